This design comes from an exercise in tuning for small area, a short achievable clock period and few clock cycles per item on the open sky130 flow, not from production work.
Function was checked by simulation only, so behaviour that the tests miss may differ from the original.
Runs are listed by start time; runs that overlapped did not see each other's results, and the first one shown may already differ from the original design.
The series may have gaps, and a smaller design here may also do less where the tests do not look.
No activity file was given, so power comes from the tool's default toggle rates.

===== flow/config.mk =====
export PLATFORM = sky130hd
export DESIGN_NAME = mm_core
export DESIGN_NICKNAME = mm_core
export VERILOG_FILES = /design/flow/design.v
export SDC_FILE = /design/flow/constraint.sdc
export NUM_CORES = 4
export LEC_CHECK = 0
export CAP_MARGIN = 20
export CORE_MARGIN = 2
export CORE_UTILIZATION = 40
export SLEW_MARGIN = 20

===== flow/constraint.sdc =====
create_clock -name core_clock -period 9.0 [get_ports {clk}]
set_input_delay 1.8000 -clock core_clock [delete_from_list [all_inputs] [get_ports {clk}]]
set_output_delay 1.8000 -clock core_clock [all_outputs]
set_load 0.01 [all_outputs]

===== flow/design.v =====
module mm_muldiv (
    input  wire        clk,
    input  wire        rst,       
    input  wire        start,     
    input  wire [1:0]  op,
    input  wire [23:0] a_in,
    input  wire [23:0] l_in,
    input  wire [23:0] m_in,
    output wire        busy,
    output reg         done,      
    output reg  [23:0] a_out,
    output reg  [23:0] l_out,
    output reg         err
);
    localparam OP_MPY = 2'd0;
    localparam OP_SMP = 2'd1;
    localparam OP_MPM = 2'd2;
    localparam OP_DIV = 2'd3;
    reg        busy_r;
    reg [5:0]  cnt;        
    reg        is_div;
    reg        dz;         
    reg        sgn_q;      
    reg        sgn_r;      
    reg [22:0] opnd;       
    reg [23:0] hi;         
    reg [45:0] lo;         
    assign busy = busy_r;
    wire accept = start && !busy_r;
    wire [23:0] mul_sum = {1'b0, hi[22:0]} + (lo[0] ? {1'b0, opnd} : 24'd0);
    wire [23:0] div_shift = {hi[22:0], lo[45]};
    wire [24:0] div_diff  = {1'b0, div_shift} - {2'b00, opnd};
    wire        div_ge    = !div_diff[24];
    wire        q_ovf = |lo[45:23];
    wire [22:0] q_mag = q_ovf ? 23'h7FFFFF : lo[22:0];
    wire [22:0] r_mag = hi[22:0];
    always @(posedge clk) begin
        if (rst) begin
            busy_r <= 1'b0;
            done   <= 1'b0;
            cnt    <= 6'd0;
        end else begin
            done <= 1'b0;
            if (accept) begin
                busy_r <= 1'b1;
                is_div <= (op == OP_DIV);
                dz     <= 1'b0;
                sgn_r  <= a_in[23];
                hi     <= 24'd0;
                case (op)
                    OP_MPY: begin
                        sgn_q <= a_in[23] ^ m_in[23];
                        opnd  <= m_in[22:0];
                        lo    <= {23'd0, a_in[22:0]};
                        cnt   <= 6'd23;
                    end
                    OP_SMP: begin
                        sgn_q <= a_in[23] ^ m_in[23];
                        opnd  <= {14'd0, m_in[22:14]};
                        lo    <= {37'd0, a_in[22:14]};
                        cnt   <= 6'd23;
                    end
                    OP_MPM: begin
                        sgn_q <= 1'b0;
                        opnd  <= m_in[22:0];
                        lo    <= {23'd0, a_in[22:0]};
                        cnt   <= 6'd23;
                    end
                    default: begin  
                        sgn_q <= a_in[23] ^ m_in[23];
                        opnd  <= m_in[22:0];
                        if (m_in[22:0] == 23'd0) begin
                            dz  <= 1'b1;
                            hi  <= a_in;
                            lo  <= {22'd0, l_in};
                            cnt <= 6'd1;
                        end else begin
                            lo  <= {a_in[22:0], l_in[22:0]};
                            cnt <= 6'd46;
                        end
                    end
                endcase
            end else if (busy_r) begin
                if (!dz) begin
                    if (is_div) begin
                        hi <= div_ge ? div_diff[23:0] : div_shift;
                        lo <= {lo[44:0], div_ge};
                    end else begin
                        hi <= {1'b0, mul_sum[23:1]};
                        lo <= {23'd0, mul_sum[0], lo[22:1]};
                    end
                end
                cnt <= cnt - 6'd1;
                if (cnt == 6'd1) begin
                    busy_r <= 1'b0;
                    done   <= 1'b1;
                end
            end
        end
    end
    always @(*) begin
        if (dz) begin
            a_out = hi;
            l_out = lo[23:0];
            err   = 1'b1;
        end else if (is_div) begin
            a_out = {sgn_q, q_mag};
            l_out = {sgn_r & (r_mag != 23'd0), r_mag};
            err   = q_ovf;
        end else begin
            a_out = {sgn_q, hi[22:0]};
            l_out = {1'b0, lo[22:0]};
            err   = 1'b0;
        end
    end
endmodule
module mm_core (
    input  wire        clk,
    input  wire        rst,              
    input  wire        d37c_mode,        
    input  wire [23:0] discrete_in_a,
    input  wire [23:0] discrete_in_b,
    input  wire [23:0] countdown_init,   
    output reg         mem_req,
    output reg         mem_we,
    output reg  [12:0] mem_addr,
    output reg  [23:0] mem_wdata,
    input  wire        mem_ready,
    input  wire [23:0] mem_rdata,
    output reg         retire,
    output reg         ret_telemetry,
    output wire [23:0] acc_a,
    output wire [23:0] acc_l,
    output wire [12:0] loc_i,
    output reg         halted,
    output reg         error,
    output reg  [23:0] discrete_out_a,
    output reg  [15:0] voltage_out0,
    output reg  [15:0] voltage_out1,
    output reg  [15:0] voltage_out2,
    output reg  [1:0]  binary_out0,
    output reg  [1:0]  binary_out1,
    output reg  [1:0]  binary_out2,
    output reg  [2:0]  phase,
    output reg  [23:0] fine_countdown,
    output reg         countdown_enabled,
    output reg  [6:0]  current_sector,
    output reg  [31:0] cycle_count
);
    localparam [5:0] CH_F = 6'o52, CH_H = 6'o54, CH_E = 6'o56, CH_U = 6'o60,
                     CH_L = 6'o64, CH_V = 6'o70, CH_R = 6'o72, CH_FS = 6'o50;
    function is_loop(input [5:0] ch);
        is_loop = (ch == CH_F) || (ch == CH_H) || (ch == CH_E) || (ch == CH_U) ||
                  (ch == CH_L) || (ch == CH_V) || (ch == CH_R);
    endfunction
    function is_bulk(input [5:0] ch);
        is_bulk = (ch < 6'd47) && !is_loop(ch);
    endfunction
    function [5:0] loop_idx(input [5:0] ch, input [6:0] sec);
        case (ch)
            CH_F:    loop_idx = {4'd0, sec[1:0]};
            CH_E:    loop_idx = 6'd4 + {3'd0, sec[2:0]};
            CH_H:    loop_idx = 6'd12 + {2'd0, sec[3:0]};
            CH_V:    loop_idx = 6'd28 + {4'd0, sec[1:0]};
            CH_R:    loop_idx = 6'd32 + {4'd0, sec[1:0]};
            default: loop_idx = 6'd36;        
        endcase
    endfunction
    localparam [3:0] S_FETCH = 4'd0, S_DECODE = 4'd1, S_OPRD = 4'd2, S_EXEC = 4'd3,
                     S_MDU = 4'd4, S_STORE = 4'd5, S_FSW = 4'd6, S_COMMIT = 4'd7,
                     S_HALT = 4'd8;
    reg  [3:0]  state;
    reg  [23:0] a_r, l_r;       
    reg  [12:0] i_r;            
    reg  [23:0] ir;             
    reg  [23:0] mr;             
    assign acc_a = a_r;
    assign acc_l = l_r;
    assign loc_i = i_r;
    wire [3:0] op   = ir[23:20];
    wire       flag = ir[19];
    wire [3:0] sp   = ir[18:15];
    wire [5:0] c    = ir[14:9];
    wire [6:0] s    = ir[8:2];
    wire [2:0] fc   = s[2:0];
    wire needs_operand = (op == 4'd1) || (op == 4'd4) || (op == 4'd5) || (op == 4'd7) ||
                         (op == 4'd9) || (op >= 4'd12);
    wire is_md         = (op == 4'd4) || (op == 4'd5) || (op == 4'd7);
    wire flag_store    = flag && ((op == 4'd4) || (op == 4'd5) || (op == 4'd7) ||
                                  (op == 4'd9) || (op >= 4'd12));
    wire fs_bulk       = flag_store && (fc == 3'd3);
    reg         lw_we;
    reg  [5:0]  lw_idx;
    reg  [23:0] lw_wdata;
    wire [24*37-1:0] lw_flat;
    genvar g;
    generate
        for (g = 0; g < 37; g = g + 1) begin : loopw
            reg [23:0] w;
            always @(posedge clk) begin
                if (rst)
                    w <= 24'd0;
                else if (lw_we && lw_idx == g)
                    w <= lw_wdata;
            end
            assign lw_flat[g*24 +: 24] = w;
        end
    endgenerate
    wire [12:0] rd_addr = (state == S_FETCH) ? i_r : {c, s};
    wire [5:0]  rd_ch   = rd_addr[12:7];
    wire [6:0]  rd_sec  = rd_addr[6:0];
    wire [5:0]  rd_idx  = loop_idx(rd_ch, rd_sec);
    reg  [23:0] rd_word;     
    always @(*) begin
        if (rd_ch == CH_L)
            rd_word = l_r;
        else if (is_loop(rd_ch))
            rd_word = lw_flat[rd_idx*24 +: 24];
        else
            rd_word = 24'd0;
    end
    wire [1:0]  md_op = (op == 4'd5) ? 2'd0 :
                        (op == 4'd4) ? 2'd1 :
                        d37c_mode    ? 2'd3 : 2'd2;
    wire        md_busy, md_done, md_err;
    wire [23:0] md_a, md_l;
    mm_muldiv u_md (
        .clk(clk), .rst(rst),
        .start(state == S_EXEC && is_md), .op(md_op),
        .a_in(a_r), .l_in(l_r), .m_in(mr),
        .busy(md_busy), .done(md_done),
        .a_out(md_a), .l_out(md_l), .err(md_err)
    );
    function [23:0] sm_add(input [23:0] a, input [23:0] b, input sub);
        reg signed [25:0] x, y, t;
        reg               sb;
        begin
            sb = b[23] ^ sub;
            x  = a[23] ? -$signed({3'b000, a[22:0]}) : $signed({3'b000, a[22:0]});
            y  = sb    ? -$signed({3'b000, b[22:0]}) : $signed({3'b000, b[22:0]});
            t  = x + y;
            if (t > 26'sd8388607)
                t = 26'sd8388607;
            else if (t < -26'sd8388607)
                t = -26'sd8388607;
            if (t < 0) begin
                t = -t;
                sm_add = {1'b1, t[22:0]};
            end else
                sm_add = {1'b0, t[22:0]};
        end
    endfunction
    function [11:0] clamp12(input [11:0] x, input [11:0] y);
        reg [11:0] ax, ay;
        begin
            ax = x[11] ? (~x + 12'd1) : x;
            ay = y[11] ? (~y + 12'd1) : y;
            if (ax > ay)
                clamp12 = x[11] ? (~ay + 12'd1) : ay;
            else
                clamp12 = x;
        end
    endfunction
    wire [3:0]  sh_sub = s[6:3];
    wire [3:0]  sh_n   = (s[2:0] == 3'd0) ? 4'd8 : {1'b0, s[2:0]};
    wire [11:0] a_hi   = a_r[23:12];
    wire [11:0] a_lo   = a_r[11:0];
    wire [47:0] a_dbl  = {a_r, a_r};
    wire [47:0] rotl   = a_dbl << sh_n;
    wire [47:0] rotr   = a_dbl >> sh_n;
    reg  [23:0] sh_res;
    always @(*) begin
        case (sh_sub)
            4'd8:    sh_res = {a_hi << sh_n, a_lo << sh_n};
            4'd9:    sh_res = a_r << sh_n;
            4'd10:   sh_res = {a_hi << sh_n, a_lo};
            4'd11:   sh_res = d37c_mode ? rotl[47:24] : {a_hi, a_lo << sh_n};
            4'd12:   sh_res = {a_hi >> sh_n, a_lo >> sh_n};
            4'd13:   sh_res = a_r >> sh_n;
            4'd14:   sh_res = {a_hi >> sh_n, a_lo};
            4'd15:   sh_res = d37c_mode ? rotr[23:0] : {a_hi, a_lo >> sh_n};
            default: sh_res = a_r;
        endcase
    end
    wire [5:0] sp_sub = s[6:1];      
    wire [6:0] fs_sec = s - 7'd2;    
    always @(*) begin
        mem_req   = 1'b0;
        mem_we    = 1'b0;
        mem_addr  = i_r;
        mem_wdata = a_r;
        case (state)
            S_FETCH: mem_req = is_bulk(i_r[12:7]);
            S_OPRD: begin
                mem_req  = 1'b1;
                mem_addr = {c, s};
            end
            S_STORE: begin
                mem_req  = 1'b1;
                mem_we   = 1'b1;
                mem_addr = {c, s};
            end
            S_FSW: begin
                mem_req  = 1'b1;
                mem_we   = 1'b1;
                mem_addr = {CH_FS, fs_sec};
            end
            default: ;
        endcase
    end
    always @(*) begin
        lw_we    = 1'b0;
        lw_idx   = loop_idx(c, s);
        lw_wdata = a_r;
        if (state == S_EXEC && op == 4'd11 && is_loop(c) && c != CH_L)
            lw_we = 1'b1;
        if (state == S_COMMIT && flag_store) begin
            case (fc)
                3'd1: begin lw_we = 1'b1; lw_idx = loop_idx(CH_F, s); end
                3'd4: begin lw_we = 1'b1; lw_idx = loop_idx(CH_E, s); end
                3'd6: begin lw_we = 1'b1; lw_idx = loop_idx(CH_H, s); end
                3'd7: begin lw_we = 1'b1; lw_idx = loop_idx(CH_U, s); end
                default: ;
            endcase
        end
    end
    wire taken = (op == 4'd10) ||
                 (op == 4'd6 && a_r[23]) ||
                 (op == 4'd2 && (d37c_mode ? (a_r[22:0] == 23'd0) : a_r[23]));
    always @(posedge clk) begin
        if (rst) begin
            state             <= S_FETCH;
            a_r               <= 24'd0;
            l_r               <= 24'd0;
            i_r               <= 13'd0;
            ir                <= 24'd0;
            mr                <= 24'd0;
            retire            <= 1'b0;
            ret_telemetry     <= 1'b0;
            halted            <= 1'b0;
            error             <= 1'b0;
            discrete_out_a    <= 24'd0;
            voltage_out0      <= 16'd0;
            voltage_out1      <= 16'd0;
            voltage_out2      <= 16'd0;
            binary_out0       <= 2'd0;
            binary_out1       <= 2'd0;
            binary_out2       <= 2'd0;
            phase             <= 3'd0;
            fine_countdown    <= countdown_init;
            countdown_enabled <= 1'b0;
            current_sector    <= 7'd0;
            cycle_count       <= 32'd0;
        end else begin
            retire        <= 1'b0;
            ret_telemetry <= 1'b0;
            case (state)
                S_FETCH: begin
                    if (is_bulk(i_r[12:7])) begin
                        if (mem_ready) begin
                            ir    <= mem_rdata;
                            state <= S_DECODE;
                        end
                    end else begin
                        ir    <= rd_word;
                        state <= S_DECODE;
                    end
                end
                S_DECODE: begin
                    if (needs_operand && is_bulk(c))
                        state <= S_OPRD;
                    else begin
                        mr    <= rd_word;
                        state <= S_EXEC;
                    end
                end
                S_OPRD: begin
                    if (mem_ready) begin
                        mr    <= mem_rdata;
                        state <= S_EXEC;
                    end
                end
                S_EXEC: begin
                    state <= fs_bulk ? S_FSW : S_COMMIT;
                    case (op)
                        4'd0: a_r <= sh_res;
                        4'd1: a_r <= {clamp12(a_hi, mr[23:12]), clamp12(a_lo, mr[11:0])};
                        4'd4, 4'd5, 4'd7: state <= S_MDU;
                        4'd8: begin
                            case (sp_sub)
                                6'h01: binary_out2 <= a_r[23:22];
                                6'h04: binary_out0 <= a_r[23:22];
                                6'h05: binary_out1 <= a_r[23:22];
                                6'h0B: discrete_out_a <= a_r;
                                6'h0C: voltage_out0 <= {7'd0, a_r[23:15]};
                                6'h0D: voltage_out1 <= {7'd0, a_r[23:15]};
                                6'h0E: voltage_out2 <= {7'd0, a_r[23:15]};
                                6'h10: if (d37c_mode) a_r <= a_r | l_r;
                                6'h11: a_r <= a_r & l_r;
                                6'h12: a_r <= a_r | 24'h800000;
                                6'h13: a_r <= a_r ^ 24'h800000;
                                6'h14: a_r <= discrete_in_b;
                                6'h15: a_r <= discrete_in_a;
                                6'h18: countdown_enabled <= 1'b0;
                                6'h19: countdown_enabled <= 1'b1;
                                6'h1E, 6'h1F: phase <= s[2:0];
                                default: ;
                            endcase
                        end
                        4'd9: a_r <= mr;
                        4'd11: begin
                            if (is_bulk(c))
                                state <= S_STORE;
                            else if (c == CH_L)
                                l_r <= a_r;
                        end
                        4'd12: a_r <= {a_hi + mr[23:12], a_lo + mr[11:0]};
                        4'd13: a_r <= sm_add(a_r, mr, 1'b0);
                        4'd14: a_r <= {a_hi - mr[23:12], a_lo - mr[11:0]};
                        4'd15: a_r <= sm_add(a_r, mr, 1'b1);
                        default: ;    
                    endcase
                end
                S_MDU: begin
                    if (md_done) begin
                        a_r   <= md_a;
                        l_r   <= md_l;
                        if (md_err) error <= 1'b1;
                        state <= fs_bulk ? S_FSW : S_COMMIT;
                    end
                end
                S_STORE: if (mem_ready) state <= S_COMMIT;
                S_FSW: if (mem_ready) state <= S_COMMIT;
                S_COMMIT: begin
                    if (flag_store && fc == 3'd5)
                        l_r <= a_r;
                    ret_telemetry <= flag_store && (fc == 3'd2);
                    retire        <= 1'b1;
                    i_r           <= taken ? {c, s} : {i_r[12:7], 3'd0, sp};
                    current_sector <= current_sector + 7'd1;
                    cycle_count    <= cycle_count + 32'd1;
                    if (countdown_enabled && fine_countdown != 24'd0)
                        fine_countdown <= fine_countdown - 24'd1;
                    if (op == 4'd8 && sp_sub == 6'h09) begin
                        halted <= 1'b1;
                        state  <= S_HALT;
                    end else
                        state  <= S_FETCH;
                end
                default: ;   
            endcase
        end
    end
endmodule

===== flow/run.sh =====
#!/bin/bash
# synth_recipe.tcl (not shown) runs the flow's synth.tcl, then flattens the netlist and writes it again
# the make line also repeats each setting of config.mk as NAME=value (left out here)
make -C /OpenROAD-flow-scripts/flow DESIGN_CONFIG=/design/flow/config.mk WORK_HOME=/design/flow/orfs CLKGATE_MAP_FILE= SYNTH_SCRIPT=/design/flow/synth_recipe.tcl finish

==> results of run 1 <==
==> critical path: cells and delay by family (launching register included) <==
family,cells,cell delay (ns)
AO/OA/AOI/OAI,12,3.33
AND/OR/NAND/NOR,8,2.24
adder cells (fa/ha/maj),4,1.18
buffers and inverters,3,0.57
flip-flops,1,0.52
multiplexers,1,0.37
==> area by class of cell <==
| type | instances | area (um^2) |
|---|---|---|
| fill | 17800 | 96600 |
| multi-input combinational | 7421 | 41700 |
| sequential | 1232 | 25900 |
| timing repair buffer | 588 | 5410 |
| clock buffer | 209 | 4140 |
| tap | 2355 | 2950 |
| inverter | 159 | 597 |
| clock inverter | 31 | 455 |
| antenna | 16 | 40.0 |
==> power groups by stage <==
stage / sequential, mW / clock (mW) / combinational, mW
detailed placement: 5.93 / 0 / 9.04
floorplan: 5.81 / 0 / 5.63
finish: 5.82 / 5.82 / 9.49
global route: 5.82 / 6.08 / 9.87
global placement: 5.92 / 0 / 9.14
CTS: 5.81 / 5.87 / 9.09
==> layout by cell type, fill, tap and decap left out, types with 100 or more instances in the layout <==
cell type	instances
sky130_fd_sc_hd__a221oi_1	223
sky130_fd_sc_hd__nor3_1	259
sky130_fd_sc_hd__edfxtp_1	121
sky130_fd_sc_hd__nand2_1	1723
sky130_fd_sc_hd__nor2_1	1308
sky130_fd_sc_hd__a21oi_1	1088
sky130_fd_sc_hd__clkdlybuf4s50_1	326
sky130_fd_sc_hd__o21ai_0	365
sky130_fd_sc_hd__xnor2_1	218
sky130_fd_sc_hd__dfxtp_1	1083
sky130_fd_sc_hd__buf_4	244
sky130_fd_sc_hd__a211oi_1	100
sky130_fd_sc_hd__clkbuf_16	146
sky130_fd_sc_hd__inv_1	148
sky130_fd_sc_hd__nand3_1	407
sky130_fd_sc_hd__ha_1	159
sky130_fd_sc_hd__mux2i_1	303
sky130_fd_sc_hd__xor2_1	127
==> logic make-up (layout without fill, tap and decap cells) <==
| kind of cell | after synthesis | count (layout) | share of synthesized area |
|---|---|---|---|
| AOI/OAI and AO/OA | 2448 | 2448 | 0.215 |
| xor gates and xnor gates | 350 | 350 | 0.0437 |
| adders and majority gates | 174 | 174 | 0.0308 |
| buffers and inverters | 1067 | 987 | 0.0592 |
| DFF | 1232 | 1232 | 0.362 |
| muxes | 319 | 319 | 0.0453 |
| other | 1 | 37 | 0.0000525 |
| and+or+nand+nor | 4109 | 4109 | 0.244 |
==> metal layers <==
layer,vias to the layer above,share of wire,track usage,wire length (um)
li1,33400,-,-,-
met1,36000,0.38,0.468,136000
met2,4543,0.43,0.569,153000
met3,1176,0.099,0.0894,35600
met4,14,0.095,0.301,34000
met5,-,0.00026,0,95
==> path summary, 6_finish.rpt <==
path         slack (ns)  cells after the start               to             from
max                0.70                     28          a_r[18]           a_r[1]
min reg2reg        0.45                      2  loopw[33].w[23]  loopw[33].w[23]
max reg2reg        0.70                     28          a_r[18]           a_r[1]
min                0.45                      2  loopw[33].w[23]  loopw[33].w[23]
==> per-stage QoR <==
stage | worst slack (ns) | std cells | hold WS, ns | util | power [mW]
after floorplan | 0.847 | 9720 | 0.433 | - | 11.4
after global placement | 0.865 | 11700 | 0.439 | 0.430 | 15.1
after detailed placement | 0.836 | 11800 | 0.444 | 0.430 | 15.0
after CTS | 0.843 | 12000 | 0.452 | 0.456 | 20.8
after global routing | 0.273 | 12000 | 0.464 | 0.457 | 21.8
final | 0.698 | 12000 | 0.449 | 0.457 | 21.1
==> sequential cells by signal, summed over array words and instances, names as in the netlist, 3 cells and up <==
| name | cells |
|---|---|
| loopw.w | 888 |
| u_md.lo | 46 |
| cycle_count | 32 |
| a_r | 24 |
| discrete_out_a | 24 |
| fine_countdown | 24 |
| l_r | 24 |
| mr | 24 |
| u_md.hi | 24 |
| u_md.opnd | 23 |
| ir | 22 |
| i_r | 13 |
| voltage_out0 | 9 |
| voltage_out1 | 9 |
| voltage_out2 | 9 |
| current_sector | 7 |
| u_md.cnt | 6 |
| state | 4 |
| phase | 3 |
==> summary.log, run 1 <==
qor: sta.period_needed 8.30 ns
qor: clock_tree.clock_sink_count 1232
qor: global_route.grt_pass1_vias 67800
qor: sta.max_clock_freq 120 MHz
qor: synthesis.most_frequent_cell_after_synthesis sky130_fd_sc_hd__nand2_1
qor: routing.drt_pass1_iterations 10
qor: synthesis.syn-mean-instance-area 7.36 um^2
qor: synthesis.synthDistinctLibCells 99
qor: synthesis.synth_async_sr_flop_share 0
qor: pwr.internal_power 11.8 mW
qor: routing.ant_nets_after_route 0
qor: clock_tree.worstSkewPairLatency 0.81 ns
qor: synthesis.netlist_instances 9700
qor: critical_path.timing.critical_path.slowest_cell_delay 0.68 ns
qor: critical_path.crit_path_end_kind register
qor: synthesis.synth_top_cells_by_count 1730 x sky130_fd_sc_hd__nand2_1, 1319 x sky130_fd_sc_hd__nor2_1, 1111 x sky130_fd_sc_hd__dfxtp_1, 1094 x sky130_fd_sc_hd__a21oi_1, 764 x sky130_fd_sc_hd__clkbuf_1
qor: hold_path.worst_hold_path_type register to register
qor: die.start_util 0.402
qor: routing.route.detailed.vias_per_inst 6.26
qor: global_route.grt_total_usage 0.380
qor: clock_tree.cts_tree done
qor: global_route.grt_overflow 0
qor: routing.drc 0
qor: synthesis.synthDominantCellAreaShare 0.311
qor: pwr.power_switching_share 0.440
qor: synthesis.syn-cell-area 0.0714 mm^2
qor: sta.setup_repair_after_global_routing_missed_its_margin no
qor: global_route.number_of_antenna_violations_at_the_first_check_in_global_routing 25
qor: pwr.power-per-cell-area 260 mW/mm^2
qor: final_layout.layout-drive-gt1-share 0.0646
qor: critical_path.cpMaxStageDelayCell sky130_fd_sc_hd__o21ai_0
qor: final_layout.num-nets-final 9809
qor: routing.routed_wl 359000 um
qor: sta.finalSetupTns 0 ns
qor: die.die-width 427 um
qor: pwr.comb_power_share 0.449
qor: pwr.leakagePower 29.6 nW
qor: die.design.die.area 0.182 mm^2
qor: sta.final_min_period_over_clock_period 0.922
qor: critical_path.worst_ep_required_time 9.71 ns
qor: pwr.ir_drop 0.276 mV
qor: routing.detailroute.via_count 75100
qor: global_route.grt_first_pass_wirelength 503000 um
qor: sta.final_hold_viol_count 0
qor: critical_path.worst_ep_arrival_time 9.01 ns
qor: routing.initialDrtViolationCount 9894
qor: die.floorplan.die.height 427 um
qor: die.area_of_the_core_region 0.178 mm^2
qor: routing.route.detailed.wl_per_inst 29.9 um
qor: pwr.seq_power_share 0.276
qor: synthesis.synth.yosys.seq_area_share 0.362
qor: pwr.net-switching-power 9.31 mW
qor: global_route.largest_net_degree_at_the_start_of_global_routing 223
qor: place.place.gp.congestion 1.10
qor: pwr.share_clk_of_total_power 0.275
qor: sta.maxSlewHeadroom 0.135
qor: clock_tree.postCtsSetupBuffers 0
qor: sta.tightest_slew 1.30 ns
qor: clock_tree.cts.htree.levels 4
qor: synthesis.synth.area.top_cells sky130_fd_sc_hd__dfxtp_1 31%, sky130_fd_sc_hd__nand2_1 9.1%, sky130_fd_sc_hd__a21oi_1 7.7%
qor: clock_tree.cts_root_buffer sky130_fd_sc_hd__clkbuf_16
qor: clock_tree.cts_resized 0
qor: clock_tree.post_cts_hold_buffer_count 0
qor: sta.finalSetupViolCount 0
qor: critical_path.setup.worst_path.class register to register
qor: synthesis.synthFlopType sky130_fd_sc_hd__dfxtp_1
qor: final_layout.layout.cell_area.non_filler 0.0813 mm^2
qor: clock_tree.clock_tree.buffer_depth 3
qor: place.buffer_ports.inserted 327
qor: sta.final-max-slew-violation-count 0
qor: sta.clock-skew-final 0.0526 ns
qor: critical_path.critical_path.startpoint_type register
qor: synthesis.synth-edff-count 121
qor: critical_path.critical_path.max_fanout 23
qor: status.status finished clean
qor: clock_tree.clk_pin_slew_worst_paths 0.06 ns
qor: place.placed_area 0.0765 mm^2
qor: die.design.portCount 349
qor: synthesis.synth_area_leader_cell sky130_fd_sc_hd__dfxtp_1
qor: synthesis.yosys_register_bits 1232
qor: die.rows 155
qor: final_layout.area.growth.synth_to_final 13.8%
qor: clock_tree.cts_inserted_buffers 142
qor: place.dp_hpwl 243000 um
qor: synthesis.synth-warning-count 2
qor: flow_run.max_cap_viol_count 0
Testbench counts, summed over its fixed seeds: cycles 909,681, items 112,666.
==> run 2: changes to the inputs <==
==> flow/design.v (replaced) <==
module mm_muldiv (
    input  wire        clk,
    input  wire        rst,       
    input  wire        start,     
    input  wire [1:0]  op,
    input  wire [23:0] a_in,
    input  wire [23:0] l_in,
    input  wire [23:0] m_in,
    output wire        busy,
    output wire        done,      
    output reg  [23:0] a_out,
    output reg  [23:0] l_out,
    output reg         err
);
    localparam OP_MPY = 2'd0;
    localparam OP_SMP = 2'd1;
    localparam OP_MPM = 2'd2;
    localparam OP_DIV = 2'd3;
    reg        busy_r;
    reg [4:0]  cnt;        
    reg        is_div;
    reg        dz;         
    reg        ovf;        
    reg        sgn_q;      
    reg        sgn_r;      
    reg [22:0] opnd;       
    reg [23:0] hi;         
    reg [23:0] hc;         
    reg        cin;        
    reg [45:0] lo;         
    reg [24:0] opnd3;      
    assign busy = busy_r;
    assign done = busy_r && (cnt == 5'd1);
    wire [31:0] pp0 = lo[0] ? {9'd0, opnd}       : 32'd0;
    wire [31:0] pp1 = lo[1] ? {8'd0, opnd, 1'b0} : 32'd0;
    wire [31:0] pp2 = lo[2] ? {7'd0, opnd, 2'b0} : 32'd0;
    wire [31:0] pp3 = lo[3] ? {6'd0, opnd, 3'b0} : 32'd0;
    wire [31:0] pp4 = lo[4] ? {5'd0, opnd, 4'b0} : 32'd0;
    wire [31:0] pp5 = lo[5] ? {4'd0, opnd, 5'b0} : 32'd0;
    wire [31:0] pp6 = lo[6] ? {3'd0, opnd, 6'b0} : 32'd0;
    wire [31:0] pp7 = lo[7] ? {2'd0, opnd, 7'b0} : 32'd0;
    wire [31:0] ph  = {8'd0, hi};
    wire [31:0] pc  = {8'd0, hc};
    function [63:0] csa(input [31:0] x, input [31:0] y, input [31:0] z);
        csa = {((x & y) | (x & z) | (y & z)) << 1, x ^ y ^ z};
    endfunction
    wire [63:0] l1a = csa(pp0, pp1, pp2);
    wire [63:0] l1b = csa(pp3, pp4, pp5);
    wire [63:0] l1c = csa(pp6, pp7, ph);
    wire [63:0] l2a = csa(l1a[31:0], l1a[63:32], l1b[31:0]);
    wire [63:0] l2b = csa(l1b[63:32], l1c[31:0], l1c[63:32]);
    wire [63:0] l3a = csa(l2a[31:0], l2a[63:32], l2b[31:0]);
    wire [63:0] l4a = csa(l3a[31:0], l3a[63:32], l2b[63:32]);
    wire [63:0] l5a = csa(l4a[31:0], l4a[63:32], pc);
    wire [31:0] ms  = l5a[31:0];
    wire [31:0] mc  = l5a[63:32];
    wire [8:0]  mlow = {1'b0, ms[7:0]} + {1'b0, mc[7:0]} + {8'd0, cin};
    wire [24:0] mfin = {hi, 1'b1} + {hc, cin};
    wire [24:0] dt  = {hi[22:0], lo[45:44]};
    wire [25:0] ds1 = {1'b0, dt} - {3'b000, opnd};
    wire [25:0] ds2 = {1'b0, dt} - {2'b00, opnd, 1'b0};
    wire [25:0] ds3 = {1'b0, dt} - {1'b0, opnd3};
    wire [1:0]  dq  = !ds3[25] ? 2'd3 : !ds2[25] ? 2'd2 : !ds1[25] ? 2'd1 : 2'd0;
    wire [22:0] d_r = !ds3[25] ? ds3[22:0] : !ds2[25] ? ds2[22:0] :
                      !ds1[25] ? ds1[22:0] : dt[22:0];
    wire [22:0] a_mag = a_in[22:0];
    wire [22:0] m_mag = m_in[22:0];
    always @(posedge clk) begin
        if (rst) begin
            busy_r <= 1'b0;
            cnt    <= 5'd0;
        end else if (start && !busy_r) begin
            busy_r <= 1'b1;
            is_div <= (op == OP_DIV);
            dz     <= 1'b0;
            ovf    <= 1'b0;
            sgn_r  <= a_in[23];
            sgn_q  <= (op == OP_MPM) ? 1'b0 : (a_in[23] ^ m_in[23]);
            hi     <= 24'd0;
            hc     <= 24'd0;
            cin    <= 1'b0;
            cnt    <= 5'd4;
            case (op)
                OP_SMP: begin
                    opnd <= {14'd0, m_mag[22:14]};
                    lo   <= {36'd0, a_mag[22:14], 1'b0};
                end
                OP_DIV: begin
                    opnd <= m_mag;
                    opnd3 <= {2'b00, m_mag} + {1'b0, m_mag, 1'b0};
                    if (m_mag == 23'd0) begin
                        dz  <= 1'b1;
                        hi  <= a_in;
                        lo  <= {22'd0, l_in};
                        cnt <= 5'd1;
                    end else if (a_mag >= m_mag) begin
                        ovf <= 1'b1;
                        lo  <= {a_mag, l_in[22:0]};
                        cnt <= 5'd23;
                    end else begin
                        hi  <= {2'b00, a_mag[22:1]};
                        lo  <= {a_mag[0], l_in[22:0], 22'd0};
                        cnt <= 5'd12;
                    end
                end
                default: begin
                    opnd <= m_mag;
                    lo   <= {22'd0, a_mag, 1'b0};
                end
            endcase
        end else if (busy_r) begin
            if (is_div) begin
                hi <= {1'b0, d_r};
                lo <= {lo[43:0], dq};
            end else begin
                hi  <= ms[31:8];
                hc  <= mc[31:8];
                cin <= mlow[8];
                lo  <= {22'd0, mlow[7:0], lo[23:8]};
            end
            cnt <= cnt - 5'd1;
            if (cnt == 5'd1)
                busy_r <= 1'b0;
        end
    end
    always @(*) begin
        if (dz) begin
            a_out = hi;
            l_out = lo[23:0];
            err   = 1'b1;
        end else if (is_div) begin
            a_out = {sgn_q, ovf ? 23'h7FFFFF : {lo[20:0], dq}};
            l_out = {sgn_r & (d_r != 23'd0), d_r};
            err   = ovf;
        end else begin
            a_out = {sgn_q, mfin[23:1]};
            l_out = {1'b0, lo[23:1]};
            err   = 1'b0;
        end
    end
endmodule
module mm_core (
    input  wire        clk,
    input  wire        rst,              
    input  wire        d37c_mode,        
    input  wire [23:0] discrete_in_a,
    input  wire [23:0] discrete_in_b,
    input  wire [23:0] countdown_init,   
    output reg         mem_req,
    output reg         mem_we,
    output reg  [12:0] mem_addr,
    output reg  [23:0] mem_wdata,
    input  wire        mem_ready,
    input  wire [23:0] mem_rdata,
    output reg         retire,
    output reg         ret_telemetry,
    output wire [23:0] acc_a,
    output wire [23:0] acc_l,
    output wire [12:0] loc_i,
    output reg         halted,
    output reg         error,
    output reg  [23:0] discrete_out_a,
    output wire [15:0] voltage_out0,
    output wire [15:0] voltage_out1,
    output wire [15:0] voltage_out2,
    output reg  [1:0]  binary_out0,
    output reg  [1:0]  binary_out1,
    output reg  [1:0]  binary_out2,
    output reg  [2:0]  phase,
    output reg  [23:0] fine_countdown,
    output reg         countdown_enabled,
    output reg  [6:0]  current_sector,
    output reg  [31:0] cycle_count
);
    localparam [5:0] CH_F = 6'o52, CH_H = 6'o54, CH_E = 6'o56, CH_U = 6'o60,
                     CH_L = 6'o64, CH_V = 6'o70, CH_R = 6'o72, CH_FS = 6'o50;
    function is_loop(input [5:0] ch);
        is_loop = (ch == CH_F) || (ch == CH_H) || (ch == CH_E) || (ch == CH_U) ||
                  (ch == CH_L) || (ch == CH_V) || (ch == CH_R);
    endfunction
    function is_bulk(input [5:0] ch);
        is_bulk = (ch < 6'd47) && (ch != CH_F) && (ch != CH_H) && (ch != CH_E);
    endfunction
    function needs_opnd(input [3:0] o);
        needs_opnd = (o == 4'd1) || (o == 4'd4) || (o == 4'd5) || (o == 4'd7) ||
                     (o == 4'd9) || (o >= 4'd12);
    endfunction
    function bulk_opnd(input [23:0] w);
        bulk_opnd = needs_opnd(w[23:20]) && is_bulk(w[14:9]);
    endfunction
    function [36:0] loop_sel(input [5:0] ch, input [3:0] sec);
        reg [15:0] d16;
        reg [7:0]  d8;
        reg [3:0]  d4;
        integer    j;
        begin
            for (j = 0; j < 16; j = j + 1) d16[j] = (sec == j);
            for (j = 0; j < 8; j = j + 1)  d8[j]  = (sec[2:0] == j);
            for (j = 0; j < 4; j = j + 1)  d4[j]  = (sec[1:0] == j);
            loop_sel = {ch == CH_U,
                        d4  & {4{ch == CH_R}},
                        d4  & {4{ch == CH_V}},
                        d16 & {16{ch == CH_H}},
                        d8  & {8{ch == CH_E}},
                        d4  & {4{ch == CH_F}}};
        end
    endfunction
    function [36:0] fs_sel(input [2:0] k, input [3:0] sec);
        case (k)
            3'd1:    fs_sel = loop_sel(CH_F, sec);
            3'd4:    fs_sel = loop_sel(CH_E, sec);
            3'd6:    fs_sel = loop_sel(CH_H, sec);
            3'd7:    fs_sel = loop_sel(CH_U, sec);
            default: fs_sel = 37'd0;
        endcase
    endfunction
    localparam [2:0] S_F = 3'd0, S_O = 3'd1, S_X = 3'd2, S_M = 3'd3, S_W = 3'd4,
                     S_HALT = 3'd5, S_R = 3'd6, S_FL = 3'd7;
    reg  [2:0]  state;
    reg  [23:0] a_r, l_r;       
    reg  [12:0] i_r;            
    reg  [23:0] ir;             
    reg  [23:0] mr;             
    reg  [8:0]  vo0, vo1, vo2;  
    assign acc_a = a_r;
    assign acc_l = l_r;
    assign loc_i = i_r;
    assign voltage_out0 = {7'd0, vo0};
    assign voltage_out1 = {7'd0, vo1};
    assign voltage_out2 = {7'd0, vo2};
    wire [3:0] op   = ir[23:20];
    wire       flag = ir[19];
    wire [3:0] sp   = ir[18:15];
    wire [5:0] c    = ir[14:9];
    wire [6:0] s    = ir[8:2];
    wire [2:0] fc   = s[2:0];
    wire is_md      = (op == 4'd4) || (op == 4'd5) || (op == 4'd7);
    wire flag_store = flag && (is_md || (op == 4'd9) || (op >= 4'd12));
    wire fs_bulk    = flag_store && (fc == 3'd3);
    wire c_bulk     = is_bulk(c);
    wire is_sto     = (op == 4'd11);
    wire sto_bulk   = is_sto && c_bulk;
    wire is_hpr     = (op == 4'd8) && (s[6:1] == 6'h09);
    reg  [36:0] we_r;           
    wire [24*37-1:0] lw_flat;
    genvar g;
    generate
        for (g = 0; g < 37; g = g + 1) begin : loopw
            reg [23:0] w;
            always @(posedge clk) begin
                if (rst)
                    w <= 24'd0;
                else if (we_r[g])
                    w <= a_r;
            end
            assign lw_flat[g*24 +: 24] = w;
        end
    endgenerate
    wire        i_bulk = is_bulk(i_r[12:7]);
    reg  [12:0] rd_addr;
    always @(*) begin
        if (state == S_F && !i_bulk)
            rd_addr = i_r;
        else if (state == S_FL)
            rd_addr = mr[14:2];
        else if (state == S_R)
            rd_addr = {c, s};
        else
            rd_addr = mem_rdata[14:2];
    end
    wire [36:0] rd_sel = loop_sel(rd_addr[12:7], rd_addr[3:0]);
    wire        rd_l   = (rd_addr[12:7] == CH_L);
    reg [23:0] rd_or;
    integer k;
    always @(*) begin
        rd_or = {24{rd_l}} & l_r;
        for (k = 0; k < 37; k = k + 1)
            rd_or = rd_or | ({24{rd_sel[k]}} & lw_flat[k*24 +: 24]);
    end
    wire        fwd     = |(we_r & rd_sel);
    wire [23:0] rd_word = fwd ? a_r : rd_or;
    wire [23:0] mv      = mr;    
    wire [1:0]  md_op = (op == 4'd5) ? 2'd0 :
                        (op == 4'd4) ? 2'd1 :
                        d37c_mode    ? 2'd3 : 2'd2;
    wire        md_busy, md_done, md_err;
    wire [23:0] md_a, md_l;
    mm_muldiv u_md (
        .clk(clk), .rst(rst),
        .start(state == S_X && is_md), .op(md_op),
        .a_in(a_r), .l_in(l_r), .m_in(mv),
        .busy(md_busy), .done(md_done),
        .a_out(md_a), .l_out(md_l), .err(md_err)
    );
    reg       mf_en;        
    reg [2:0] mf_fc;
    reg [3:0] mf_sec;
    reg       mf_bulk;      
    reg       mf_tel;
    reg       pf_have;      
    reg       pf_opnd;      
    reg       pf_hz;        
    function [23:0] sm_add(input [23:0] a, input [23:0] b, input sub);
        reg        sa, sb, same, lt, nz;
        reg [23:0] sum, dif;
        reg [22:0] neg, mag;
        begin
            sa   = a[23];
            sb   = b[23] ^ sub;
            same = (sa == sb);
            sum  = {1'b0, a[22:0]} + {1'b0, b[22:0]};
            dif  = {1'b0, a[22:0]} - {1'b0, b[22:0]};
            neg  = b[22:0] - a[22:0];
            lt   = dif[23];
            if (same) begin
                mag = sum[23] ? 23'h7FFFFF : sum[22:0];
                nz  = (a[22:0] != 23'd0) || (b[22:0] != 23'd0);
                sm_add = {sa & nz, mag};
            end else begin
                mag = lt ? neg : dif[22:0];
                nz  = (a[22:0] != b[22:0]);
                sm_add = {(lt ? sb : sa) & nz, mag};
            end
        end
    endfunction
    function [11:0] clamp12(input [11:0] x, input [11:0] y);
        reg [11:0] ax, ay, ny;
        begin
            ax = x[11] ? (~x + 12'd1) : x;
            ay = y[11] ? (~y + 12'd1) : y;
            ny = ~y + 12'd1;
            if (ax > ay)
                clamp12 = (x[11] == y[11]) ? y : ny;
            else
                clamp12 = x;
        end
    endfunction
    wire [3:0]  sh_sub = s[6:3];
    wire [3:0]  sh_n   = (s[2:0] == 3'd0) ? 4'd8 : {1'b0, s[2:0]};
    wire [11:0] a_hi   = a_r[23:12];
    wire [11:0] a_lo   = a_r[11:0];
    wire [47:0] a_dbl  = {a_r, a_r};
    wire [47:0] rotl   = a_dbl << sh_n;
    wire [47:0] rotr   = a_dbl >> sh_n;
    reg  [23:0] sh_res;
    always @(*) begin
        case (sh_sub)
            4'd8:    sh_res = {a_hi << sh_n, a_lo << sh_n};
            4'd9:    sh_res = a_r << sh_n;
            4'd10:   sh_res = {a_hi << sh_n, a_lo};
            4'd11:   sh_res = d37c_mode ? rotl[47:24] : {a_hi, a_lo << sh_n};
            4'd12:   sh_res = {a_hi >> sh_n, a_lo >> sh_n};
            4'd13:   sh_res = a_r >> sh_n;
            4'd14:   sh_res = {a_hi >> sh_n, a_lo};
            4'd15:   sh_res = d37c_mode ? rotr[23:0] : {a_hi, a_lo >> sh_n};
            default: sh_res = a_r;
        endcase
    end
    wire [5:0] sp_sub = s[6:1];      
    reg [23:0] x_a;      
    always @(*) begin
        x_a = a_r;
        case (op)
            4'd0:  x_a = sh_res;
            4'd1:  x_a = {clamp12(a_hi, mv[23:12]), clamp12(a_lo, mv[11:0])};
            4'd8: begin
                case (sp_sub)
                    6'h10: if (d37c_mode) x_a = a_r | l_r;
                    6'h11: x_a = a_r & l_r;
                    6'h12: x_a = a_r | 24'h800000;
                    6'h13: x_a = a_r ^ 24'h800000;
                    6'h14: x_a = discrete_in_b;
                    6'h15: x_a = discrete_in_a;
                    default: ;
                endcase
            end
            4'd9:  x_a = mv;
            4'd12: x_a = {a_hi + mv[23:12], a_lo + mv[11:0]};
            4'd13: x_a = sm_add(a_r, mv, 1'b0);
            4'd14: x_a = {a_hi - mv[23:12], a_lo - mv[11:0]};
            4'd15: x_a = sm_add(a_r, mv, 1'b1);
            default: ;
        endcase
    end
    wire taken = (op == 4'd10) ||
                 (op == 4'd6 && a_r[23]) ||
                 (op == 4'd2 && (d37c_mode ? (a_r[22:0] == 23'd0) : a_r[23]));
    wire [12:0] next_i = taken ? {c, s} : {i_r[12:7], 3'd0, sp};
    wire        next_bulk = is_bulk(next_i[12:7]);
    wire x_go    = (state == S_X) && !is_md && !(sto_bulk && !mem_ready);
    wire x_pf    = (state == S_X) && !is_md && !sto_bulk && !fs_bulk && !is_hpr && next_bulk;
    wire m_fetch = (state == S_M) && !pf_have && !mf_bulk && i_bulk;
    wire m_opnd  = (state == S_M) && pf_have && !pf_opnd && !pf_hz && bulk_opnd(ir);
    wire wb      = (state == S_M) && md_done;
    always @(*) begin
        mem_req   = 1'b0;
        mem_we    = 1'b0;
        mem_addr  = {c, s};
        mem_wdata = a_r;
        case (state)
            S_F: begin
                mem_req  = i_bulk;
                mem_addr = i_r;
            end
            S_O: mem_req = 1'b1;
            S_X: begin
                if (sto_bulk) begin
                    mem_req = 1'b1;
                    mem_we  = 1'b1;
                end else begin
                    mem_req  = x_pf;
                    mem_addr = next_i;
                end
            end
            S_M: begin
                mem_req = m_fetch || m_opnd;
                if (m_fetch) mem_addr = i_r;
            end
            S_W: begin
                mem_req  = 1'b1;
                mem_we   = 1'b1;
                mem_addr = {CH_FS, s - 7'd2};
            end
            default: ;
        endcase
    end
    reg [36:0] we_n;
    always @(*) begin
        we_n = 37'd0;
        if (wb && mf_en)
            we_n = fs_sel(mf_fc, mf_sec);
        else if (x_go) begin
            if (is_sto)
                we_n = loop_sel(c, s[3:0]);
            else if (flag_store)
                we_n = fs_sel(fc, s[3:0]);
        end
    end
    always @(posedge clk) begin
        if (rst)
            we_r <= 37'd0;
        else
            we_r <= we_n;
    end
    wire fetch_bus = mem_ready && (((state == S_F) && i_bulk) || (x_go && x_pf) || m_fetch);
    wire [23:0] fw = mem_rdata;
    wire fw_bulk_opnd = bulk_opnd(fw);
    wire fw_loop_opnd = needs_opnd(fw[23:20]) && !is_bulk(fw[14:9]);
    wire x_l_wr = (is_sto && c == CH_L) || (flag_store && fc == 3'd5);
    wire [36:0] mf_sel = mf_en ? fs_sel(mf_fc, mf_sec) : 37'd0;
    wire fw_hz = (state == S_M) ? (rd_l || |(mf_sel & rd_sel))
                                : ((state == S_X) && (|(we_n & rd_sel) || (x_l_wr && rd_l)));
    wire [2:0] fw_next = fw_bulk_opnd ? S_O : (fw_loop_opnd && fw_hz) ? S_R : S_X;
    wire ce_next = (op == 4'd8 && sp_sub == 6'h18) ? 1'b0 :
                   (op == 4'd8 && sp_sub == 6'h19) ? 1'b1 : countdown_enabled;
    always @(posedge clk) begin
        if (rst) begin
            state             <= S_F;
            a_r               <= 24'd0;
            l_r               <= 24'd0;
            i_r               <= 13'd0;
            ir                <= 24'd0;
            mr                <= 24'd0;
            retire            <= 1'b0;
            ret_telemetry     <= 1'b0;
            halted            <= 1'b0;
            error             <= 1'b0;
            discrete_out_a    <= 24'd0;
            vo0               <= 9'd0;
            vo1               <= 9'd0;
            vo2               <= 9'd0;
            binary_out0       <= 2'd0;
            binary_out1       <= 2'd0;
            binary_out2       <= 2'd0;
            phase             <= 3'd0;
            fine_countdown    <= countdown_init;
            countdown_enabled <= 1'b0;
            current_sector    <= 7'd0;
            cycle_count       <= 32'd0;
            mf_en             <= 1'b0;
            mf_fc             <= 3'd0;
            mf_sec            <= 4'd0;
            mf_bulk           <= 1'b0;
            mf_tel            <= 1'b0;
            pf_have           <= 1'b0;
            pf_opnd           <= 1'b0;
            pf_hz             <= 1'b0;
        end else begin
            retire        <= 1'b0;
            ret_telemetry <= 1'b0;
            if (fetch_bus) begin
                ir <= fw;
                mr <= rd_word;
            end
            case (state)
                S_F: begin
                    if (!i_bulk) begin
                        mr    <= rd_word;
                        state <= S_FL;
                    end else if (fetch_bus)
                        state <= fw_next;
                end
                S_FL: begin
                    ir    <= mr;
                    mr    <= rd_word;
                    state <= bulk_opnd(mr) ? S_O : S_X;
                end
                S_R: begin
                    mr    <= rd_word;
                    state <= S_X;
                end
                S_O: begin
                    if (mem_ready) begin
                        mr    <= mem_rdata;
                        state <= S_X;
                    end
                end
                S_X: begin
                    if (is_md) begin
                        i_r     <= next_i;
                        mf_en   <= flag_store;
                        mf_fc   <= fc;
                        mf_sec  <= s[3:0];
                        mf_bulk <= fs_bulk;
                        mf_tel  <= flag_store && (fc == 3'd2);
                        pf_have <= 1'b0;
                        pf_opnd <= 1'b0;
                        pf_hz   <= 1'b0;
                        state   <= S_M;
                    end else if (x_go) begin
                        a_r <= x_a;
                        if (is_sto && c == CH_L)
                            l_r <= a_r;
                        if (flag_store && fc == 3'd5)
                            l_r <= x_a;
                        if (op == 4'd8) begin
                            case (sp_sub)
                                6'h01: binary_out2 <= a_r[23:22];
                                6'h04: binary_out0 <= a_r[23:22];
                                6'h05: binary_out1 <= a_r[23:22];
                                6'h0B: discrete_out_a <= a_r;
                                6'h0C: vo0 <= a_r[23:15];
                                6'h0D: vo1 <= a_r[23:15];
                                6'h0E: vo2 <= a_r[23:15];
                                6'h1E, 6'h1F: phase <= s[2:0];
                                default: ;
                            endcase
                        end
                        countdown_enabled <= ce_next;
                        ret_telemetry     <= flag_store && (fc == 3'd2);
                        retire            <= 1'b1;
                        i_r               <= next_i;
                        current_sector    <= current_sector + 7'd1;
                        cycle_count       <= cycle_count + 32'd1;
                        if (ce_next && fine_countdown != 24'd0)
                            fine_countdown <= fine_countdown - 24'd1;
                        if (is_hpr) begin
                            halted <= 1'b1;
                            state  <= S_HALT;
                        end else if (fs_bulk)
                            state <= S_W;
                        else if (fetch_bus)
                            state <= fw_next;
                        else
                            state <= S_F;
                    end
                end
                S_M: begin
                    if (fetch_bus) begin
                        pf_have <= 1'b1;
                        pf_opnd <= !fw_bulk_opnd && !(fw_loop_opnd && fw_hz);
                        pf_hz   <= fw_loop_opnd && fw_hz;
                    end
                    if (m_opnd && mem_ready) begin
                        mr      <= mem_rdata;
                        pf_opnd <= 1'b1;
                    end
                    if (wb) begin
                        a_r <= md_a;
                        l_r <= (mf_en && mf_fc == 3'd5) ? md_a : md_l;
                        if (md_err) error <= 1'b1;
                        ret_telemetry  <= mf_tel;
                        retire         <= 1'b1;
                        current_sector <= current_sector + 7'd1;
                        cycle_count    <= cycle_count + 32'd1;
                        if (countdown_enabled && fine_countdown != 24'd0)
                            fine_countdown <= fine_countdown - 24'd1;
                        if (mf_bulk)
                            state <= S_W;
                        else if (fetch_bus)
                            state <= fw_next;
                        else if (!pf_have)
                            state <= S_F;
                        else if (pf_hz)
                            state <= S_R;
                        else if (!pf_opnd && !(m_opnd && mem_ready))
                            state <= S_O;
                        else
                            state <= S_X;
                    end
                end
                S_W: if (mem_ready) state <= S_F;
                default: ;   
            endcase
        end
    end
endmodule
==> summary.log, run 2 <==
qor: place.placement.setup.worst_slack 2.23 ns
qor: routing.drt_pass1_iterations 10
qor: hold_path.min_path_cells 2
qor: synthesis.synthDistinctLibCells 93
qor: status.status finished clean
qor: die.rows 167
qor: place.place.gp.congestion 1.08
qor: critical_path.worst_ep_required_time 7.20 ns
qor: final_layout.largest-register loopw.w
qor: routing.initialDrtViolationCount 11400
qor: sta.hold-worst-slack 0.456 ns
qor: critical_path.setup.worst_path.class register to output pin
qor: final_layout.final_cell_mix 1494 x sky130_fd_sc_hd__nor2_1, 1091 x sky130_fd_sc_hd__dfxtp_1, 994 x sky130_fd_sc_hd__mux2i_1
qor: global_route.grtUsageMet2 0.575
qor: final_layout.number_of_flip_flops_in_the_largest_register 888
qor: global_route.largest_net_degree_at_the_start_of_global_routing 240
qor: critical_path.critical_path.startpoint_type register
qor: final_layout.layout-drive-gt1-share 0.0727
qor: clock_tree.postCtsSetupBuffers 0
qor: sta.finalSetupViolCount 0
qor: pwr.internal_power 13.2 mW
qor: final_layout.area.growth.synth_to_final 13.3%
qor: global_route.number_of_antenna_violations_at_the_first_check_in_global_routing 34
qor: place.dp_hpwl 288000 um
qor: synthesis.synth-warning-count 2
qor: sta.final_min_period_over_clock_period 0.774
qor: pwr.power_switching_share 0.448
qor: routing.detailroute.via_count 80100
qor: routing.routed_wl 413000 um
qor: global_route.grt_overflow 0
qor: critical_path.reg_to_reg_slack_setup 2.50 ns
qor: die.area_of_the_core_region 0.207 mm^2
qor: routing.ant_nets_after_route 0
qor: die.die-width 459 um
qor: critical_path.rr_startpoint a_r[2]
qor: critical_path.worst_ep_arrival_time 5.17 ns
qor: final_layout.reg.largest.list loopw.w: 888 flops, u_md.lo: 46 flops, we_r: 37 flops
qor: pwr.comb_power_share 0.448
qor: pwr.leakagePower 34.5 nW
qor: clock_tree.cts.htree.levels 4
qor: hold_path.min-delay-start discrete_out_a[2]
qor: clock_tree.cts_inserted_buffers 147
qor: final_layout.final_common_cell sky130_fd_sc_hd__nor2_1
qor: global_route.grt-busiest-layer met2
qor: pwr.share_clk_of_total_power 0.267
qor: synthesis.syn-mean-instance-area 8.46 um^2
qor: routing.route.detailed.vias_per_inst 6.38
qor: synthesis.netlist_instances 9805
qor: global_route.grt_pass1_vias 75700
qor: pwr.power-per-cell-area 254 mW/mm^2
qor: final_layout.num-nets-final 10300
qor: global_route.gr-usage-met3 0.100
qor: routing.drc 0
qor: sta.setup_repair_after_global_routing_missed_its_margin no
qor: hold_path.worst_hold_path.endpoint discrete_out_a[2]
qor: critical_path.crit_path_end_kind output pin
qor: sta.finalSetupTns 0 ns
qor: clock_tree.clock_sink_count 1327
qor: die.start_util 0.401
qor: hold_path.worst_hold_path_type register to register
qor: clock_tree.worstSkewPairLatency 0.84 ns
qor: final_layout.area_of_the_multi_input_gates 0.0496 mm^2
qor: sta.clock-skew-final 0.0470 ns
qor: sta.maxSlewHeadroom 0.167
qor: synthesis.most_frequent_cell_after_synthesis sky130_fd_sc_hd__nor2_1
qor: synthesis.yosys_register_bits 1327
qor: final_layout.register_area 0.0284 mm^2
qor: synthesis.synth.yosys.seq_area_share 0.341
qor: routing.route.detailed.wl_per_inst 32.9 um
qor: global_route.grt.met1_usage 0.467
qor: final_layout.nFillCells 20300
qor: synthesis.synth_async_sr_flop_share 0
qor: die.design.portCount 349
qor: die.design.die.area 0.211 mm^2
qor: clock_tree.cts_tree done
qor: critical_path.critical_path.max_fanout 32
qor: synthesis.synthDominantCellAreaShare 0.279
qor: pwr.ir_drop 0.230 mV
qor: sta.timing.final.ws_setup 2.03 ns
qor: synthesis.synth_area_leader_cell sky130_fd_sc_hd__dfxtp_1
qor: sta.max_clock_freq 143 MHz
qor: synthesis.synth-edff-count 172
qor: pwr.net-switching-power 10.7 mW
qor: synthesis.syn-cell-area 0.0829 mm^2
qor: sta.tightest_slew 1.25 ns
qor: sta.final_hold_viol_count 0
qor: sta.period_needed 6.97 ns
qor: global_route.grt_first_pass_wirelength 576000 um
qor: clock_tree.cts_root_buffer sky130_fd_sc_hd__clkbuf_16
qor: sta.final-max-slew-violation-count 0
qor: synthesis.synth.area.top_cells sky130_fd_sc_hd__dfxtp_1 28%, sky130_fd_sc_hd__mux2i_1 12%, sky130_fd_sc_hd__nor2_1 6.8%
qor: flow_run.max_cap_viol_count 0
qor: place.buffer_ports.inserted 327
qor: critical_path.r2r_cell_count 16
qor: critical_path.r2r-end l_r[22]
qor: pwr.seq_power_share 0.285
qor: clock_tree.cts_resized 0
qor: final_layout.layout.cell_area.non_filler 0.0939 mm^2
qor: clock_tree.clock_tree.buffer_depth 3
qor: synthesis.synth_top_cells_by_count 1509 x sky130_fd_sc_hd__nor2_1, 1155 x sky130_fd_sc_hd__dfxtp_1, 995 x sky130_fd_sc_hd__mux2i_1, 736 x sky130_fd_sc_hd__nand2_1, 650 x sky130_fd_sc_hd__clkbuf_1
qor: clock_tree.post_cts_hold_buffer_count 0
qor: place.placed_area 0.0888 mm^2
qor: final_layout.final_core_utilization 0.455
qor: global_route.grt_total_usage 0.378
qor: clock_tree.clk_pin_slew_worst_paths 0.06 ns
qor: die.floorplan.die.height 459 um
qor: synthesis.synthFlopType sky130_fd_sc_hd__dfxtp_1
-- run 2: cell count changes after synthesis, sizes merged, moves of 140 or more --
cell / before / now
a21oi: 1096 / 540
a22oi: 48 / 196
nor2: 1319 / 1511
nand3: 409 / 132
nand2: 1730 / 736
inv: 151 / 481
fa: 6 / 182
ha: 159 / 310
mux2i: 304 / 998
nor3: 266 / 126
-- run 2: metal layers --
| layer | vias to the layer above | wire length, um | part of all wire |
|---|---|---|---|
| met5 | - | 160 | 0.00039 |
| met4 | 18 | 33400 | 0.081 |
| met3 | 1301 | 43800 | 0.11 |
| met2 | 5017 | 178000 | 0.43 |
| met1 | 39400 | 158000 | 0.38 |
| li1 | 34400 | - | - |
-- run 2: cells by family after synthesis --
family / Yosys count / synth area share
AO/OA/AOI/OAI: 2249 / 0.186
XOR/XNOR: 274 / 0.0289
adder cells (fa/ha/maj): 493 / 0.0908
buffers and inverters: 1371 / 0.0654
flip-flops: 1327 / 0.341
multiplexers: 1024 / 0.125
other: 1 / 0.0000452
AND/OR/NAND/NOR: 3066 / 0.162
-- run 2: how the worst max path moves through the flow --
stage,startpoint,to,slack [ns],depth (start not counted)
global route,a_r[16],mem_addr[10],1.80,13
detailed placement,mem_rdata[11],mr[6],2.23,14
floorplan,rst,u_md.hi[0],3.00,5
finish,a_r[16],mem_addr[10],2.03,13
CTS,a_r[16],mem_addr[10],2.12,13
global placement,mem_rdata[11],mr[6],2.12,14
-- run 2: layout make-up --
type                    instances  share of cell area
repair buffers                621              0.0589
clock buffers                 221              0.0483
clock inverters                43             0.00582
multi-input cells            7127               0.528
flip-flops and latches       1327               0.303
inverters                     498              0.0199
well taps                    2704              0.0360
diodes                         11            0.000293
-- run 2: metrics by stage --
stage                     cells  power, mW
final                     12600       23.8
after global routing      12500       24.5
after CTS                 12500       23.4
after detailed placement  12300       17.0
after global placement    12300       17.1
after floorplan            9825       12.5
-- run 2: power by group through the flow --
stage	clock network, mW	registers (mW)	logic [mW]
2_1_floorplan	0	6.51	5.97
3_3_place_gp	0	6.88	10.3
3_5_place_dp	0	6.88	10.2
4_1_cts	6.42	6.75	10.2
5_1_grt	6.65	6.77	11.1
6_report	6.37	6.79	10.7
-- run 2: worst max-delay path, stage by stage (launching register included) --
cell and delay, ns:
sky130_fd_sc_hd__dfxtp_4 0.60, sky130_fd_sc_hd__nor4_1 0.55, sky130_fd_sc_hd__nand4_1 0.19, sky130_fd_sc_hd__nor3_1 0.64, sky130_fd_sc_hd__a31oi_1 0.20, sky130_fd_sc_hd__o32ai_1 0.28, sky130_fd_sc_hd__nand2_1 0.24, sky130_fd_sc_hd__nand2_1 0.29
sky130_fd_sc_hd__o21ai_0 0.12, sky130_fd_sc_hd__nand2_1 0.10, sky130_fd_sc_hd__and2_1 0.25, sky130_fd_sc_hd__mux2i_1 0.23, sky130_fd_sc_hd__nand2_1 0.07, sky130_fd_sc_hd__clkdlybuf4s50_1 0.49
Testbench counts for the RTL of run 2, summed over its fixed seeds: cycles 261,528, items 112,666.
==> run 3: changes to the inputs <==
--- a/flow/design.v
+++ b/flow/design.v
@@ -21,2 +21,3 @@
     reg        is_div;
+    reg        smp;        
     reg        dz;         
@@ -33,12 +34,22 @@
     assign done = busy_r && (cnt == 5'd1);
-    wire [31:0] pp0 = lo[0] ? {9'd0, opnd}       : 32'd0;
-    wire [31:0] pp1 = lo[1] ? {8'd0, opnd, 1'b0} : 32'd0;
-    wire [31:0] pp2 = lo[2] ? {7'd0, opnd, 2'b0} : 32'd0;
-    wire [31:0] pp3 = lo[3] ? {6'd0, opnd, 3'b0} : 32'd0;
-    wire [31:0] pp4 = lo[4] ? {5'd0, opnd, 4'b0} : 32'd0;
-    wire [31:0] pp5 = lo[5] ? {4'd0, opnd, 5'b0} : 32'd0;
-    wire [31:0] pp6 = lo[6] ? {3'd0, opnd, 6'b0} : 32'd0;
-    wire [31:0] pp7 = lo[7] ? {2'd0, opnd, 7'b0} : 32'd0;
-    wire [31:0] ph  = {8'd0, hi};
-    wire [31:0] pc  = {8'd0, hc};
+    wire        mfirst    = start && !busy_r;
+    wire [22:0] a_mag     = a_in[22:0];
+    wire [22:0] m_mag     = m_in[22:0];
+    wire [22:0] opnd_in   = (op == OP_SMP) ? {14'd0, m_mag[22:14]} : m_mag;
+    wire [23:0] mplr_in   = (op == OP_SMP) ? {14'd0, a_mag[22:14], 1'b0} : {a_mag, 1'b0};
+    wire [22:0] c_opnd    = mfirst ? opnd_in : opnd;
+    wire [7:0]  c_bits    = mfirst ? mplr_in[7:0] : lo[7:0];
+    wire [23:0] c_hi      = hi;
+    wire [23:0] c_hc      = hc;
+    wire        c_cin     = cin;
+    wire [31:0] pp0 = c_bits[0] ? {9'd0, c_opnd}       : 32'd0;
+    wire [31:0] pp1 = c_bits[1] ? {8'd0, c_opnd, 1'b0} : 32'd0;
+    wire [31:0] pp2 = c_bits[2] ? {7'd0, c_opnd, 2'b0} : 32'd0;
+    wire [31:0] pp3 = c_bits[3] ? {6'd0, c_opnd, 3'b0} : 32'd0;
+    wire [31:0] pp4 = c_bits[4] ? {5'd0, c_opnd, 4'b0} : 32'd0;
+    wire [31:0] pp5 = c_bits[5] ? {4'd0, c_opnd, 5'b0} : 32'd0;
+    wire [31:0] pp6 = c_bits[6] ? {3'd0, c_opnd, 6'b0} : 32'd0;
+    wire [31:0] pp7 = c_bits[7] ? {2'd0, c_opnd, 7'b0} : 32'd0;
+    wire [31:0] ph  = {8'd0, c_hi};
+    wire [31:0] pc  = {8'd0, c_hc};
     function [63:0] csa(input [31:0] x, input [31:0] y, input [31:0] z);
@@ -56,3 +67,3 @@
     wire [31:0] mc  = l5a[63:32];
-    wire [8:0]  mlow = {1'b0, ms[7:0]} + {1'b0, mc[7:0]} + {8'd0, cin};
+    wire [8:0]  mlow = {1'b0, ms[7:0]} + {1'b0, mc[7:0]} + {8'd0, c_cin};
     wire [24:0] mfin = {hi, 1'b1} + {hc, cin};
@@ -65,4 +76,4 @@
                       !ds1[25] ? ds1[22:0] : dt[22:0];
-    wire [22:0] a_mag = a_in[22:0];
-    wire [22:0] m_mag = m_in[22:0];
+    wire [23:0] d8_d = {1'b0, hi[14:0], lo[45:38]} - {1'b0, opnd};
+    wire        d8   = (hi[22:15] == 8'd0) && d8_d[23] && (cnt > 5'd4);
     always @(posedge clk) begin
@@ -71,2 +82,5 @@
             cnt    <= 5'd0;
+            hi     <= 24'd0;
+            hc     <= 24'd0;
+            cin    <= 1'b0;
         end else if (start && !busy_r) begin
@@ -74,2 +88,3 @@
             is_div <= (op == OP_DIV);
+            smp    <= (op == OP_SMP);
             dz     <= 1'b0;
@@ -78,12 +93,11 @@
             sgn_q  <= (op == OP_MPM) ? 1'b0 : (a_in[23] ^ m_in[23]);
-            hi     <= 24'd0;
-            hc     <= 24'd0;
-            cin    <= 1'b0;
-            cnt    <= 5'd4;
+            hi     <= ms[31:8];
+            hc     <= mc[31:8];
+            cin    <= mlow[8];
+            cnt    <= (op == OP_SMP) ? 5'd2 : 5'd3;
+            opnd   <= opnd_in;
+            lo     <= {22'd0, mlow[7:0], mplr_in[23:8]};
             case (op)
-                OP_SMP: begin
-                    opnd <= {14'd0, m_mag[22:14]};
-                    lo   <= {36'd0, a_mag[22:14], 1'b0};
-                end
                 OP_DIV: begin
+                    hi  <= 24'd0;
                     opnd <= m_mag;
@@ -105,9 +119,9 @@
                 end
-                default: begin
-                    opnd <= m_mag;
-                    lo   <= {22'd0, a_mag, 1'b0};
-                end
+                default: ;
             endcase
         end else if (busy_r) begin
-            if (is_div) begin
+            if (is_div && d8) begin
+                hi <= {1'b0, hi[14:0], lo[45:38]};
+                lo <= {lo[37:0], 8'd0};
+            end else if (is_div) begin
                 hi <= {1'b0, d_r};
@@ -120,5 +134,9 @@
             end
-            cnt <= cnt - 5'd1;
-            if (cnt == 5'd1)
+            cnt <= cnt - ((is_div && d8) ? 5'd4 : 5'd1);
+            if (cnt == 5'd1) begin
                 busy_r <= 1'b0;
+                hi     <= 24'd0;
+                hc     <= 24'd0;
+                cin    <= 1'b0;
+            end
         end
@@ -135,4 +153,9 @@
         end else begin
-            a_out = {sgn_q, mfin[23:1]};
-            l_out = {1'b0, lo[23:1]};
+            if (smp) begin
+                a_out = {sgn_q, 23'd0};
+                l_out = {1'b0, mfin[8:1], lo[23:9]};
+            end else begin
+                a_out = {sgn_q, mfin[23:1]};
+                l_out = {1'b0, lo[23:1]};
+            end
             err   = 1'b0;
@@ -216,5 +239,6 @@
     endfunction
-    localparam [2:0] S_F = 3'd0, S_O = 3'd1, S_X = 3'd2, S_M = 3'd3, S_W = 3'd4,
-                     S_HALT = 3'd5, S_R = 3'd6, S_FL = 3'd7;
-    reg  [2:0]  state;
+    localparam [3:0] S_F = 4'd0, S_O = 4'd1, S_X = 4'd8, S_M = 4'd3, S_W = 4'd4,
+                     S_HALT = 4'd5, S_R = 4'd6, S_FL = 4'd7;
+    reg  [3:0]  state;
+    wire        in_x = state[3];
     reg  [23:0] a_r, l_r;       
@@ -222,2 +246,3 @@
     reg  [23:0] ir;             
+    reg  [9:0]  af;             
     reg  [23:0] mr;             
@@ -236,3 +261,3 @@
     wire [2:0] fc   = s[2:0];
-    wire is_md      = (op == 4'd4) || (op == 4'd5) || (op == 4'd7);
+    wire is_md      = af[9];    
     wire flag_store = flag && (is_md || (op == 4'd9) || (op >= 4'd12));
@@ -245,2 +270,9 @@
     wire [24*37-1:0] lw_flat;
+    reg  [36:0] lw_valid;
+    always @(posedge clk) begin
+        if (rst)
+            lw_valid <= 37'd0;
+        else
+            lw_valid <= lw_valid | we_r;
+    end
     genvar g;
@@ -249,8 +281,5 @@
             reg [23:0] w;
-            always @(posedge clk) begin
-                if (rst)
-                    w <= 24'd0;
-                else if (we_r[g])
+            always @(posedge clk)
+                if (we_r[g])
                     w <= a_r;
-            end
             assign lw_flat[g*24 +: 24] = w;
@@ -277,3 +306,3 @@
         for (k = 0; k < 37; k = k + 1)
-            rd_or = rd_or | ({24{rd_sel[k]}} & lw_flat[k*24 +: 24]);
+            rd_or = rd_or | ({24{rd_sel[k] & lw_valid[k]}} & lw_flat[k*24 +: 24]);
     end
@@ -289,3 +318,3 @@
         .clk(clk), .rst(rst),
-        .start(state == S_X && is_md), .op(md_op),
+        .start(in_x && is_md), .op(md_op),
         .a_in(a_r), .l_in(l_r), .m_in(mv),
@@ -359,24 +388,28 @@
     wire [5:0] sp_sub = s[6:1];      
-    reg [23:0] x_a;      
+    function [9:0] alu_dec(input [3:0] o);
+        begin
+            alu_dec    = 10'd0;
+            alu_dec[9] = (o == 4'd4) || (o == 4'd5) || (o == 4'd7);
+            alu_dec[0] = (o == 4'd0);
+            alu_dec[1] = (o == 4'd1);
+            alu_dec[2] = (o == 4'd8);
+            alu_dec[3] = (o == 4'd9);
+            alu_dec[4] = (o == 4'd12) || (o == 4'd14);
+            alu_dec[5] = (o == 4'd14);
+            alu_dec[6] = (o == 4'd13) || (o == 4'd15);
+            alu_dec[7] = (o == 4'd15);
+            alu_dec[8] = !(alu_dec[0] || alu_dec[1] || alu_dec[2] || alu_dec[3] ||
+                           alu_dec[4] || alu_dec[6]);
+        end
+    endfunction
+    reg [23:0] sp_res;   
     always @(*) begin
-        x_a = a_r;
-        case (op)
-            4'd0:  x_a = sh_res;
-            4'd1:  x_a = {clamp12(a_hi, mv[23:12]), clamp12(a_lo, mv[11:0])};
-            4'd8: begin
-                case (sp_sub)
-                    6'h10: if (d37c_mode) x_a = a_r | l_r;
-                    6'h11: x_a = a_r & l_r;
-                    6'h12: x_a = a_r | 24'h800000;
-                    6'h13: x_a = a_r ^ 24'h800000;
-                    6'h14: x_a = discrete_in_b;
-                    6'h15: x_a = discrete_in_a;
-                    default: ;
-                endcase
-            end
-            4'd9:  x_a = mv;
-            4'd12: x_a = {a_hi + mv[23:12], a_lo + mv[11:0]};
-            4'd13: x_a = sm_add(a_r, mv, 1'b0);
-            4'd14: x_a = {a_hi - mv[23:12], a_lo - mv[11:0]};
-            4'd15: x_a = sm_add(a_r, mv, 1'b1);
+        sp_res = a_r;
+        case (sp_sub)
+            6'h10: if (d37c_mode) sp_res = a_r | l_r;
+            6'h11: sp_res = a_r & l_r;
+            6'h12: sp_res = a_r | 24'h800000;
+            6'h13: sp_res = a_r ^ 24'h800000;
+            6'h14: sp_res = discrete_in_b;
+            6'h15: sp_res = discrete_in_a;
             default: ;
@@ -384,9 +417,18 @@
     end
+    wire [23:0] scl_res  = {clamp12(a_hi, mv[23:12]), clamp12(a_lo, mv[11:0])};
+    wire [23:0] lane_res = af[5] ? {a_hi - mv[23:12], a_lo - mv[11:0]}
+                                 : {a_hi + mv[23:12], a_lo + mv[11:0]};
+    wire [23:0] add_res  = sm_add(a_r, mv, af[7]);
+    wire [23:0] x_a = ({24{af[0]}} & sh_res)  | ({24{af[1]}} & scl_res) |
+                      ({24{af[2]}} & sp_res)  | ({24{af[3]}} & mv)      |
+                      ({24{af[4]}} & lane_res) | ({24{af[6]}} & add_res) |
+                      ({24{af[8]}} & a_r);
+    reg  a_z;    
     wire taken = (op == 4'd10) ||
                  (op == 4'd6 && a_r[23]) ||
-                 (op == 4'd2 && (d37c_mode ? (a_r[22:0] == 23'd0) : a_r[23]));
+                 (op == 4'd2 && (d37c_mode ? a_z : a_r[23]));
     wire [12:0] next_i = taken ? {c, s} : {i_r[12:7], 3'd0, sp};
-    wire        next_bulk = is_bulk(next_i[12:7]);
-    wire x_go    = (state == S_X) && !is_md && !(sto_bulk && !mem_ready);
-    wire x_pf    = (state == S_X) && !is_md && !sto_bulk && !fs_bulk && !is_hpr && next_bulk;
+    wire        next_bulk = taken ? c_bulk : i_bulk;
+    wire x_go    = in_x && !is_md && !(sto_bulk && !mem_ready);
+    wire x_pf    = in_x && !is_md && !sto_bulk && !fs_bulk && !is_hpr && next_bulk;
     wire m_fetch = (state == S_M) && !pf_have && !mf_bulk && i_bulk;
@@ -406,9 +448,6 @@
             S_X: begin
-                if (sto_bulk) begin
-                    mem_req = 1'b1;
-                    mem_we  = 1'b1;
-                end else begin
-                    mem_req  = x_pf;
-                    mem_addr = next_i;
-                end
+                mem_req = sto_bulk || x_pf;
+                mem_we  = sto_bulk;
+                if (!(sto_bulk || taken))
+                    mem_addr = {i_r[12:7], 3'd0, sp};
             end
@@ -451,4 +490,4 @@
     wire fw_hz = (state == S_M) ? (rd_l || |(mf_sel & rd_sel))
-                                : ((state == S_X) && (|(we_n & rd_sel) || (x_l_wr && rd_l)));
-    wire [2:0] fw_next = fw_bulk_opnd ? S_O : (fw_loop_opnd && fw_hz) ? S_R : S_X;
+                                : (in_x && (|(we_n & rd_sel) || (x_l_wr && rd_l)));
+    wire [3:0] fw_next = fw_bulk_opnd ? S_O : (fw_loop_opnd && fw_hz) ? S_R : S_X;
     wire ce_next = (op == 4'd8 && sp_sub == 6'h18) ? 1'b0 :
@@ -459,2 +498,3 @@
             a_r               <= 24'd0;
+            a_z               <= 1'b1;
             l_r               <= 24'd0;
@@ -462,2 +502,3 @@
             ir                <= 24'd0;
+            af                <= 10'h100;
             mr                <= 24'd0;
@@ -492,2 +533,3 @@
                 ir <= fw;
+                af <= alu_dec(fw[23:20]);
                 mr <= rd_word;
@@ -504,2 +546,3 @@
                     ir    <= mr;
+                    af    <= alu_dec(mr[23:20]);
                     mr    <= rd_word;
@@ -531,2 +574,3 @@
                         a_r <= x_a;
+                        a_z <= (x_a[22:0] == 23'd0);
                         if (is_sto && c == CH_L)
@@ -579,2 +623,3 @@
                         a_r <= md_a;
+                        a_z <= (md_a[22:0] == 23'd0);
                         l_r <= (mf_en && mf_fc == 3'd5) ? md_a : md_l;
--- a/flow/config.mk
+++ b/flow/config.mk
@@ -9,3 +9,5 @@
 export CORE_MARGIN = 2
-export CORE_UTILIZATION = 40
+export CORE_UTILIZATION = 65
+export PLACE_DENSITY = 0.72
+export SETUP_SLACK_MARGIN = 4.5
 export SLEW_MARGIN = 20
==> summary.log, run 3 <==
qor: synthesis.synth_top_cells_by_count 1012 x sky130_fd_sc_hd__edfxtp_1, 899 x sky130_fd_sc_hd__nand2_1, 764 x sky130_fd_sc_hd__nor2_1, 698 x sky130_fd_sc_hd__a21oi_1, 490 x sky130_fd_sc_hd__inv_1
qor: status.lastStage global routing (5_1_grt)
qor: synthesis.synthDominantCellAreaShare 0.359
qor: synthesis.most_frequent_cell_after_synthesis sky130_fd_sc_hd__edfxtp_1
qor: global_route.grt_pass1_vias 103000
qor: synthesis.netlist_instances 8745
qor: global_route.largest_net_degree_at_the_start_of_global_routing 139
qor: synthesis.syn-mean-instance-area 9.68 um^2
qor: place.place.gp.congestion 1.14
qor: synthesis.synth-edff-count 1012
qor: die.die-width 365 um
qor: clock_tree.clock_tree.buffer_depth 3
qor: die.start_util 0.654
qor: synthesis.synth-warning-count 2
qor: synthesis.synthDistinctLibCells 106
qor: synthesis.synth_async_sr_flop_share 0
qor: place.dp_hpwl 287000 um
qor: synthesis.synthFlopType sky130_fd_sc_hd__edfxtp_1
qor: clock_tree.cts.htree.levels 4
qor: global_route.grt_overflow 1035
qor: synthesis.yosys_register_bits 1377
qor: global_route.grt_first_pass_wirelength 830000 um
qor: die.rows 132
qor: synthesis.synth_area_leader_cell sky130_fd_sc_hd__edfxtp_1
qor: synthesis.synth.area.top_cells sky130_fd_sc_hd__edfxtp_1 36%, sky130_fd_sc_hd__dfxtp_1 8.6%, sky130_fd_sc_hd__ha_1 4.9%
qor: clock_tree.cts_root_buffer sky130_fd_sc_hd__clkbuf_16
qor: place.placed_area 0.0903 mm^2
qor: status.error [ERROR GRT-0116] Global routing finished with congestion. Check the congestion regions in the DRC Viewer.
qor: clock_tree.clock_sink_count 1377
qor: die.floorplan.die.height 365 um
qor: synthesis.synth.yosys.seq_area_share 0.446
qor: synthesis.syn-cell-area 0.0846 mm^2
qor: place.placement.setup.worst_slack 1.96 ns
qor: place.buffer_ports.inserted 327
qor: clock_tree.post_cts_hold_buffer_count 0
qor: die.design.portCount 349
qor: status.status stopped before the end
qor: global_route.grt_total_usage 0.868
qor: clock_tree.cts_inserted_buffers 139
==> run 3: cell types whose count changed after synthesis, moves of 48 or more <==
cell	delta
sky130_fd_sc_hd__dfxtp_1	-790
sky130_fd_sc_hd__nand3_1	+113
sky130_fd_sc_hd__buf_1	-48
sky130_fd_sc_hd__edfxtp_1	+840
sky130_fd_sc_hd__nand2_1	+163
sky130_fd_sc_hd__and3_1	+76
sky130_fd_sc_hd__a211oi_1	+52
sky130_fd_sc_hd__nor2_1	-745
sky130_fd_sc_hd__mux2i_1	-832
sky130_fd_sc_hd__and2_1	-114
sky130_fd_sc_hd__a21oi_1	+158
sky130_fd_sc_hd__clkbuf_1	-164
==> run 3: repair_timing <==
action / CTS
cloned: 34
resized for setup: 1079
pin swaps: 369
setup buffers: 379
setup endpoints to repair: 256
==> run 3: routing by layer <==
metal	GRT usage	GRT overflow
met1	0.885	105
met2	0.958	452
met3	0.790	109
met4	0.822	349
met5	0.602	20
==> run 3: logic make-up after synthesis <==
logic type / synth area share
AO/OA/AOI/OAI: 0.207
adder cells (fa/ha/maj): 0.0926
multiplexers: 0.0269
other: 0.0000443
AND/OR/NAND/NOR: 0.145
buffers and inverters: 0.0557
flip-flops: 0.446
XOR/XNOR: 0.0273
==> run 3: power groups by stage <==
stage / clock network, mW / registers [mW] / logic (mW)
floorplan: 0 / 7.68 / 6.06
CTS: 6.17 / 7.78 / 11.9
detailed placement: 0 / 8.01 / 10.0
global placement: 0 / 8.01 / 9.94
==> run 3: how the worst max path moves through the flow <==
stage | endpoint | slack, ns | cells past startpoint
3_5_place_dp | mr[1] | 1.96 | 12
3_3_place_gp | mr[1] | 2.15 | 12
2_1_floorplan | u_md.lo[23] | 3.63 | 30
4_1_cts | u_md.lo[23] | 3.37 | 28
==> run 3: per-stage QoR <==
stage	util	std cells
4_1_cts	0.797	11100
2_1_floorplan	-	8765
3_3_place_gp	0.698	10500
3_5_place_dp	0.698	10500
Testbench counts for the RTL of run 3, summed over its fixed seeds: cycles 237,244, items 112,666.
==> run 4: changes to the inputs <==
--- a/flow/design.v
+++ b/flow/design.v
@@ -29,3 +29,3 @@
     reg [23:0] hc;         
-    reg        cin;        
+    reg [23:0] lc;         
     reg [45:0] lo;         
@@ -34,12 +34,8 @@
     assign done = busy_r && (cnt == 5'd1);
-    wire        mfirst    = start && !busy_r;
     wire [22:0] a_mag     = a_in[22:0];
     wire [22:0] m_mag     = m_in[22:0];
-    wire [22:0] opnd_in   = (op == OP_SMP) ? {14'd0, m_mag[22:14]} : m_mag;
-    wire [23:0] mplr_in   = (op == OP_SMP) ? {14'd0, a_mag[22:14], 1'b0} : {a_mag, 1'b0};
-    wire [22:0] c_opnd    = mfirst ? opnd_in : opnd;
-    wire [7:0]  c_bits    = mfirst ? mplr_in[7:0] : lo[7:0];
+    wire [22:0] c_opnd    = opnd;
+    wire [7:0]  c_bits    = lo[7:0];
     wire [23:0] c_hi      = hi;
     wire [23:0] c_hc      = hc;
-    wire        c_cin     = cin;
     wire [31:0] pp0 = c_bits[0] ? {9'd0, c_opnd}       : 32'd0;
@@ -67,4 +63,5 @@
     wire [31:0] mc  = l5a[63:32];
-    wire [8:0]  mlow = {1'b0, ms[7:0]} + {1'b0, mc[7:0]} + {8'd0, c_cin};
-    wire [24:0] mfin = {hi, 1'b1} + {hc, cin};
+    wire [47:0] mx1 = smp ? {8'd0, hi, lo[23:8]} : {hi, lo[23:0]};
+    wire [47:0] mx2 = smp ? {8'd0, hc, lc[23:8]} : {hc, lc};
+    wire [47:0] mfin = mx1 + mx2;      
     wire [24:0] dt  = {hi[22:0], lo[45:44]};
@@ -84,3 +81,2 @@
             hc     <= 24'd0;
-            cin    <= 1'b0;
         end else if (start && !busy_r) begin
@@ -93,9 +89,8 @@
             sgn_q  <= (op == OP_MPM) ? 1'b0 : (a_in[23] ^ m_in[23]);
-            hi     <= ms[31:8];
-            hc     <= mc[31:8];
-            cin    <= mlow[8];
-            cnt    <= (op == OP_SMP) ? 5'd2 : 5'd3;
-            opnd   <= opnd_in;
-            lo     <= {22'd0, mlow[7:0], mplr_in[23:8]};
+            cnt    <= (op == OP_SMP) ? 5'd3 : 5'd4;
             case (op)
+                OP_SMP: begin
+                    opnd <= {14'd0, m_mag[22:14]};
+                    lo   <= {36'd0, a_mag[22:14], 1'b0};
+                end
                 OP_DIV: begin
@@ -119,3 +114,6 @@
                 end
-                default: ;
+                default: begin
+                    opnd <= m_mag;
+                    lo   <= {22'd0, a_mag, 1'b0};
+                end
             endcase
@@ -131,4 +129,4 @@
                 hc  <= mc[31:8];
-                cin <= mlow[8];
-                lo  <= {22'd0, mlow[7:0], lo[23:8]};
+                lo  <= {22'd0, ms[7:0], lo[23:8]};
+                lc  <= {mc[7:0], lc[23:8]};
             end
@@ -139,3 +137,2 @@
                 hc     <= 24'd0;
-                cin    <= 1'b0;
             end
@@ -153,9 +150,4 @@
         end else begin
-            if (smp) begin
-                a_out = {sgn_q, 23'd0};
-                l_out = {1'b0, mfin[8:1], lo[23:9]};
-            end else begin
-                a_out = {sgn_q, mfin[23:1]};
-                l_out = {1'b0, lo[23:1]};
-            end
+            a_out = {sgn_q, mfin[46:24]};
+            l_out = {1'b0, mfin[23:1]};
             err   = 1'b0;
@@ -247,2 +239,6 @@
     reg  [9:0]  af;             
+    reg         mode;           
+    reg  [6:0]  fs_sec;         
+    reg  [5:0]  sf;             
+    reg         i_bulk;         
     reg  [23:0] mr;             
@@ -264,5 +260,5 @@
     wire fs_bulk    = flag_store && (fc == 3'd3);
-    wire c_bulk     = is_bulk(c);
+    wire c_bulk     = sf[0];
     wire is_sto     = (op == 4'd11);
-    wire sto_bulk   = is_sto && c_bulk;
+    wire sto_bulk   = sf[1];
     wire is_hpr     = (op == 4'd8) && (s[6:1] == 6'h09);
@@ -287,3 +283,2 @@
     endgenerate
-    wire        i_bulk = is_bulk(i_r[12:7]);
     reg  [12:0] rd_addr;
@@ -313,3 +308,3 @@
                         (op == 4'd4) ? 2'd1 :
-                        d37c_mode    ? 2'd3 : 2'd2;
+                        mode    ? 2'd3 : 2'd2;
     wire        md_busy, md_done, md_err;
@@ -379,3 +374,3 @@
             4'd10:   sh_res = {a_hi << sh_n, a_lo};
-            4'd11:   sh_res = d37c_mode ? rotl[47:24] : {a_hi, a_lo << sh_n};
+            4'd11:   sh_res = mode ? rotl[47:24] : {a_hi, a_lo << sh_n};
             4'd12:   sh_res = {a_hi >> sh_n, a_lo >> sh_n};
@@ -383,3 +378,3 @@
             4'd14:   sh_res = {a_hi >> sh_n, a_lo};
-            4'd15:   sh_res = d37c_mode ? rotr[23:0] : {a_hi, a_lo >> sh_n};
+            4'd15:   sh_res = mode ? rotr[23:0] : {a_hi, a_lo >> sh_n};
             default: sh_res = a_r;
@@ -408,3 +403,3 @@
         case (sp_sub)
-            6'h10: if (d37c_mode) sp_res = a_r | l_r;
+            6'h10: if (mode) sp_res = a_r | l_r;
             6'h11: sp_res = a_r & l_r;
@@ -425,10 +420,24 @@
                       ({24{af[8]}} & a_r);
-    reg  a_z;    
-    wire taken = (op == 4'd10) ||
-                 (op == 4'd6 && a_r[23]) ||
-                 (op == 4'd2 && (d37c_mode ? a_z : a_r[23]));
+    wire a_z = (a_r[22:0] == 23'd0);
+    function [5:0] seq_dec(input [23:0] w);
+        reg [3:0] o;
+        reg       cb, md, fsb;
+        begin
+            o   = w[23:20];
+            cb  = is_bulk(w[14:9]);
+            md  = (o == 4'd4) || (o == 4'd5) || (o == 4'd7);
+            fsb = w[19] && (md || (o == 4'd9) || (o >= 4'd12)) && (w[4:2] == 3'd3);
+            seq_dec = {o == 4'd2, o == 4'd6, o == 4'd10,
+                       !md && !(o == 4'd11 && cb) && !fsb && !(o == 4'd8 && w[8:3] == 6'h09),
+                       o == 4'd11 && cb, cb};
+        end
+    endfunction
+    wire tze_z      = sf[5] && mode;
+    wire taken_fast = sf[3] || (sf[4] && a_r[23]) || (sf[5] && !mode && a_r[23]);
+    wire taken      = taken_fast || (tze_z && a_z);
     wire [12:0] next_i = taken ? {c, s} : {i_r[12:7], 3'd0, sp};
     wire        next_bulk = taken ? c_bulk : i_bulk;
+    wire        pf_bulk   = taken_fast ? c_bulk : i_bulk;    
     wire x_go    = in_x && !is_md && !(sto_bulk && !mem_ready);
-    wire x_pf    = in_x && !is_md && !sto_bulk && !fs_bulk && !is_hpr && next_bulk;
+    wire x_pf    = in_x && sf[2] && !tze_z && pf_bulk;
     wire m_fetch = (state == S_M) && !pf_have && !mf_bulk && i_bulk;
@@ -450,3 +459,3 @@
                 mem_we  = sto_bulk;
-                if (!(sto_bulk || taken))
+                if (!(sto_bulk || taken_fast))
                     mem_addr = {i_r[12:7], 3'd0, sp};
@@ -460,3 +469,3 @@
                 mem_we   = 1'b1;
-                mem_addr = {CH_FS, s - 7'd2};
+                mem_addr = {CH_FS, fs_sec};
             end
@@ -498,3 +507,2 @@
             a_r               <= 24'd0;
-            a_z               <= 1'b1;
             l_r               <= 24'd0;
@@ -503,2 +511,6 @@
             af                <= 10'h100;
+            mode              <= d37c_mode;
+            fs_sec            <= 7'd126;
+            sf                <= seq_dec(24'd0);
+            i_bulk            <= 1'b1;
             mr                <= 24'd0;
@@ -534,2 +546,4 @@
                 af <= alu_dec(fw[23:20]);
+                fs_sec <= fw[8:2] - 7'd2;
+                sf <= seq_dec(fw);
                 mr <= rd_word;
@@ -547,2 +561,4 @@
                     af    <= alu_dec(mr[23:20]);
+                    fs_sec <= mr[8:2] - 7'd2;
+                    sf    <= seq_dec(mr);
                     mr    <= rd_word;
@@ -563,2 +579,3 @@
                         i_r     <= next_i;
+                        i_bulk  <= next_bulk;
                         mf_en   <= flag_store;
@@ -574,3 +591,2 @@
                         a_r <= x_a;
-                        a_z <= (x_a[22:0] == 23'd0);
                         if (is_sto && c == CH_L)
@@ -596,2 +612,3 @@
                         i_r               <= next_i;
+                        i_bulk            <= next_bulk;
                         current_sector    <= current_sector + 7'd1;
@@ -623,3 +640,2 @@
                         a_r <= md_a;
-                        a_z <= (md_a[22:0] == 23'd0);
                         l_r <= (mf_en && mf_fc == 3'd5) ? md_a : md_l;
--- a/flow/config.mk
+++ b/flow/config.mk
@@ -9,5 +9,4 @@
 export CORE_MARGIN = 2
-export CORE_UTILIZATION = 65
-export PLACE_DENSITY = 0.72
-export SETUP_SLACK_MARGIN = 4.5
+export CORE_UTILIZATION = 45
+export SETUP_SLACK_MARGIN = 4.2
 export SLEW_MARGIN = 20
==> summary.log, run 4 <==
qor: sta.finalSetupViolCount 0
qor: global_route.grtUsageMet2 0.634
qor: sta.timing.final.ws_setup 4.12 ns
qor: sta.max_clock_freq 205 MHz
qor: pwr.ir_drop 0.524 mV
qor: place.placement.setup.worst_slack 1.83 ns
qor: place.place.gp.congestion 1.08
qor: synthesis.syn-mean-instance-area 9.79 um^2
qor: synthesis.syn-cell-area 0.0855 mm^2
qor: clock_tree.cts_inserted_buffers 157
qor: global_route.grt_pass1_vias 75000
qor: critical_path.setup.worst_path.class primary input to register
qor: global_route.number_of_antenna_violations_at_the_first_check_in_global_routing 53
qor: pwr.power_switching_share 0.417
qor: synthesis.most_frequent_cell_after_synthesis sky130_fd_sc_hd__edfxtp_1
qor: pwr.seq_power_share 0.317
qor: final_layout.largest-register loopw.w
qor: clock_tree.clock_sink_count 1410
qor: sta.final_min_period_over_clock_period 0.543
qor: global_route.grt_overflow 0
qor: sta.tightest_slew 1.19 ns
qor: critical_path.crit_path_end_kind register
qor: place.placedCellCount 11300
qor: critical_path.r2r_cell_count 14
qor: final_layout.layoutNonFillerInstCount 11800
qor: pwr.net-switching-power 10.2 mW
qor: status.status finished clean
qor: routing.initialDrtViolationCount 13000
qor: sta.setup_repair_after_global_routing_missed_its_margin yes
qor: routing.detailroute.via_count 80900
qor: critical_path.r2r-end l_r[16]
qor: sta.final-max-slew-violation-count 0
qor: pwr.power-per-cell-area 241 mW/mm^2
qor: die.die-width 440 um
qor: sta.period_needed 4.88 ns
qor: critical_path.rr_startpoint a_r[4]
qor: synthesis.synth-edff-count 1034
qor: routing.route.detailed.vias_per_inst 6.86
qor: synthesis.synth.area.top_cells sky130_fd_sc_hd__edfxtp_1 36%, sky130_fd_sc_hd__dfxtp_1 8.8%, sky130_fd_sc_hd__ha_1 5.1%
qor: sta.clock-skew-final 0.0516 ns
qor: hold_path.min_path_cells 2
qor: final_layout.reg.largest.list loopw.w: 888 flops, u_md.lo: 46 flops
qor: synthesis.synth-warning-count 2
qor: global_route.largest_net_degree_at_the_start_of_global_routing 141
qor: synthesis.netlist_instances 8737
qor: final_layout.final_cell_mix 1034 x sky130_fd_sc_hd__edfxtp_1, 759 x sky130_fd_sc_hd__nor2_1, 751 x sky130_fd_sc_hd__nand2_1
qor: synthesis.synthDominantCellAreaShare 0.363
qor: clock_tree.worstSkewPairLatency 0.86 ns
qor: final_layout.layout-drive-gt1-share 0.140
qor: sta.final_hold_viol_count 0
qor: routing.ant_nets_after_route 0
qor: clock_tree.cts_tree done
qor: routing.routed_wl 441000 um
qor: place.buffer_ports.inserted 327
qor: hold_path.worst_hold_path_type register to register
qor: sta.finalSetupTns 0 ns
qor: synthesis.synthFlopType sky130_fd_sc_hd__edfxtp_1
qor: critical_path.reg_to_reg_slack_setup 4.13 ns
qor: synthesis.synthDistinctLibCells 103
qor: synthesis.synth.yosys.seq_area_share 0.451
qor: clock_tree.clock_tree.buffer_depth 3
qor: final_layout.num-nets-final 9740
qor: routing.drt_pass1_iterations 7
qor: pwr.p_total 24.5 mW
qor: pwr.comb_power_share 0.408
qor: final_layout.final_common_cell sky130_fd_sc_hd__edfxtp_1
qor: clock_tree.post_cts_hold_buffer_count 0
qor: critical_path.critPathCapture mr[17]
qor: clock_tree.cts_root_buffer sky130_fd_sc_hd__clkbuf_16
qor: die.area_of_the_core_region 0.190 mm^2
qor: final_layout.number_of_flip_flops_in_the_largest_register 888
qor: global_route.grt_first_pass_wirelength 599000 um
qor: flow_run.max_cap_viol_count 0
qor: hold_path.min-delay-start fs_sec[1]
qor: global_route.grt.met1_usage 0.554
qor: pwr.share_clk_of_total_power 0.275
qor: routing.drc 0
qor: die.start_util 0.451
qor: die.rows 160
qor: synthesis.synth_async_sr_flop_share 0
qor: pwr.internal_power 14.3 mW
qor: critical_path.worst_ep_arrival_time 5.57 ns
qor: global_route.grt-busiest-layer met2
qor: pwr.leakagePower 37.4 nW
qor: final_layout.area.growth.synth_to_final 18.6%
qor: synthesis.yosys_register_bits 1410
qor: critical_path.critical_path.startpoint mem_rdata[14]
qor: critical_path.worst_ep_required_time 9.69 ns
qor: place.dp_hpwl 299000 um
qor: clock_tree.clk_pin_slew_worst_paths 0.06 ns
qor: critical_path.critical_path.max_fanout 25
qor: clock_tree.cts.htree.levels 4
qor: synthesis.synth_top_cells_by_count 1034 x sky130_fd_sc_hd__edfxtp_1, 782 x sky130_fd_sc_hd__nor2_1, 764 x sky130_fd_sc_hd__nand2_1, 620 x sky130_fd_sc_hd__a21oi_1, 534 x sky130_fd_sc_hd__clkbuf_1
qor: die.design.portCount 349
qor: synthesis.synth_area_leader_cell sky130_fd_sc_hd__edfxtp_1
qor: die.floorplan.die.height 440 um
qor: final_layout.nFillCells 17000
qor: die.design.die.area 0.194 mm^2
qor: routing.route.detailed.wl_per_inst 37.4 um
qor: sta.maxSlewHeadroom 0.201
qor: global_route.gr-usage-met3 0.149
qor: global_route.grt_total_usage 0.440
qor: critical_path.critical_path.startpoint_type primary input
run 4: cell count changes after synthesis, moves of 34 or more:
cell,change
sky130_fd_sc_hd__clkbuf_1,+48
sky130_fd_sc_hd__mux2_2,+71
sky130_fd_sc_hd__nand2_1,-135
sky130_fd_sc_hd__a21oi_1,-78
sky130_fd_sc_hd__nand3_1,-37
sky130_fd_sc_hd__nor2b_1,-38
sky130_fd_sc_hd__mux2i_1,-45
sky130_fd_sc_hd__a22o_1,+40
sky130_fd_sc_hd__a222oi_1,+38
sky130_fd_sc_hd__o21ai_0,+105
sky130_fd_sc_hd__nor3_1,+34
sky130_fd_sc_hd__and2_1,+79
run 4: worst max-delay path: stages:
cell and delay (ns):
sky130_fd_sc_hd__clkdlybuf4s50_1 0.44, sky130_fd_sc_hd__buf_6 0.16, sky130_fd_sc_hd__a22oi_2 0.22, sky130_fd_sc_hd__buf_4 0.16, sky130_fd_sc_hd__a2bb2oi_4 0.07, sky130_fd_sc_hd__nand2_2 0.25
sky130_fd_sc_hd__nor3_4 0.12, sky130_fd_sc_hd__and3_1 0.22, sky130_fd_sc_hd__buf_12 0.18, sky130_fd_sc_hd__a22o_1 0.25, sky130_fd_sc_hd__a221oi_1 0.83, sky130_fd_sc_hd__nand4_1 0.27
sky130_fd_sc_hd__nor3_1 0.25, sky130_fd_sc_hd__a32o_1 0.19, sky130_fd_sc_hd__a21oi_1 0.06
run 4: cells by family after synthesis:
| family | share of synthesized area |
|---|---|
| AND/OR/NAND/NOR | 0.139 |
| adder cells (fa/ha/maj) | 0.0931 |
| AO/OA/AOI/OAI | 0.206 |
| XOR/XNOR | 0.0285 |
| buffers and inverters | 0.0545 |
| multiplexers | 0.0282 |
| flip-flops | 0.451 |
| other | 0.0000439 |
run 4: final cells by class:
class	instances	area, um^2	share of cell area
multi-input combinational	6184	44200	0.436
sequential	1410	38700	0.382
timing repair buffer	862	7980	0.0787
clock buffer	213	4330	0.0427
tap	2511	3140	0.0310
inverter	497	2000	0.0197
clock inverter	79	992	0.00978
antenna	30	75.1	0.000740
run 4: power by group through the flow:
stage | combinational, mW | clock [mW] | sequential (mW)
2_1_floorplan | 5.03 | 0 | 7.73
3_3_place_gp | 8.60 | 0 | 7.92
3_5_place_dp | 8.58 | 0 | 7.92
4_1_cts | 9.09 | 6.74 | 7.72
5_1_grt | 10.2 | 7.00 | 7.75
6_report | 9.97 | 6.74 | 7.77
run 4: worst min-delay path by stage:
stage                      endpoint  slack (ns)
after floorplan           fs_sec[1]        0.42
after global placement    fs_sec[1]        0.44
after detailed placement  fs_sec[1]        0.44
after CTS                 fs_sec[1]        0.45
after global routing      fs_sec[1]        0.46
final                     fs_sec[1]        0.45
run 4: metal layers:
metal | vias up | routed length (um)
li1 | 33200 | -
met1 | 40000 | 163000
met2 | 6009 | 185000
met3 | 1594 | 56200
met4 | 60 | 35900
met5 | - | 705
run 4: repair_timing:
item / 4_1_cts / 5_1_grt
setup endpoints to repair: 179 / 147
cloned: 7 / 7
resized for setup: 314 / 222
pin swaps: 42 / 78
setup buffers: 89 / 110
run 4: per-stage QoR:
stage | hold slack (ns) | instance area, um^2 | utilization
2_1_floorplan | 0.422 | 85600 | -
3_3_place_gp | 0.439 | 92000 | 0.485
3_5_place_dp | 0.436 | 92000 | 0.485
4_1_cts | 0.447 | 99400 | 0.525
5_1_grt | 0.459 | 101000 | 0.535
6_report | 0.453 | 101000 | 0.535
Testbench counts for the RTL of run 4, summed over its fixed seeds: cycles 250,912, items 112,666.

-- static timing again, ports no longer ideal --
No port has a modelled driver above. Below, the same layouts with a new extraction and two added sets of constraints.
Step 1 sets driving cells, clkbuf_16 on the clock port and buf_2 on the other inputs (assumed; they add their load-dependent delay and slew).
Step 2 moves the port delays by t, midway between the first and last clock arrival at a register: inputs arrive t later, outputs are due t later. That takes back most of the time a late clock gives input paths.
Three values: no drivers, after step 1, after step 2; two values: the first two.
| run | t (ns) | setup slack, ns | worst setup path at the end | latest minus earliest clock arrival (ns) |
|---|---|---|---|---|
| run 1 | 0.885 | 0.698 / 0.698 / 0.698 | register to register | 0.054 / 0.054 |
| run 2 | 0.910 | 2.031 / 1.938 / 2.042 | input to register | 0.052 / 0.052 |
| run 4 | 0.943 | 4.116 / 4.068 / 3.258 | input to register | 0.054 / 0.053 |
After both steps every run listed still meets setup and hold. For run 4, which loses most, drivers alone change the setup slack by -0.048 ns; drivers and shift together by -0.858 ns.
